Background: an optimization exercise with open tools, aiming at small area, a short achievable clock period and few clock cycles. Do not read the settings as production practice.
Only simulation tests tie the RTL to the original design; equivalence was not proved.
The runs stand in the order in which they began. Some may have run side by side, so a run need not build on the results above it, and the first need not be the original design.
Some runs may be left out. An edit can pass the tests and still lose a function that they never use.
Power is estimated from default activity; no workload was simulated.

[design/flow/design.v]
module modbus_core (
    input  wire        clk,
    input  wire        rst,
    input  wire        rx_valid,
    input  wire [7:0]  rx_data,
    input  wire        rx_last,
    output wire        rx_ready,
    output wire        tx_valid,
    output reg  [7:0]  tx_data,
    output wire        tx_last,
    input  wire        tx_ready,
    input  wire        host_en,
    input  wire        host_we,
    input  wire [1:0]  host_space,    
    input  wire [4:0]  host_addr,
    input  wire [15:0] host_wdata,
    output reg  [15:0] host_rdata
);
    localparam integer N     = 32;
    localparam integer L_ID  = 4;
    localparam [8*L_ID-1:0] IDENT = "SM01";
    localparam integer SBYTES = 2*N;    
    localparam [1:0] S_RX = 2'd0, S_EXEC = 2'd1, S_COMMIT = 2'd2, S_TX = 2'd3;
    localparam [2:0] R_EXC = 3'd0, R_RDBITS = 3'd1, R_RDREGS = 3'd2,
                     R_ECHO = 3'd3, R_REPORT = 3'd4;
    reg [N-1:0] co;
    reg [N-1:0] di;
    reg [15:0]  hr [0:N-1];
    reg [15:0]  ir [0:N-1];
    reg [1:0]  state;
    reg [16:0] nbytes;         
    reg [15:0] tid, pid, mlen;
    reg [7:0]  unit, fc;
    reg [7:0]  p0, p1, p2, p3, bc;
    reg [7:0]  stage [0:SBYTES-1];
    assign rx_ready = (state == S_RX);
    wire rx_fire = rx_valid && rx_ready;
    wire [16:0] nbytes_inc = (nbytes == 17'h1FFFF) ? nbytes : nbytes + 17'd1;
    wire [15:0] start = {p0, p1};
    wire [15:0] qty   = {p2, p3};
    wire [16:0] plen  = nbytes - 17'd8;            
    wire [16:0] range_end = {1'b0, start} + {1'b0, qty};
    wire too_short = nbytes < 17'd7;
    wire len_mis   = nbytes != ({1'b0, mlen} + 17'd6);
    wire no_fc     = nbytes == 17'd7;
    wire fc_rdbits = (fc == 8'h01) || (fc == 8'h02);
    wire fc_rdregs = (fc == 8'h03) || (fc == 8'h04);
    wire fc_single = (fc == 8'h05) || (fc == 8'h06);
    wire fc_wcoils = (fc == 8'h0F);
    wire fc_wregs  = (fc == 8'h10);
    wire fc_report = (fc == 8'h11);
    wire out_of_range = range_end > N;
    wire addr_bad     = start >= N;
    wire shape4_bad   = plen != 17'd4;
    wire wc_bad = (plen < 17'd5) || ({9'd0, bc} != plen - 17'd5) ||
                  ({6'd0, bc, 3'b000} < {3'd0, qty});
    wire wr_bad = (plen < 17'd5) || ({9'd0, bc} != {qty, 1'b0}) ||
                  ({9'd0, bc} != plen - 17'd5);
    wire [16:0] rd_bytes = fc_rdbits ? ({1'b0, qty} + 17'd7) >> 3 : {qty, 1'b0};
    reg        d_ok;           
    reg [2:0]  d_kind;
    reg [7:0]  d_efc, d_ecode;
    reg        d_hdr, d_unit;  
    always @(*) begin
        d_ok   = 1'b0;
        d_kind = R_EXC;
        d_efc  = 8'h80;
        d_ecode = 8'h04;
        d_hdr  = 1'b1;
        d_unit = 1'b1;
        if (too_short) begin
            d_hdr  = 1'b0;
            d_unit = 1'b0;
        end else if (len_mis) begin
            d_unit = 1'b0;
        end else if (no_fc) begin
        end else begin
            d_efc = fc | 8'h80;
            if (fc_rdbits || fc_rdregs) begin
                if (shape4_bad)               d_ecode = 8'h04;
                else if (out_of_range)        d_ecode = 8'h02;
                else if (rd_bytes > 17'd255)  d_ecode = 8'h04;
                else begin
                    d_ok   = 1'b1;
                    d_kind = fc_rdbits ? R_RDBITS : R_RDREGS;
                end
            end else if (fc_single) begin
                if (shape4_bad)               d_ecode = 8'h04;
                else if (addr_bad)            d_ecode = 8'h02;
                else begin
                    d_ok = 1'b1; d_kind = R_ECHO;
                end
            end else if (fc_wcoils) begin
                if (wc_bad)                   d_ecode = 8'h04;
                else if (out_of_range)        d_ecode = 8'h02;
                else begin
                    d_ok = 1'b1; d_kind = R_ECHO;
                end
            end else if (fc_wregs) begin
                if (wr_bad)                   d_ecode = 8'h04;
                else if (out_of_range)        d_ecode = 8'h02;
                else begin
                    d_ok = 1'b1; d_kind = R_ECHO;
                end
            end else if (fc_report) begin
                d_ok = 1'b1; d_kind = R_REPORT;
            end else begin
                d_ecode = 8'h01;
            end
        end
    end
    reg [2:0]  r_kind;
    reg [7:0]  r_efc, r_ecode;
    reg        r_hdr, r_unit;
    reg [15:0] r_len;          
    reg [15:0] tx_idx;
    reg [15:0] cidx;           
    wire [15:0] rsp_len_w =
        !d_ok                ? 16'd3 :
        (d_kind == R_RDBITS) ? 16'd3 + rd_bytes[15:0] :
        (d_kind == R_RDREGS) ? 16'd3 + rd_bytes[15:0] :
        (d_kind == R_ECHO)   ? 16'd6 :
                               16'd5 + L_ID;
    wire need_commit = d_ok && (fc_wcoils || fc_wregs) && (qty != 16'd0);
    assign tx_valid = (state == S_TX);
    assign tx_last  = tx_valid && (tx_idx == r_len + 16'd5);
    wire   tx_fire  = tx_valid && tx_ready;
    wire [15:0] k  = tx_idx - 16'd7;    
    wire [15:0] m  = k - 16'd2;         
    wire [15:0] rd_reg_idx = start + (m >> 1);
    wire [15:0] rd_bit_base = start + {m[12:0], 3'b000};
    reg [15:0] rd_reg;
    reg [7:0]  rd_bits;
    integer b;
    always @(*) begin
        rd_reg = 16'h0000;
        if (rd_reg_idx < N)
            rd_reg = (fc == 8'h03) ? hr[rd_reg_idx[4:0]] : ir[rd_reg_idx[4:0]];
        rd_bits = 8'h00;
        for (b = 0; b < 8; b = b + 1) begin
            if ({m[12:0], 3'b000} + b < qty && rd_bit_base + b < N)
                rd_bits[b] = (fc == 8'h01) ? co[rd_bit_base[4:0] + b] : di[rd_bit_base[4:0] + b];
        end
    end
    always @(*) begin
        case (tx_idx)
            16'd0: tx_data = r_hdr ? tid[15:8] : 8'h00;
            16'd1: tx_data = r_hdr ? tid[7:0]  : 8'h00;
            16'd2: tx_data = r_hdr ? pid[15:8] : 8'h00;
            16'd3: tx_data = r_hdr ? pid[7:0]  : 8'h00;
            16'd4: tx_data = r_len[15:8];
            16'd5: tx_data = r_len[7:0];
            16'd6: tx_data = r_unit ? unit : 8'h00;
            default: begin
                case (r_kind)
                    R_EXC:
                        tx_data = (k == 16'd0) ? r_efc : r_ecode;
                    R_RDBITS, R_RDREGS:
                        if (k == 16'd0)      tx_data = fc;
                        else if (k == 16'd1) tx_data = r_len[7:0] - 8'd3;
                        else if (r_kind == R_RDBITS) tx_data = rd_bits;
                        else tx_data = m[0] ? rd_reg[7:0] : rd_reg[15:8];
                    R_ECHO:
                        case (k)
                            16'd0:   tx_data = fc;
                            16'd1:   tx_data = p0;
                            16'd2:   tx_data = p1;
                            16'd3:   tx_data = p2;
                            default: tx_data = p3;
                        endcase
                    default:   
                        case (k)
                            16'd0:   tx_data = 8'h11;
                            16'd1:   tx_data = 8'd2 + L_ID;
                            16'd2:   tx_data = unit;
                            16'd3:   tx_data = 8'hFF;
                            default: tx_data = IDENT[8*(L_ID-1-(k-4)) +: 8];
                        endcase
                endcase
            end
        endcase
    end
    wire [15:0] caddr = start + cidx;
    integer i;
    always @(posedge clk) begin
        if (rst) begin
            state  <= S_RX;
            nbytes <= 17'd0;
            tid <= 16'h0; pid <= 16'h0; mlen <= 16'h0;
            unit <= 8'h0; fc <= 8'h0;
            p0 <= 8'h0; p1 <= 8'h0; p2 <= 8'h0; p3 <= 8'h0; bc <= 8'h0;
            r_kind <= R_EXC; r_efc <= 8'h0; r_ecode <= 8'h0;
            r_hdr <= 1'b0; r_unit <= 1'b0; r_len <= 16'h0;
            tx_idx <= 16'h0; cidx <= 16'h0;
            co <= {N{1'b0}};
            di <= {N{1'b0}};
            for (i = 0; i < N; i = i + 1) begin
                hr[i] <= 16'h0;
                ir[i] <= 16'h0;
            end
        end else begin
            case (state)
                S_RX: begin
                    if (rx_fire) begin
                        nbytes <= nbytes_inc;
                        case (nbytes)
                            17'd0:  tid[15:8]  <= rx_data;
                            17'd1:  tid[7:0]   <= rx_data;
                            17'd2:  pid[15:8]  <= rx_data;
                            17'd3:  pid[7:0]   <= rx_data;
                            17'd4:  mlen[15:8] <= rx_data;
                            17'd5:  mlen[7:0]  <= rx_data;
                            17'd6:  unit <= rx_data;
                            17'd7:  fc   <= rx_data;
                            17'd8:  p0   <= rx_data;
                            17'd9:  p1   <= rx_data;
                            17'd10: p2   <= rx_data;
                            17'd11: p3   <= rx_data;
                            17'd12: bc   <= rx_data;
                            default:
                                if (nbytes < 17'd13 + SBYTES)
                                    stage[nbytes - 17'd13] <= rx_data;
                        endcase
                        if (rx_last)
                            state <= S_EXEC;
                    end
                end
                S_EXEC: begin
                    r_kind  <= d_kind;
                    r_efc   <= d_efc;
                    r_ecode <= d_ecode;
                    r_hdr   <= d_hdr;
                    r_unit  <= d_unit;
                    r_len   <= rsp_len_w;
                    tx_idx  <= 16'd0;
                    cidx    <= 16'd0;
                    if (d_ok && fc_single) begin
                        if (fc == 8'h05)
                            co[start[4:0]] <= (qty == 16'hFF00);
                        else
                            hr[start[4:0]] <= qty;
                    end
                    state <= need_commit ? S_COMMIT : S_TX;
                end
                S_COMMIT: begin
                    if (fc == 8'h0F)
                        co[caddr[4:0]] <= stage[cidx >> 3][cidx[2:0]];
                    else
                        hr[caddr[4:0]] <= {stage[{cidx, 1'b0}], stage[{cidx, 1'b1}]};
                    cidx <= cidx + 16'd1;
                    if (cidx + 16'd1 == qty)
                        state <= S_TX;
                end
                default: begin   
                    if (tx_fire) begin
                        tx_idx <= tx_idx + 16'd1;
                        if (tx_last) begin
                            state  <= S_RX;
                            nbytes <= 17'd0;
                            tid <= 16'h0; pid <= 16'h0; mlen <= 16'h0;
                            unit <= 8'h0; fc <= 8'h0;
                            p0 <= 8'h0; p1 <= 8'h0; p2 <= 8'h0; p3 <= 8'h0; bc <= 8'h0;
                        end
                    end
                end
            endcase
            if (host_en && host_we) begin
                case (host_space)
                    2'd0: co[host_addr] <= host_wdata[0];
                    2'd1: di[host_addr] <= host_wdata[0];
                    2'd2: hr[host_addr] <= host_wdata;
                    default: ir[host_addr] <= host_wdata;
                endcase
            end
        end
    end
    always @(posedge clk) begin
        if (host_en && !host_we) begin
            case (host_space)
                2'd0: host_rdata <= {15'd0, co[host_addr]};
                2'd1: host_rdata <= {15'd0, di[host_addr]};
                2'd2: host_rdata <= hr[host_addr];
                default: host_rdata <= ir[host_addr];
            endcase
        end
    end
endmodule
[design/flow/run.sh]
#!/bin/bash
# synth_recipe.tcl (not shown) runs the flow's synth.tcl, then flattens the netlist and writes it again
# the make line also repeats each setting of config.mk as NAME=value (left out here)
make -C /OpenROAD-flow-scripts/flow DESIGN_CONFIG=/design/flow/config.mk WORK_HOME=/design/flow/orfs CLKGATE_MAP_FILE= SYNTH_SCRIPT=/design/flow/synth_recipe.tcl finish
[design/flow/config.mk]
export PLATFORM = sky130hd
export DESIGN_NAME = modbus_core
export DESIGN_NICKNAME = modbus_core
export VERILOG_FILES = /design/flow/design.v
export SDC_FILE = /design/flow/constraint.sdc
export NUM_CORES = 4
export LEC_CHECK = 0
export CAP_MARGIN = 20
export CORE_MARGIN = 2
export CORE_UTILIZATION = 40
export SLEW_MARGIN = 20
[design/flow/constraint.sdc]
create_clock -name core_clock -period 12.0 [get_ports {clk}]
set_input_delay 2.4000 -clock core_clock [delete_from_list [all_inputs] [get_ports {clk}]]
set_output_delay 2.4000 -clock core_clock [all_outputs]
set_load 0.01 [all_outputs]
==> results of run 1 <==
==> kinds of logic (layout without fill, tap and decap cells) <==
| logic type | after synthesis | in the layout | share of synthesized area, % |
|---|---|---|---|
| xor+xnor | 217 | 217 | 1.80 |
| fa+ha+maj | 116 | 116 | 1.37 |
| compound gates | 1728 | 1728 | 12.3 |
| simple gates | 2597 | 2597 | 12.1 |
| buf+inv | 952 | 859 | 3.51 |
| mux | 1161 | 1161 | 21.0 |
| flops | 1812 | 1812 | 47.9 |
| other cells | 0 | 9 | 0 |
==> metal layers <==
metal,GRT usage (%),routed length (microns),vias up
met5,0,117,-
met4,15.1,25800,16
met3,8.30,54000,1076
met2,45.8,189000,6377
met1,41.2,161000,42900
li1,-,-,33800
==> synthesized netlist by cell type (all sizes together) (198+ instances only) <==
master | number | area [sq um]
a21oi | 289 | 1450
nor2 | 601 | 2260
clkbuf | 630 | 2370
a32o | 392 | 3920
and2 | 566 | 3540
edfxtp | 1552 | 46600
dfxtp | 260 | 5200
mux4 | 875 | 19700
o21ai | 267 | 1340
nand2 | 615 | 2310
mux2i | 198 | 1980
buf | 224 | 1060
nand3 | 225 | 1130
==> flip-flops by register name, summed over array words and instances, names as in the netlist, 16 cells and up, named ones only <==
register	cells
stage	512
ir	512
mlen	16
tx_idx	16
nbytes	17
r_len	16
co	32
pid	16
cidx	16
tid	16
host_rdata	16
hr	512
di	32
==> power breakdown <==
group / internal, uW / switching, uW
Combinational: 662 / 1480
Clock: 3680 / 2830
Sequential: 7040 / 191
Total: 11400 / 4510
==> per-stage QoR <==
| stage | utilization, % | worst slack [ns] |
|---|---|---|
| 6_report | 44.6 | 1.05 |
| 3_3_place_gp | 41.9 | 2.03 |
| 4_1_cts | 44.5 | 1.19 |
| 2_1_floorplan | - | 3.76 |
| 5_1_grt | 44.6 | 0.640 |
| 3_5_place_dp | 42.0 | 2.15 |
==> worst max-delay path by stage <==
stage	startpoint	end	slack, ns	depth (start not counted)
2_1_floorplan	tx_idx[0]	tx_data[3]	3.76	23
3_5_place_dp	tx_idx[0]	tx_data[1]	2.15	18
5_1_grt	tx_idx[2]	tx_data[2]	0.64	21
3_3_place_gp	tx_idx[0]	tx_data[1]	2.03	18
4_1_cts	tx_idx[0]	tx_data[1]	1.19	18
6_report	tx_idx[0]	tx_data[1]	1.05	17
==> worst max-delay path: stages, from the launching register on <==
cell             delay (ns)
dfxtp_1                0.33
buf_4                  0.28
ha_1                   0.42
xor2_1                 0.24
inv_1                  0.11
ha_1                   0.46
inv_1                  0.09
fa_4                   1.00
buf_12                 0.42
buf_12                 0.49
mux4_2                 0.46
mux4_2                 0.48
mux2i_1                0.51
mux4_2                 0.49
nor2_1                 0.14
a2111oi_0              0.84
a21oi_1                0.17
clkdlybuf4s50_1        0.55
==> area by class of cell <==
type                    instances  area (sq um)  share of cell area [%]
clock buffers                 253          5420                    4.54
repair buffers                381          3020                    2.52
inverters                      98           368                   0.308
well taps                    3552          4440                    3.72
clock inverters               127          1450                    1.21
flip-flops and latches       1812         51800                    43.3
multi-input cells            5819         53000                    44.3
diodes                          9          22.5                  0.0188
==> impl_metrics.env, run 1 <==
export IMPL_final_common_cell="edfxtp_1"
export IMPL_cp_end_kind="primary output"
export IMPL_fin_cells=12100
export IMPL_synth_area_sq_um=108000
export IMPL_r2r_cells=15
export IMPL_avgSynthCellArea_sq_um=12.6
export IMPL_setup_viol=0
export IMPL_vdd_drop_max_mv=0.162
export IMPL_cts_resized=0
export IMPL_drive_above_1_share_pct=21.6
export IMPL_dp_cells=11700
export IMPL_nFillCells=23900
export IMPL_ant_nets=0
export IMPL_synthArstFlopShare_pct=0
export IMPL_max_freq_ghz=0.0913
export IMPL_period_share_pct=91.3
export IMPL_max_slew_margin_pct=8.19
export IMPL_holdCritStartpoint="tid[12]"
export IMPL_start_util_pct=40.3
export IMPL_dpl_hpwl_microns=289000
export IMPL_place_area_sq_um=113000
export IMPL_setup_tns_ns=0
export IMPL_rows=190
export IMPL_core_area_sq_um=268000
export IMPL_first_global_vias=79300
export IMPL_final_cell_mix="1552 x edfxtp_1, 875 x mux4_2, 613 x nand2_1"
export IMPL_post_cts_buffers=0
export IMPL_skew_ns=0.116
export IMPL_min_to="tid[12]"
export IMPL_area_delta_synth_final_pct=10.6
export IMPL_track_usage_pct=30.7
export IMPL_maxCapViolCount=0
export IMPL_numCtsBuffers=204
export IMPL_ys_flop_type="edfxtp_1"
export IMPL_total_power_uw=15900
export IMPL_worstHoldPathType="reg -> reg"
export IMPL_via_per_inst=6.98
export IMPL_die_x_microns=524
export IMPL_syn_inst=8583
export IMPL_finalInstanceArea_sq_um=120000
export IMPL_cp_arrival_ns=8.55
export IMPL_required_ns=9.60
export IMPL_cts_root_buffer="clkbuf_16"
export IMPL_synth_cell_type_count=102
export IMPL_grt_overflow_total=0
export IMPL_nets=8470
export IMPL_path_class="reg -> out"
export IMPL_hold_viol=0
export IMPL_hold_slack_ns=0.451
export IMPL_gp_congestion=0.993
export IMPL_wl_per_cell_microns=35.7
export IMPL_cellPowerDensity_nw_per_um2=133
export IMPL_grt_pass1_wl_microns=607000
export IMPL_drtIter0Drc=14400
export IMPL_syn_nets=8737
export IMPL_cts_hold_buf=0
export IMPL_first_pass_iters=9
export IMPL_fp_dieH_microns=524
export IMPL_start_kind="flip-flop"
export IMPL_rsz0062_at_grt="no"
export IMPL_clockBufferDepth=3
export IMPL_cts_clk_slew_worst_paths_ns=0.06
export IMPL_synth_seq_cells=1812
export IMPL_synth_edf_count=1552
export IMPL_numPortBuffers=64
export IMPL_drt_wl_total_microns=430000
export IMPL_cts_tree="built"
export IMPL_clk_latency_ns=0.92
export IMPL_antenna_found_initial=26
export IMPL_pin_count=65
export IMPL_ys_seq_area_share_pct=47.9
export IMPL_tightest_slew_ns=1.37
export IMPL_worstPathMaxFanout=84
export IMPL_reg2reg_from="nbytes[3]"
export IMPL_r2r_end="hr[6][11]"
export IMPL_report_final_slew_viol_count=0
export IMPL_yosys_warnings=1
export IMPL_p_leak_uw=0.0380
export IMPL_dieArea_sq_um=274000
export IMPL_period_needed_ns=10.95
export IMPL_numClockSinks=1812
export IMPL_status="timing/DRC/antenna clean"
export IMPL_grt_max_degree=85
export IMPL_rrSetupSlack_ns=4.73
export IMPL_cts_htree_levels=4
export IMPL_drc=0
export IMPL_via_count=84100
export IMPL_min_path_cells=2
Testbench counts, summed over its fixed seeds: cycles 50,377.
==> run 2: changes to the inputs <==
==> design/flow/design.v (replaced) <==
module modbus_core (
    input  wire        clk,
    input  wire        rst,
    input  wire        rx_valid,
    input  wire [7:0]  rx_data,
    input  wire        rx_last,
    output wire        rx_ready,
    output wire        tx_valid,
    output wire [7:0]  tx_data,
    output wire        tx_last,
    input  wire        tx_ready,
    input  wire        host_en,
    input  wire        host_we,
    input  wire [1:0]  host_space,    
    input  wire [4:0]  host_addr,
    input  wire [15:0] host_wdata,
    output wire [15:0] host_rdata
);
    localparam [2:0] K_EXC = 3'd0, K_RDBITS = 3'd1, K_RDREGS = 3'd2,
                     K_ECHO = 3'd3, K_REPORT = 3'd4;
    integer i;
    reg [15:0] hr  [0:31];
    reg [15:0] ir  [0:31];
    reg [15:0] stg [0:31];       
    reg [31:0] hr_v, ir_v;       
    reg [31:0] co, di;
    reg [31:0] co_stg;           
    reg       rx_ready_q;
    reg       q0_v, q1_v;
    reg [8:0] q0, q1;            
    assign rx_ready = rx_ready_q;
    wire       push = rx_valid && rx_ready_q;
    wire [7:0] d    = q0[7:0];
    wire       dl   = q0[8];
    wire       pop;
    always @(posedge clk) begin
        if (rst) begin
            q0_v <= 1'b0; q1_v <= 1'b0; rx_ready_q <= 1'b1;
        end else begin
            if (pop) begin
                if (q1_v) begin
                    q0 <= q1;
                    if (push) q1 <= {rx_last, rx_data};
                    else      q1_v <= 1'b0;
                end else if (push) begin
                    q0 <= {rx_last, rx_data};
                end else begin
                    q0_v <= 1'b0;
                end
            end else if (push) begin
                if (!q0_v) begin
                    q0 <= {rx_last, rx_data}; q0_v <= 1'b1;
                end else begin
                    q1 <= {rx_last, rx_data}; q1_v <= 1'b1;
                end
            end
            rx_ready_q <= !((q0_v && q1_v && !pop) ||
                            (q0_v && !pop && push) ||
                            (q1_v && push));
        end
    end
    reg [8:0]  r_n;              
    reg        r_done;
    reg [15:0] r_tid, r_pid, r_rem;
    reg        r_over;
    reg [7:0]  r_unit, r_fc, r_p0, r_p1, r_p2, r_p3, r_bc;
    reg [4:0]  r_wa;             
    reg        r_lo;             
    wire xfer;                   
    wire [8:0] n = r_done ? 9'd0 : r_n;    
    wire hr_hi_w = (r_fc == 8'h06 && n == 9'd10) || (r_fc == 8'h10 && n >= 9'd13 && !r_lo);
    wire hr_lo_w = (r_fc == 8'h06 && n == 9'd11) || (r_fc == 8'h10 && n >= 9'd13 &&  r_lo);
    wire [4:0] hr_a = (r_fc == 8'h06) ? r_p1[4:0] : r_wa;
    wire co_single = (r_fc == 8'h05 && n == 9'd11);
    wire co_multi  = (r_fc == 8'h0F && n >= 9'd13 && n < 9'd17);
    wire [1:0] jb  = n[1:0] - 2'd1;        
    wire [7:0] rot = (d << r_p1[2:0]) | (d >> (4'd8 - {1'b0, r_p1[2:0]}));
    wire       cval = (r_p2 == 8'hFF) && (d == 8'h00);
    reg  [31:0] co_wen;
    reg  [31:0] co_wd;
    always @(*) begin
        for (i = 0; i < 32; i = i + 1) begin
            co_wen[i] = 1'b0;
            co_wd[i]  = co_single ? cval : rot[i % 8];
            if (co_single && r_p1[4:0] == i) co_wen[i] = 1'b1;
            if (co_multi && ((i[4:0] - r_p1[4:0]) >> 3) == jb) co_wen[i] = 1'b1;
        end
    end
    reg        w_v;
    reg [31:0] w_hrm, w_com;     
    wire conflict = w_v && (((hr_hi_w || hr_lo_w) && w_hrm[hr_a]) ||
                            ((co_single || co_multi) && |(co_wen & w_com)));
    wire proc = q0_v && (!r_done || xfer) && !conflict;
    assign pop = proc;
    always @(posedge clk) begin
        if (rst) begin
            r_n <= 9'd0; r_done <= 1'b0; r_over <= 1'b0;
        end else begin
            if (xfer) begin
                r_done <= 1'b0; r_n <= 9'd0; r_over <= 1'b0;
            end
            if (proc) begin
                r_n <= (n == 9'h1FF) ? n : n + 9'd1;
                if (dl) r_done <= 1'b1;
                case (n)
                    9'd0:  r_tid[15:8] <= d;
                    9'd1:  r_tid[7:0]  <= d;
                    9'd2:  r_pid[15:8] <= d;
                    9'd3:  r_pid[7:0]  <= d;
                    9'd4:  r_rem[15:8] <= d;
                    9'd5:  r_rem[7:0]  <= d;
                    9'd6:  r_unit <= d;
                    9'd7:  r_fc <= d;
                    9'd8:  r_p0 <= d;
                    9'd9:  begin r_p1 <= d; r_wa <= d[4:0]; end
                    9'd10: r_p2 <= d;
                    9'd11: r_p3 <= d;
                    9'd12: begin r_bc <= d; r_lo <= 1'b0; end
                    default: ;
                endcase
                if (n >= 9'd6) begin
                    r_rem <= r_rem - 16'd1;
                    if (r_rem == 16'd0) r_over <= 1'b1;
                end
                if (r_fc == 8'h10 && n >= 9'd13) begin
                    r_lo <= !r_lo;
                    if (r_lo) r_wa <= r_wa + 5'd1;
                end
            end
        end
    end
    wire too_short = r_n < 9'd7;
    wire len_ok    = (r_rem == 16'd0) && !r_over;
    wire no_fc     = r_n == 9'd7;
    wire plen4     = r_n == 9'd12;
    wire plen_ge5  = r_n >= 9'd13;
    wire bc_match  = r_n == ({1'b0, r_bc} + 9'd13);
    wire [8:0] send = {1'b0, r_p1} + {1'b0, r_p3};
    wire in_range  = (r_p0 == 8'd0) && (r_p2 == 8'd0) && (send <= 9'd32);
    wire addr_ok   = (r_p0 == 8'd0) && (r_p1 < 8'd32);
    wire wc_ok     = plen_ge5 && bc_match && (r_p2 < 8'd8) &&
                     ({r_bc, 3'b000} >= {r_p2[2:0], r_p3});
    wire wr_ok     = plen_ge5 && bc_match && (r_p2 == 8'd0) && !r_p3[7] &&
                     (r_bc == {r_p3[6:0], 1'b0});
    reg [2:0] dk;
    reg [7:0] db0, db1;
    reg       dhdr, duok, dwr_hr, dwr_co, dsingle;
    always @(*) begin
        dk = K_EXC; db0 = 8'h80; db1 = 8'h04; dhdr = 1'b1; duok = 1'b1;
        dwr_hr = 1'b0; dwr_co = 1'b0; dsingle = 1'b0;
        if (too_short) begin
            dhdr = 1'b0; duok = 1'b0;
        end else if (!len_ok) begin
            duok = 1'b0;
        end else if (no_fc) begin
        end else begin
            db0 = r_fc | 8'h80;
            case (r_fc)
                8'h01, 8'h02, 8'h03, 8'h04: begin
                    if (!plen4)          db1 = 8'h04;
                    else if (!in_range)  db1 = 8'h02;
                    else begin
                        db0 = r_fc;
                        if (r_fc == 8'h03 || r_fc == 8'h04) begin
                            dk = K_RDREGS; db1 = {r_p3[6:0], 1'b0};
                        end else begin
                            dk = K_RDBITS; db1 = (r_p3 + 8'd7) >> 3;
                        end
                    end
                end
                8'h05, 8'h06: begin
                    if (!plen4)          db1 = 8'h04;
                    else if (!addr_ok)   db1 = 8'h02;
                    else begin
                        dk = K_ECHO; db0 = r_fc; db1 = r_p0; dsingle = 1'b1;
                        if (r_fc[0]) dwr_co = 1'b1; else dwr_hr = 1'b1;
                    end
                end
                8'h0F: begin
                    if (!wc_ok)          db1 = 8'h04;
                    else if (!in_range)  db1 = 8'h02;
                    else begin
                        dk = K_ECHO; db0 = r_fc; db1 = r_p0; dwr_co = 1'b1;
                    end
                end
                8'h10: begin
                    if (!wr_ok)          db1 = 8'h04;
                    else if (!in_range)  db1 = 8'h02;
                    else begin
                        dk = K_ECHO; db0 = r_fc; db1 = r_p0; dwr_hr = 1'b1;
                    end
                end
                8'h11: begin
                    dk = K_REPORT; db0 = 8'h11; db1 = 8'h06;
                end
                default: db1 = 8'h01;
            endcase
        end
    end
    wire [6:0] dlen = (dk == K_RDBITS || dk == K_RDREGS) ? 7'd3 + db1[6:0] :
                      (dk == K_ECHO)   ? 7'd6 :
                      (dk == K_REPORT) ? 7'd9 : 7'd3;
    wire [5:0] mend = dsingle ? {1'b0, r_p1[4:0]} + 6'd1 : send[5:0];
    reg  [31:0] dmask;
    always @(*)
        for (i = 0; i < 32; i = i + 1)
            dmask[i] = (i >= r_p1[5:0]) && (i < mend);
    reg [15:0] w_tid, w_pid;
    reg [7:0]  w_unit, w_b0, w_b1, w_p1, w_p2, w_p3;
    reg [2:0]  w_k;
    reg        w_hdr, w_uok;
    reg [6:0]  w_len;
    reg        t_busy;
    reg [15:0] t_tid, t_pid;
    reg [7:0]  t_unit, t_b0, t_b1, t_p1, t_p2, t_p3;
    reg [2:0]  t_k;
    reg        t_hdr, t_uok;
    reg [6:0]  t_len;
    reg [6:0]  t_idx;
    reg [5:0]  t_rem;
    reg [4:0]  raddr;
    reg [1:0]  rsp;
    reg [15:0] rd_word;
    reg       o_v, o_l, s_v, s_l;
    reg [7:0] o_d, s_d;
    assign tx_valid = o_v;
    assign tx_data  = o_d;
    assign tx_last  = o_l;
    wire produce = t_busy && !s_v;
    wire t_lastb = (t_idx == t_len + 7'd5);
    wire handoff = w_v && (!t_busy || (produce && t_lastb));
    assign xfer  = r_done && (!w_v || handoff);
    wire [15:0] hr_r = hr_v[raddr] ? hr[raddr] : 16'h0000;
    wire [15:0] ir_r = ir_v[raddr] ? ir[raddr] : 16'h0000;
    wire [15:0] word = rsp[0] ? ir_r : hr_r;
    wire [31:0] sp   = rsp[0] ? di : co;
    wire [63:0] sp2  = {sp, sp} >> raddr;
    wire [7:0]  rot8 = sp2[7:0];
    assign host_rdata = rsp[1] ? word : {15'd0, rot8[0]};
    reg [7:0] cmask;
    always @(*)
        for (i = 0; i < 8; i = i + 1)
            cmask[i] = (t_rem > i);
    reg [7:0] nb;    
    always @(*) begin
        case (t_idx)
            7'd0: nb = t_hdr ? t_tid[15:8] : 8'h00;
            7'd1: nb = t_hdr ? t_tid[7:0]  : 8'h00;
            7'd2: nb = t_hdr ? t_pid[15:8] : 8'h00;
            7'd3: nb = t_hdr ? t_pid[7:0]  : 8'h00;
            7'd4: nb = 8'h00;
            7'd5: nb = {1'b0, t_len};
            7'd6: nb = t_uok ? t_unit : 8'h00;
            7'd7: nb = t_b0;
            7'd8: nb = t_b1;
            default: begin
                case (t_k)
                    K_RDREGS: nb = t_idx[0] ? rd_word[15:8] : rd_word[7:0];
                    K_RDBITS: nb = rot8 & cmask;
                    K_ECHO:
                        case (t_idx[1:0])
                            2'd1:    nb = t_p1;
                            2'd2:    nb = t_p2;
                            default: nb = t_p3;
                        endcase
                    default:   
                        case (t_idx[2:0])
                            3'd1:    nb = t_unit;
                            3'd2:    nb = 8'hFF;
                            3'd3:    nb = 8'h53;
                            3'd4:    nb = 8'h4D;
                            3'd5:    nb = 8'h30;
                            default: nb = 8'h31;
                        endcase
                endcase
            end
        endcase
    end
    wire h_wr = host_en && host_we;
    wire h_rd = host_en && !host_we;
    reg        hc_v;             
    reg        hc_sp;            
    reg [4:0]  hc_a;
    always @(posedge clk) begin
        if (rst) begin
            w_v <= 1'b0; t_busy <= 1'b0;
            o_v <= 1'b0; s_v <= 1'b0;
            hc_v <= 1'b0;
            hr_v <= 32'd0; ir_v <= 32'd0;
            co <= 32'd0; di <= 32'd0;
        end else begin
            if (xfer) begin
                w_v <= 1'b1;
                w_tid <= r_tid; w_pid <= r_pid; w_unit <= r_unit;
                w_b0 <= db0; w_b1 <= db1;
                w_p1 <= r_p1; w_p2 <= r_p2; w_p3 <= r_p3;
                w_k <= dk; w_hdr <= dhdr; w_uok <= duok; w_len <= dlen;
                w_hrm <= dwr_hr ? dmask : 32'd0;
                w_com <= dwr_co ? dmask : 32'd0;
            end else if (handoff) begin
                w_v <= 1'b0;
            end
            if (!o_v || tx_ready) begin
                if (s_v) begin
                    o_v <= 1'b1; o_d <= s_d; o_l <= s_l; s_v <= 1'b0;
                end else begin
                    o_v <= produce; o_d <= nb; o_l <= t_lastb;
                end
            end else if (produce) begin
                s_v <= 1'b1; s_d <= nb; s_l <= t_lastb;
            end
            if (t_busy && t_idx <= 7'd8)
                rd_word <= word;
            if (produce) begin
                t_idx <= t_idx + 7'd1;
                if (t_lastb) t_busy <= 1'b0;
                if (t_idx >= 7'd9) begin
                    if (t_k == K_RDREGS) begin
                        if (t_idx[0]) raddr <= raddr + 5'd1;
                        else          rd_word <= word;
                    end
                    if (t_k == K_RDBITS) begin
                        raddr <= raddr + 5'd8;
                        t_rem <= (t_rem > 6'd8) ? t_rem - 6'd8 : 6'd0;
                    end
                end
            end
            if (handoff) begin
                t_busy <= 1'b1;
                t_idx <= 7'd0;
                t_tid <= w_tid; t_pid <= w_pid; t_unit <= w_unit;
                t_b0 <= w_b0; t_b1 <= w_b1;
                t_p1 <= w_p1; t_p2 <= w_p2; t_p3 <= w_p3;
                t_k <= w_k; t_hdr <= w_hdr; t_uok <= w_uok; t_len <= w_len;
                t_rem <= w_p3[5:0];
                raddr <= w_p1[4:0];
                rsp <= w_b0[1:0] - 2'd1;
            end
            if (h_rd) begin
                raddr <= host_addr;
                rsp <= host_space;
            end
            hc_v <= h_wr && !host_space[0];
            hc_sp <= host_space[1];
            hc_a <= host_addr;
            if (h_wr && host_space == 2'd1)
                di[host_addr] <= host_wdata[0];
            if (h_wr && host_space == 2'd3) begin
                ir[host_addr] <= host_wdata;
                ir_v[host_addr] <= 1'b1;
            end
            for (i = 0; i < 32; i = i + 1) begin
                if ((handoff && w_hrm[i]) || (hc_v && hc_sp && hc_a == i)) begin
                    hr[i] <= stg[i];
                    hr_v[i] <= 1'b1;
                end
                if ((handoff && w_com[i]) || (hc_v && !hc_sp && hc_a == i))
                    co[i] <= co_stg[i];
            end
        end
    end
    wire [7:0] wb_hi = h_wr ? host_wdata[15:8] : d;
    wire [7:0] wb_lo = h_wr ? host_wdata[7:0]  : d;
    always @(posedge clk) begin
        for (i = 0; i < 32; i = i + 1) begin
            if ((proc && hr_hi_w && hr_a == i) || (h_wr && host_space == 2'd2 && host_addr == i))
                stg[i][15:8] <= wb_hi;
            if ((proc && hr_lo_w && hr_a == i) || (h_wr && host_space == 2'd2 && host_addr == i))
                stg[i][7:0] <= wb_lo;
            if ((proc && co_wen[i]) || (h_wr && host_space == 2'd0 && host_addr == i))
                co_stg[i] <= h_wr ? host_wdata[0] : co_wd[i];
        end
    end
endmodule
==> run 2 against run 1 <==
Against the previous run: sequential share of layout area rose by 21 points; power increased by 6.2%; utilization increased by 1.5 points; register-to-register slack improved by 0.34 ns; largest cell class is now registers; flip-flop and latch count increased by 344; critical path depth down 4; cell count shrank 30%; non-clock buffer count shrank 91; fmax is 31% higher; largest power group unchanged; setup slack better by 2.6 ns; synthesized cell count fell by 39%.
==> impl_metrics.env, run 2 <==
export IMPL_status="timing/DRC/antenna clean"
export IMPL_seqPwrFrac_pct=50.9
export IMPL_grt_pass1_wl_microns=394000
export IMPL_cp_num_buf_inv=3
export IMPL_ys_seq_area_share_pct=73.2
export IMPL_start_util_pct=40.3
export IMPL_core_area_sq_um=215000
export IMPL_numCtsBuffers=211
export IMPL_required_ns=9.60
export IMPL_min_to="hr[13][11]"
export IMPL_drc=0
export IMPL_gp_congestion=0.980
export IMPL_r2r_cells=16
export IMPL_holdCritStartpoint="stg[13][11]"
export IMPL_ant_nets=0
export IMPL_worstPathMaxFanout=32
export IMPL_numClockSinks=2156
export IMPL_slowest_delay_ns=0.82
export IMPL_period_needed_ns=8.33
export IMPL_synth_edf_count=2004
export IMPL_synth_area_leaders="edfxtp_1 70%, mux4_2 6.3%, dfxtp_1 3.5%, nor2_1 1.6%, mux2i_1 1.6%"
export IMPL_die_x_microns=469
export IMPL_max_freq_ghz=0.120
export IMPL_period_share_pct=69.4
export IMPL_track_usage_pct=25.7
export IMPL_worstHoldPathType="reg -> reg"
export IMPL_drtIter0Drc=8656
export IMPL_pre_cts_ws_ns=4.67
export IMPL_yosysTopAreaCell="edfxtp_1"
export IMPL_max_slew_margin_pct=22.1
export IMPL_maxCapViolCount=0
export IMPL_start_kind="flip-flop"
export IMPL_p_sw_share_pct=24.4
export IMPL_synthArstFlopShare_pct=0
export IMPL_tightest_slew_ns=1.17
export IMPL_met2_usage_pct=38.7
export IMPL_nets=5557
export IMPL_avgSynthCellArea_sq_um=16.4
export IMPL_antenna_found_initial=11
export IMPL_synth_area_sq_um=86400
export IMPL_layout_setup_ws_ns=3.67
export IMPL_final_cell_mix="2004 x edfxtp_1, 328 x nor2_1, 277 x nand2_1"
export IMPL_cp_arrival_ns=5.93
export IMPL_cts_hold_buf=0
export IMPL_hold_viol=0
export IMPL_dieArea_sq_um=220000
export IMPL_cts_htree_levels=4
export IMPL_rows=170
export IMPL_grt_overflow_total=0
export IMPL_wl_per_cell_microns=33.9
export IMPL_crit_family="buffers and inverters"
export IMPL_syn_nets=5352
export IMPL_synthTopCellsByCount="2004 x edfxtp_1, 368 x nor2_1, 277 x nand2_1, 241 x mux4_2, 228 x clkbuf_1"
export IMPL_drive_above_1_share_pct=17.6
export IMPL_p_sw_uw=4120
export IMPL_cellPowerDensity_nw_per_um2=171
export IMPL_cts_clk_slew_worst_paths_ns=0.06
export IMPL_synth_cell_type_count=95
export IMPL_p_int_uw=12800
export IMPL_p_leak_uw=0.0319
export IMPL_cts_resized=0
export IMPL_yosysTopAreaCellShare_pct=69.6
export IMPL_via_per_inst=6.24
export IMPL_numPortBuffers=64
export IMPL_synth_seq_cells=2156
export IMPL_cts_tree="built"
export IMPL_cts_root_buffer="clkbuf_16"
export IMPL_reg2reg_from="r_p1[2]"
export IMPL_rrSetupSlack_ns=5.07
export IMPL_pin_count=65
export IMPL_final_common_cell="edfxtp_1"
export IMPL_gr_usage_met3_pct=6.08
export IMPL_dpl_hpwl_microns=190000
export IMPL_r2r_end="stg[18][11]"
export IMPL_path_cells="buf_4 > ha_1 > and3_1 > ha_1 > or4_1 > nor4_1 > o211ai_1 > buf_4 > nand4_1 > o32a_1 > a21oi_1 > nor2b_1 > clkdlybuf4s50_1"
export IMPL_nFillCells=18100
export IMPL_rsz0062_at_grt="no"
export IMPL_syn_inst=5255
export IMPL_cp_end_kind="primary output"
export IMPL_first_global_vias=50200
export IMPL_reg_top3="hr (512), ir (512), stg (512)"
export IMPL_ys_flop_type="edfxtp_1"
export IMPL_skew_ns=0.0706
export IMPL_via_count=53000
export IMPL_setup_tns_ns=0
export IMPL_post_cts_buffers=0
export IMPL_first_pass_iters=9
export IMPL_report_final_slew_viol_count=0
export IMPL_area_delta_synth_final_pct=14.4
export IMPL_grt_max_degree=86
export IMPL_path_class="reg -> out"
export IMPL_synth_most_common_cell="edfxtp_1"
export IMPL_fp_dieH_microns=469
export IMPL_startpoint="raddr[1]"
export IMPL_yosys_warnings=3
export IMPL_pwr_share_comb_pct=9.0
export IMPL_clk_latency_ns=0.88
export IMPL_grt_busiest_layer="met2"
export IMPL_drt_wl_total_microns=287000
export IMPL_clockBufferDepth=3
export IMPL_setup_viol=0
export IMPL_vdd_drop_max_mv=0.161
export IMPL_min_path_cells=0
export IMPL_use_met1_pct=35.6
export IMPL_utilization_pct=46.1
export IMPL_cp_slowest_cell="a21oi_1"
export IMPL_p_clk_share_pct=40.1
-- run 2: routing by layer --
metal	part of all wire, %	vias up
li1	-	21600
met1	39	27200
met2	45	3521
met3	11	671
met4	5.0	12
met5	0.027	-
-- run 2: cell families after synthesis --
family / synth area share (%)
DFF: 73.2
and+or+nand+nor: 6.42
AOI/OAI and AO/OA: 8.57
muxes: 8.25
xor gates and xnor gates: 1.01
adders and majority gates: 0.863
buffers and inverters: 1.71
-- run 2: worst max path at each step --
stage / cells after the start / endpoint / slack [ns]
floorplan: 4 / w_b0[0] / 1.81
global placement: 15 / host_rdata[14] / 4.58
detailed placement: 13 / host_rdata[10] / 4.67
CTS: 13 / host_rdata[10] / 3.77
global route: 13 / host_rdata[10] / 3.54
finish: 13 / host_rdata[10] / 3.67
-- run 2: cell type report --
type | count | area (sq um) | area share [%]
Sequential cell | 2156 | 63200 | 64.0
Multi-Input combinational cell | 2734 | 22400 | 22.6
Clock buffer | 257 | 5610 | 5.67
Tap cell | 2838 | 3550 | 3.59
Timing Repair Buffer | 290 | 2310 | 2.34
Clock inverter | 140 | 1500 | 1.52
Inverter | 67 | 260 | 0.263
Antenna cell | 4 | 10.0 | 0.0101
-- run 2: power groups by stage --
stage,Combinational (uW),Sequential [uW],Clock [uW]
detailed placement,1480,8740,0
global route,1590,8600,7110
finish,1520,8590,6770
floorplan,921,8670,0
global placement,1470,8740,0
CTS,1490,8590,6820
-- run 2: metrics by stage --
stage | area (sq um) | hold WS (ns) | instances | total power (uW)
floorplan | 86400 | 0.400 | 5255 | 9590
global route | 98800 | 0.382 | 8484 | 17300
detailed placement | 91700 | 0.405 | 8085 | 10200
finish | 98800 | 0.375 | 8486 | 16900
global placement | 91700 | 0.400 | 8085 | 10200
CTS | 98800 | 0.375 | 8482 | 16900
-- run 2: worst register-to-register path, delay by kind of cell, from the launching register on --
| family | cells | cell delay (ns) |
|---|---|---|
| AOI/OAI and AO/OA | 6 | 2.62 |
| and+or+nand+nor | 4 | 1.39 |
| adders and majority gates | 2 | 0.65 |
| DFF | 1 | 0.31 |
| buffers and inverters | 4 | 1.52 |
Testbench counts for the RTL of run 2, summed over its fixed seeds: cycles 26,568.
==> run 3: changes to the inputs <==
--- a/design/flow/design.v
+++ b/design/flow/design.v
@@ -71,5 +71,5 @@
     wire hr_hi_w = (r_fc == 8'h06 && n == 9'd10) || (r_fc == 8'h10 && n >= 9'd13 && !r_lo);
     wire hr_lo_w = (r_fc == 8'h06 && n == 9'd11) || (r_fc == 8'h10 && n >= 9'd13 &&  r_lo);
-    wire [4:0] hr_a = (r_fc == 8'h06) ? r_p1[4:0] : r_wa;
+    wire [4:0] hr_a = r_wa;
     wire co_single = (r_fc == 8'h05 && n == 9'd11);
     wire co_multi  = (r_fc == 8'h0F && n >= 9'd13 && n < 9'd17);
@@ -88,7 +88,13 @@
     end
     reg        w_v;
-    reg [31:0] w_hrm, w_com;     
-    wire conflict = w_v && (((hr_hi_w || hr_lo_w) && w_hrm[hr_a]) ||
-                            ((co_single || co_multi) && |(co_wen & w_com)));
+    reg        w_hrw, w_cow;     
+    reg [5:0]  w_ms;             
+    reg [5:0]  w_me;
+    reg [31:0] w_in;             
+    always @(*)
+        for (i = 0; i < 32; i = i + 1)
+            w_in[i] = (i >= w_ms) && (i < w_me);
+    wire conflict = w_v && (((hr_hi_w || hr_lo_w) && w_hrw) ||
+                            ((co_single || co_multi) && w_cow));
     wire proc = q0_v && (!r_done || xfer) && !conflict;
     assign pop = proc;
@@ -202,8 +208,4 @@
                       (dk == K_REPORT) ? 7'd9 : 7'd3;
     wire [5:0] mend = dsingle ? {1'b0, r_p1[4:0]} + 6'd1 : send[5:0];
-    reg  [31:0] dmask;
-    always @(*)
-        for (i = 0; i < 32; i = i + 1)
-            dmask[i] = (i >= r_p1[5:0]) && (i < mend);
     reg [15:0] w_tid, w_pid;
     reg [7:0]  w_unit, w_b0, w_b1, w_p1, w_p2, w_p3;
@@ -228,14 +230,17 @@
     assign tx_last  = o_l;
     wire produce = t_busy && !s_v;
-    wire t_lastb = (t_idx == t_len + 7'd5);
+    reg  t_lastb;                
     wire handoff = w_v && (!t_busy || (produce && t_lastb));
     assign xfer  = r_done && (!w_v || handoff);
-    wire [15:0] hr_r = hr_v[raddr] ? hr[raddr] : 16'h0000;
-    wire [15:0] ir_r = ir_v[raddr] ? ir[raddr] : 16'h0000;
-    wire [15:0] word = rsp[0] ? ir_r : hr_r;
+    wire h_rd = host_en && !host_we;
+    wire [4:0]  ra   = t_busy ? raddr : host_addr;
+    wire [1:0]  rs   = t_busy ? rsp : host_space;
+    wire [15:0] hr_r = hr_v[ra] ? hr[ra] : 16'h0000;
+    wire [15:0] ir_r = ir_v[ra] ? ir[ra] : 16'h0000;
+    wire [15:0] word = rs[1] ? (rs[0] ? ir_r : hr_r) : {15'd0, rs[0] ? di[ra] : co[ra]};
     wire [31:0] sp   = rsp[0] ? di : co;
     wire [63:0] sp2  = {sp, sp} >> raddr;
     wire [7:0]  rot8 = sp2[7:0];
-    assign host_rdata = rsp[1] ? word : {15'd0, rot8[0]};
+    assign host_rdata = rd_word;
     reg [7:0] cmask;
     always @(*)
@@ -278,5 +283,4 @@
     end
     wire h_wr = host_en && host_we;
-    wire h_rd = host_en && !host_we;
     reg        hc_v;             
     reg        hc_sp;            
@@ -296,6 +300,6 @@
                 w_p1 <= r_p1; w_p2 <= r_p2; w_p3 <= r_p3;
                 w_k <= dk; w_hdr <= dhdr; w_uok <= duok; w_len <= dlen;
-                w_hrm <= dwr_hr ? dmask : 32'd0;
-                w_com <= dwr_co ? dmask : 32'd0;
+                w_hrw <= dwr_hr; w_cow <= dwr_co;
+                w_ms <= r_p1[5:0]; w_me <= mend;
             end else if (handoff) begin
                 w_v <= 1'b0;
@@ -310,8 +314,9 @@
                 s_v <= 1'b1; s_d <= nb; s_l <= t_lastb;
             end
-            if (t_busy && t_idx <= 7'd8)
+            if ((t_busy && t_idx <= 7'd8) || h_rd)
                 rd_word <= word;
             if (produce) begin
                 t_idx <= t_idx + 7'd1;
+                t_lastb <= (t_idx + 7'd1 == t_len + 7'd5);
                 if (t_lastb) t_busy <= 1'b0;
                 if (t_idx >= 7'd9) begin
@@ -329,4 +334,5 @@
                 t_busy <= 1'b1;
                 t_idx <= 7'd0;
+                t_lastb <= 1'b0;
                 t_tid <= w_tid; t_pid <= w_pid; t_unit <= w_unit;
                 t_b0 <= w_b0; t_b1 <= w_b1;
@@ -337,8 +343,4 @@
                 rsp <= w_b0[1:0] - 2'd1;
             end
-            if (h_rd) begin
-                raddr <= host_addr;
-                rsp <= host_space;
-            end
             hc_v <= h_wr && !host_space[0];
             hc_sp <= host_space[1];
@@ -351,9 +353,9 @@
             end
             for (i = 0; i < 32; i = i + 1) begin
-                if ((handoff && w_hrm[i]) || (hc_v && hc_sp && hc_a == i)) begin
+                if ((handoff && w_hrw && w_in[i]) || (hc_v && hc_sp && hc_a == i)) begin
                     hr[i] <= stg[i];
                     hr_v[i] <= 1'b1;
                 end
-                if ((handoff && w_com[i]) || (hc_v && !hc_sp && hc_a == i))
+                if ((handoff && w_cow && w_in[i]) || (hc_v && !hc_sp && hc_a == i))
                     co[i] <= co_stg[i];
             end
==> design/flow/flow/run.sh (new file) <==
#!/bin/bash
set -euo pipefail
bash standard.sh SETUP_SLACK_MARGIN=7.5 finish > flow.log 2>&1
==> design/flow/standard.sh (new file) <==
#!/bin/bash
# synth_recipe.tcl (not shown) runs the flow's synth.tcl, then flattens the netlist and writes it again
# the make line also repeats each setting of config.mk as NAME=value (left out here)
make -C /OpenROAD-flow-scripts/flow DESIGN_CONFIG=/design/flow/config.mk WORK_HOME=/design/flow/orfs CLKGATE_MAP_FILE= SYNTH_SCRIPT=/design/flow/synth_recipe.tcl "${@:-finish}"
removed: design/flow/run.sh
==> run 3 against run 2 <==
Against the previous run: still clean; flip-flop and latch count decreased by 60; synthesized cell count grew 0.84%; die area is 3.0% lower; cell count grew 0.88%; utilization grew 0.71 points; register-to-register slack better by 2.5 ns; largest cell class unchanged; largest power group unchanged; highest routed layer unchanged.
==> impl_metrics.env, run 3 <==
export IMPL_status="timing/DRC/antenna clean"
export IMPL_dpl_hpwl_microns=180000
export IMPL_regArea_sq_um=61500
export IMPL_avgSynthCellArea_sq_um=15.8
export IMPL_clockBufferDepth=3
export IMPL_grt_pass1_wl_microns=391000
export IMPL_max_slew_margin_pct=21.0
export IMPL_drc=0
export IMPL_required_ns=12.69
export IMPL_synth_most_common_cell="edfxtp_1"
export IMPL_drive_above_1_share_pct=18.8
export IMPL_track_usage_pct=26.2
export IMPL_synthArstFlopShare_pct=0
export IMPL_grt_max_degree=76
export IMPL_start_kind="input port"
export IMPL_pin_count=65
export IMPL_die_x_microns=462
export IMPL_worstHoldPathType="reg -> reg"
export IMPL_cts_root_buffer="clkbuf_16"
export IMPL_gp_congestion=0.960
export IMPL_numPortBuffers=64
export IMPL_period_share_pct=38.1
export IMPL_yosys_warnings=3
export IMPL_setup_tns_ns=0
export IMPL_utilization_pct=46.8
export IMPL_reg2reg_from="r_done"
export IMPL_vdd_drop_max_mv=0.151
export IMPL_setup_viol=0
export IMPL_numClockSinks=2096
export IMPL_yosysTopAreaCell="edfxtp_1"
export IMPL_path_class="in -> reg"
export IMPL_syn_inst=5299
export IMPL_cts_hold_buf=0
export IMPL_max_freq_ghz=0.219
export IMPL_slowest_delay_ns=0.78
export IMPL_nets=5673
export IMPL_core_area_sq_um=209000
export IMPL_drt_wl_total_microns=284000
export IMPL_first_pass_iters=6
export IMPL_ys_seq_area_share_pct=73.3
export IMPL_clk_latency_ns=0.90
export IMPL_yosysTopAreaCellShare_pct=69.8
export IMPL_tightest_slew_ns=1.18
export IMPL_syn_nets=5396
export IMPL_final_common_cell="edfxtp_1"
export IMPL_ant_nets=0
export IMPL_cp_arrival_ns=5.26
export IMPL_skew_ns=0.132
export IMPL_layout_setup_ws_ns=7.43
export IMPL_area_delta_synth_final_pct=16.6
export IMPL_dieArea_sq_um=213000
export IMPL_antenna_found_initial=13
export IMPL_rows=168
export IMPL_synth_edf_count=1949
export IMPL_hold_viol=0
export IMPL_cellPowerDensity_nw_per_um2=156
export IMPL_cts_clk_slew_worst_paths_ns=0.06
export IMPL_wl_per_cell_microns=33.1
export IMPL_holdCritStartpoint="stg[24][7]"
export IMPL_multi_input_area_sq_um=22000
export IMPL_nFillCells=17900
export IMPL_final_cell_mix="1949 x edfxtp_1, 355 x nand2_1, 256 x buf_4"
export IMPL_period_needed_ns=4.57
export IMPL_worstPathMaxFanout=21
export IMPL_cp_slowest_cell="a211oi_1"
export IMPL_via_per_inst=6.13
export IMPL_synth_cell_type_count=100
export IMPL_start_util_pct=40.1
export IMPL_reg_top3="hr (512), ir (512), stg (512)"
export IMPL_total_power_uw=15300
export IMPL_p_leak_uw=0.0314
export IMPL_cp_end_kind="flip-flop"
export IMPL_synth_area_leaders="edfxtp_1 70%, mux4_2 4.9%, dfxtp_1 3.5%, a22oi_1 2.1%, nand2_1 1.6%"
export IMPL_hold_slack_ns=0.335
export IMPL_cts_htree_levels=4
export IMPL_rsz0062_at_grt="yes"
export IMPL_ys_flop_type="edfxtp_1"
export IMPL_pre_cts_ws_ns=4.78
export IMPL_synth_area_sq_um=83800
export IMPL_startpoint="host_addr[2]"
export IMPL_maxCapViolCount=0
export IMPL_drtIter0Drc=7854
export IMPL_first_global_vias=50100
export IMPL_cts_tree="built"
export IMPL_fp_dieH_microns=462
export IMPL_via_count=52400
export IMPL_synth_seq_cells=2096
export IMPL_report_final_slew_viol_count=0
export IMPL_synthTopCellsByCount="1949 x edfxtp_1, 367 x nand2_1, 333 x nor2_1, 237 x a22oi_1, 218 x clkbuf_1"
export IMPL_numCtsBuffers=208
export IMPL_grt_overflow_total=0
export IMPL_path_cells="buf_4 > nor3_1 > or2_2 > a22oi_1 > a211oi_1 > or4_4 > o22ai_4 > o22ai_1 > a22o_1"
-- run 3: timing repair --
item,4_1_cts,5_1_grt
setup buffers,47,13
pin swaps,32,14
gates resized for setup,189,44
setup endpoints to repair,1070,542
cloned,10,3
-- run 3: worst paths after layout --
kind / to / slack (ns) / depth (start not counted)
worst max-delay path: rd_word[4] / 7.43 / 9
worst min register to register: hr[24][7] / 0.34 / 0
worst max register to register: stg[22][13] / 7.58 / 14
worst min-delay path: hr[24][7] / 0.34 / 0
-- run 3: through the flow --
step,area [sq um],std cells
after floorplan,84300,5299
after global placement,89000,8096
after detailed placement,89000,8098
after CTS,97300,8541
after global routing,97700,8560
final,97700,8561
-- run 3: cell families after synthesis --
family | Yosys count | synth area share (%)
simple gates | 1190 | 6.79
flops | 2096 | 73.3
mux | 344 | 6.95
compound gates | 1157 | 9.34
buf+inv | 363 | 1.75
xor+xnor | 90 | 0.940
fa+ha+maj | 59 | 0.890
-- run 3: area by class of cell --
type                       count  share of cell area, %
clock inverter               130                   1.42
sequential                  2096                   62.9
clock buffer                 256                   5.59
multi-input combinational   2840                   22.5
timing repair buffer         368                   3.69
tap                         2805                   3.59
inverter                      62                  0.246
antenna                        4                 0.0102
-- run 3: layer usage --
layer	part of all wire [%]	GRT usage [%]
met1	39	35.3
met4	4.6	10.3
met5	0.027	0
met2	46	41.1
met3	11	6.26
-- run 3: worst max-delay path, delay by kind of cell --
kind                   cells  cell delay (ns)
AND/OR/NAND/NOR            3             1.27
buffers and inverters      1             0.21
AO/OA/AOI/OAI              5             1.37
-- run 3: where the power goes --
group / switching [uW] / total (uW) / internal, uW
logic: 499 / 723 / 224
clock network: 2900 / 6520 / 3620
registers: 27.7 / 8020 / 7990
Testbench counts for the RTL of run 3, summed over its fixed seeds: cycles 26,601.
==> run 4: changes to the inputs <==
==> design/flow/flow/run.sh (replaced) <==
#!/bin/bash
set -euo pipefail
bash standard.sh SETUP_SLACK_MARGIN=8 finish > flow.log 2>&1
--- a/design/flow/config.mk
+++ b/design/flow/config.mk
@@ -9,3 +9,5 @@
 export CORE_MARGIN = 2
 export CORE_UTILIZATION = 40
+export CTS_CLUSTER_DIAMETER = 60
+export CTS_CLUSTER_SIZE = 30
 export SLEW_MARGIN = 20
==> run 4 against run 3 <==
Against the previous run: cell count is 0.56% higher; largest cell class unchanged; clock skew is 0.025 ns lower; critical path type unchanged; critical endpoint is now rd_word[0]; highest routed layer unchanged; worst hold slack worse by 0.0049 ns; largest power group unchanged; via count is 2.4% higher; die area stayed put.
==> impl_metrics.env, run 4 <==
export IMPL_dpl_hpwl_microns=181000
export IMPL_crit_family="compound AO/OA/AOI/OAI gates"
export IMPL_slowest_delay_ns=0.48
export IMPL_drtIter0Drc=8459
export IMPL_synth_seq_cells=2096
export IMPL_rsz0062_at_grt="yes"
export IMPL_track_usage_pct=27.0
export IMPL_avgSynthCellArea_sq_um=15.8
export IMPL_clk_latency_ns=0.89
export IMPL_vdd_drop_max_mv=0.155
export IMPL_skew_ns=0.107
export IMPL_fp_dieH_microns=462
export IMPL_numClockSinks=2096
export IMPL_reg_top3="hr (512), ir (512), stg (512)"
export IMPL_grt_max_degree=79
export IMPL_cts_tree="built"
export IMPL_grt_pass1_wl_microns=401000
export IMPL_core_area_sq_um=209000
export IMPL_status="timing/DRC/antenna clean"
export IMPL_drive_above_1_share_pct=23.7
export IMPL_final_cell_mix="1949 x edfxtp_1, 350 x nand2_1, 298 x buf_4"
export IMPL_cts_root_buffer="clkbuf_16"
export IMPL_ant_nets=0
export IMPL_first_global_vias=50400
export IMPL_synth_most_common_cell="edfxtp_1"
export IMPL_syn_nets=5396
export IMPL_die_x_microns=462
export IMPL_syn_inst=5299
export IMPL_gp_congestion=0.957
export IMPL_fin_cells=8609
export IMPL_setup_viol=0
export IMPL_period_share_pct=36.7
export IMPL_rows=168
export IMPL_setup_tns_ns=0
export IMPL_dieArea_sq_um=213000
export IMPL_start_util_pct=40.1
export IMPL_first_pass_iters=8
export IMPL_yosysTopAreaCell="edfxtp_1"
export IMPL_path_cells="buf_12 > buf_12 > nand3b_1 > and2_4 > buf_4 > nor2_4 > buf_12 > buf_4 > a22oi_1 > nand4_1 > o32ai_4 > o22a_1 > a21oi_1"
export IMPL_report_final_slew_viol_count=0
export IMPL_required_ns=12.57
export IMPL_cp_num_buf_inv=5
export IMPL_wl_per_cell_microns=34.0
export IMPL_cp_end_kind="flip-flop"
export IMPL_place_area_sq_um=88900
export IMPL_antenna_found_initial=19
export IMPL_cts_hold_buf=0
export IMPL_synthArstFlopShare_pct=0
export IMPL_synth_area_leaders="edfxtp_1 70%, mux4_2 4.9%, dfxtp_1 3.5%, a22oi_1 2.1%, nand2_1 1.6%"
export IMPL_numCtsBuffers=136
export IMPL_clockBufferDepth=3
export IMPL_pin_count=65
export IMPL_worstPathMaxFanout=5
export IMPL_nets=5780
export IMPL_dp_cells=8051
export IMPL_grt_overflow_total=0
export IMPL_ys_flop_type="edfxtp_1"
export IMPL_ys_seq_area_share_pct=73.3
export IMPL_synth_edf_count=1949
export IMPL_numPortBuffers=64
export IMPL_synthTopCellsByCount="1949 x edfxtp_1, 367 x nand2_1, 333 x nor2_1, 237 x a22oi_1, 218 x clkbuf_1"
export IMPL_max_slew_margin_pct=16.1
export IMPL_via_count=53700
export IMPL_start_kind="input port"
export IMPL_max_freq_ghz=0.227
export IMPL_path_class="in -> reg"
export IMPL_finalInstanceArea_sq_um=99900
export IMPL_period_needed_ns=4.41
export IMPL_yosysTopAreaCellShare_pct=69.8
export IMPL_area_delta_synth_final_pct=19.2
export IMPL_cp_arrival_ns=4.98
export IMPL_worstHoldPathType="reg -> reg"
export IMPL_p_leak_uw=0.0320
export IMPL_yosys_warnings=3
export IMPL_maxCapViolCount=0
export IMPL_tightest_slew_ns=1.22
export IMPL_hold_viol=0
export IMPL_cp_slowest_cell="o32ai_4"
export IMPL_final_common_cell="edfxtp_1"
export IMPL_crit_path_frequent_cell="buf_12"
export IMPL_cts_clk_slew_worst_paths_ns=0.10
export IMPL_drc=0
export IMPL_synth_cell_type_count=100
export IMPL_synth_area_sq_um=83800
export IMPL_cts_htree_levels=4
export IMPL_drt_wl_total_microns=292000
export IMPL_cellPowerDensity_nw_per_um2=141
export IMPL_via_per_inst=6.24
==> run 4: final cells by class <==
cell class                 count  area (sq um)
tap                         2805          3510
timing repair inverter         1          8.76
fill                       17700        109000
antenna                        8          20.0
timing repair buffer         544          6390
inverter                      62           254
multi-input combinational   2842         23300
clock inverter               106          1520
clock buffer                 145          3470
sequential                  2096         61500
==> run 4: repair_timing <==
action                     4_1_cts  5_1_grt
setup endpoints to repair     1345      683
setup buffers                  254       15
pin swaps                      157       33
gates resized for setup        522       64
gates cloned                    29        1
==> run 4: stage by stage <==
step | utilization (%) | power (uW) | hold WS (ns) | setup WS (ns)
CTS | 47.6 | 14100 | 0.346 | 7.75
global placement | 42.6 | 8800 | 0.400 | 4.66
global route | 47.8 | 14400 | 0.344 | 7.67
finish | 47.8 | 14100 | 0.330 | 7.59
floorplan | - | 8510 | 0.400 | 7.15
detailed placement | 42.6 | 8810 | 0.405 | 4.64
==> run 4: routing by layer <==
metal	wire [microns]	share of wire, %	vias up	global-route usage (%)
met2	131000	45	3704	41.1
met3	35200	12	658	6.36
met5	263	0.090	-	0.701
met4	14900	5.1	10	11.4
met1	111000	38	27500	37.1
li1	-	-	21800	-
==> run 4: cell families after synthesis <==
family	Yosys count	share of synthesized area (%)
muxes	344	6.95
xor gates and xnor gates	90	0.940
buffers and inverters	363	1.75
DFF	2096	73.3
and+or+nand+nor	1190	6.79
AOI/OAI and AO/OA	1157	9.34
adders and majority gates	59	0.890
==> run 4: path summary, 6_finish.rpt <==
path	from	to	slack (ns)	cells past startpoint
worst max-delay path	host_addr[0]	rd_word[0]	7.59	13
worst min-delay path	stg[19][5]	hr[19][5]	0.33	0
worst max register to register	raddr[2]	rd_word[0]	7.99	11
worst min register to register	stg[19][5]	hr[19][5]	0.33	0
==> run 4: power by group <==
group,leakage (uW),switching (uW),internal [uW]
logic,0.0109,542,282
clock network,0.00236,2880,2360
registers,0.0188,26.6,7980
==> run 5: changes to the inputs <==
--- a/design/flow/design.v
+++ b/design/flow/design.v
@@ -23,5 +23,5 @@
     reg [15:0] ir  [0:31];
     reg [15:0] stg [0:31];       
-    reg [31:0] hr_v, ir_v;       
+    reg [31:0] hr_v;             
     reg [31:0] co, di;
     reg [31:0] co_stg;           
@@ -66,13 +66,14 @@
     reg [7:0]  r_unit, r_fc, r_p0, r_p1, r_p2, r_p3, r_bc;
     reg [4:0]  r_wa;             
-    reg        r_lo;             
+    reg        s_hw, s_lw;       
+    reg        s_c1, s_cm;       
     wire xfer;                   
     wire [8:0] n = r_done ? 9'd0 : r_n;    
-    wire hr_hi_w = (r_fc == 8'h06 && n == 9'd10) || (r_fc == 8'h10 && n >= 9'd13 && !r_lo);
-    wire hr_lo_w = (r_fc == 8'h06 && n == 9'd11) || (r_fc == 8'h10 && n >= 9'd13 &&  r_lo);
+    wire hr_hi_w = s_hw;
+    wire hr_lo_w = s_lw;
     wire [4:0] hr_a = r_wa;
-    wire co_single = (r_fc == 8'h05 && n == 9'd11);
-    wire co_multi  = (r_fc == 8'h0F && n >= 9'd13 && n < 9'd17);
-    wire [1:0] jb  = n[1:0] - 2'd1;        
+    wire co_single = s_c1;
+    wire co_multi  = s_cm;
+    wire [1:0] jb  = r_n[1:0] - 2'd1;      
     wire [7:0] rot = (d << r_p1[2:0]) | (d >> (4'd8 - {1'b0, r_p1[2:0]}));
     wire       cval = (r_p2 == 8'hFF) && (d == 8'h00);
@@ -102,4 +103,5 @@
         if (rst) begin
             r_n <= 9'd0; r_done <= 1'b0; r_over <= 1'b0;
+            s_hw <= 1'b0; s_lw <= 1'b0; s_c1 <= 1'b0; s_cm <= 1'b0;
         end else begin
             if (xfer) begin
@@ -122,5 +124,13 @@
                     9'd10: r_p2 <= d;
                     9'd11: r_p3 <= d;
-                    9'd12: begin r_bc <= d; r_lo <= 1'b0; end
+                    9'd12: r_bc <= d;
+                    default: ;
+                endcase
+                case (n)
+                    9'd9:  s_hw <= (r_fc == 8'h06);
+                    9'd10: begin s_hw <= 1'b0; s_lw <= (r_fc == 8'h06); s_c1 <= (r_fc == 8'h05); end
+                    9'd11: begin s_lw <= 1'b0; s_c1 <= 1'b0; end
+                    9'd12: begin s_hw <= (r_fc == 8'h10); s_lw <= 1'b0; s_cm <= (r_fc == 8'h0F); end
+                    9'd16: s_cm <= 1'b0;
                     default: ;
                 endcase
@@ -130,6 +140,9 @@
                 end
                 if (r_fc == 8'h10 && n >= 9'd13) begin
-                    r_lo <= !r_lo;
-                    if (r_lo) r_wa <= r_wa + 5'd1;
+                    s_hw <= s_lw; s_lw <= s_hw;
+                    if (s_lw) r_wa <= r_wa + 5'd1;
+                end
+                if (dl) begin
+                    s_hw <= 1'b0; s_lw <= 1'b0; s_c1 <= 1'b0; s_cm <= 1'b0;
                 end
             end
@@ -223,5 +236,7 @@
     reg [4:0]  raddr;
     reg [1:0]  rsp;
-    reg [15:0] rd_word;
+    reg [15:0] rd_word;          
+    reg        rd_wv;            
+    reg        rd_bitq;          
     reg       o_v, o_l, s_v, s_l;
     reg [7:0] o_d, s_d;
@@ -236,11 +251,11 @@
     wire [4:0]  ra   = t_busy ? raddr : host_addr;
     wire [1:0]  rs   = t_busy ? rsp : host_space;
-    wire [15:0] hr_r = hr_v[ra] ? hr[ra] : 16'h0000;
-    wire [15:0] ir_r = ir_v[ra] ? ir[ra] : 16'h0000;
-    wire [15:0] word = rs[1] ? (rs[0] ? ir_r : hr_r) : {15'd0, rs[0] ? di[ra] : co[ra]};
+    wire [15:0] word = rs[0] ? ir[ra] : hr[ra];
+    wire        wv   = rs[1] && (rs[0] || hr_v[ra]);
+    wire        bitv = !rs[1] && (rs[0] ? di[ra] : co[ra]);
     wire [31:0] sp   = rsp[0] ? di : co;
     wire [63:0] sp2  = {sp, sp} >> raddr;
     wire [7:0]  rot8 = sp2[7:0];
-    assign host_rdata = rd_word;
+    assign host_rdata = {rd_word[15:1] & {15{rd_wv}}, (rd_word[0] & rd_wv) | rd_bitq};
     reg [7:0] cmask;
     always @(*)
@@ -261,5 +276,5 @@
             default: begin
                 case (t_k)
-                    K_RDREGS: nb = t_idx[0] ? rd_word[15:8] : rd_word[7:0];
+                    K_RDREGS: nb = (t_idx[0] ? rd_word[15:8] : rd_word[7:0]) & {8{rd_wv}};
                     K_RDBITS: nb = rot8 & cmask;
                     K_ECHO:
@@ -291,5 +306,5 @@
             o_v <= 1'b0; s_v <= 1'b0;
             hc_v <= 1'b0;
-            hr_v <= 32'd0; ir_v <= 32'd0;
+            hr_v <= 32'd0;
             co <= 32'd0; di <= 32'd0;
         end else begin
@@ -314,6 +329,7 @@
                 s_v <= 1'b1; s_d <= nb; s_l <= t_lastb;
             end
-            if ((t_busy && t_idx <= 7'd8) || h_rd)
-                rd_word <= word;
+            if ((t_busy && t_idx <= 7'd8) || h_rd) begin
+                rd_word <= word; rd_wv <= wv; rd_bitq <= bitv;
+            end
             if (produce) begin
                 t_idx <= t_idx + 7'd1;
@@ -323,5 +339,7 @@
                     if (t_k == K_RDREGS) begin
                         if (t_idx[0]) raddr <= raddr + 5'd1;
-                        else          rd_word <= word;
+                        else begin
+                            rd_word <= word; rd_wv <= wv;
+                        end
                     end
                     if (t_k == K_RDBITS) begin
@@ -348,8 +366,4 @@
             if (h_wr && host_space == 2'd1)
                 di[host_addr] <= host_wdata[0];
-            if (h_wr && host_space == 2'd3) begin
-                ir[host_addr] <= host_wdata;
-                ir_v[host_addr] <= 1'b1;
-            end
             for (i = 0; i < 32; i = i + 1) begin
                 if ((handoff && w_hrw && w_in[i]) || (hc_v && hc_sp && hc_a == i)) begin
@@ -362,13 +376,18 @@
         end
     end
+    always @(posedge clk)
+        for (i = 0; i < 32; i = i + 1)
+            if (rst || (h_wr && host_space == 2'd3 && host_addr == i))
+                ir[i] <= rst ? 16'h0000 : host_wdata;
+    wire stw = q0_v && !conflict;
     wire [7:0] wb_hi = h_wr ? host_wdata[15:8] : d;
     wire [7:0] wb_lo = h_wr ? host_wdata[7:0]  : d;
     always @(posedge clk) begin
         for (i = 0; i < 32; i = i + 1) begin
-            if ((proc && hr_hi_w && hr_a == i) || (h_wr && host_space == 2'd2 && host_addr == i))
+            if ((stw && hr_hi_w && hr_a == i) || (h_wr && host_space == 2'd2 && host_addr == i))
                 stg[i][15:8] <= wb_hi;
-            if ((proc && hr_lo_w && hr_a == i) || (h_wr && host_space == 2'd2 && host_addr == i))
+            if ((stw && hr_lo_w && hr_a == i) || (h_wr && host_space == 2'd2 && host_addr == i))
                 stg[i][7:0] <= wb_lo;
-            if ((proc && co_wen[i]) || (h_wr && host_space == 2'd0 && host_addr == i))
+            if ((stw && co_wen[i]) || (h_wr && host_space == 2'd0 && host_addr == i))
                 co_stg[i] <= h_wr ? host_wdata[0] : co_wd[i];
         end
==> design/flow/run.sh (new file) <==
#!/bin/bash
# synth_recipe.tcl (not shown) runs the flow's synth.tcl, then flattens the netlist and writes it again
# the make line also repeats each setting of config.mk as NAME=value (left out here)
make -C /OpenROAD-flow-scripts/flow DESIGN_CONFIG=/design/flow/config.mk WORK_HOME=/design/flow/orfs CLKGATE_MAP_FILE= SYNTH_SCRIPT=/design/flow/synth_recipe.tcl finish
--- a/design/flow/config.mk
+++ b/design/flow/config.mk
@@ -9,5 +9,6 @@
 export CORE_MARGIN = 2
 export CORE_UTILIZATION = 40
-export CTS_CLUSTER_DIAMETER = 60
-export CTS_CLUSTER_SIZE = 30
+export CTS_CLUSTER_DIAMETER = 50
+export CTS_CLUSTER_SIZE = 25
+export SETUP_SLACK_MARGIN = 5
 export SLEW_MARGIN = 20
removed: design/flow/flow/run.sh
removed: design/flow/standard.sh
==> run 5 against run 4 <==
Against the previous run: via count grew 1.3%; largest cell class unchanged; clock power grew 15%; synthesized cell count grew 2.9%; global-route usage is 1.7 points higher; first-iteration DRC count increased by 16%; cell count fell by 1.9%; die area fell by 1.6%; highest routed layer unchanged; register-to-register slack got worse by 1.3 ns; worst hold slack better by 0.067 ns; clock skew down 0.038 ns; synthesized area down 1.6%.
==> impl_metrics.env, run 5 <==
export IMPL_fp_dieH_microns=458
export IMPL_post_cts_buffers=0
export IMPL_rsz0062_at_grt="no"
export IMPL_syn_inst=5455
export IMPL_synth_xor_area_share_pct=0.903
export IMPL_synthTopCellsByCount="1950 x edfxtp_1, 485 x nand2_1, 279 x clkbuf_1, 276 x nor2_1, 225 x a22oi_1"
export IMPL_p_leak_uw=0.0308
export IMPL_muxShareOfSynthArea_pct=3.11
export IMPL_cp_end_kind="flip-flop"
export IMPL_holdCritStartpoint="stg[10][3]"
export IMPL_cellPowerDensity_nw_per_um2=159
export IMPL_nets=5713
export IMPL_synthAdderAreaFrac_pct=0.995
export IMPL_core_area_sq_um=205000
export IMPL_path_class="in -> reg"
export IMPL_dieArea_sq_um=210000
export IMPL_synthArstFlopShare_pct=0
export IMPL_cts_hold_buf=0
export IMPL_final_cell_mix="1950 x edfxtp_1, 475 x nand2_1, 246 x nor2_1"
export IMPL_synth_seq_cells=2069
export IMPL_pin_count=65
export IMPL_r2r_end="rd_word[2]"
export IMPL_drive_above_1_share_pct=14.1
export IMPL_grt_overflow_total=0
export IMPL_ant_nets=0
export IMPL_cts_root_buffer="clkbuf_16"
export IMPL_cp_arrival_ns=7.36
export IMPL_synth_area_leaders="edfxtp_1 71%, dfxtp_1 2.9%, nand2_1 2.2%, a22oi_1 2.0%, a221oi_1 1.7%"
export IMPL_wl_per_cell_microns=36.4
export IMPL_first_pass_iters=8
export IMPL_setup_viol=0
export IMPL_min_path_cells=0
export IMPL_numCtsBuffers=165
export IMPL_setup_tns_ns=0
export IMPL_synth_cell_type_count=92
export IMPL_required_ns=12.58
export IMPL_max_slew_margin_pct=12.0
export IMPL_die_x_microns=458
export IMPL_yosys_warnings=4
export IMPL_report_final_slew_viol_count=0
export IMPL_avgSynthCellArea_sq_um=15.1
export IMPL_grt_pass1_wl_microns=416000
export IMPL_rrSetupSlack_ns=6.72
export IMPL_clk_latency_ns=0.89
export IMPL_numClockSinks=2069
export IMPL_period_share_pct=56.5
export IMPL_synth_comb_area_leader="compound AO/OA/AOI/OAI gates"
export IMPL_start_util_pct=40.3
export IMPL_antenna_found_initial=22
export IMPL_yosysTopAreaCellShare_pct=71.0
export IMPL_syn_nets=5558
export IMPL_r2r_cells=12
export IMPL_first_global_vias=50200
export IMPL_cts_resized=0
export IMPL_status="timing/DRC/antenna clean"
export IMPL_place_area_sq_um=88000
export IMPL_cts_tree="built"
export IMPL_max_freq_ghz=0.147
export IMPL_reg_top3="hr (512), ir (512), stg (512)"
export IMPL_synth_most_common_cell="edfxtp_1"
export IMPL_tightest_slew_ns=1.31
export IMPL_dp_cells=8129
export IMPL_period_needed_ns=6.78
export IMPL_drtIter0Drc=9835
export IMPL_start_kind="input port"
export IMPL_vdd_drop_max_mv=0.133
export IMPL_maxCapViolCount=0
export IMPL_cts_clk_slew_worst_paths_ns=0.09
export IMPL_track_usage_pct=28.7
export IMPL_ys_seq_area_share_pct=73.9
export IMPL_cts_htree_levels=4
export IMPL_reg2reg_from="t_busy"
export IMPL_hold_viol=0
export IMPL_dpl_hpwl_microns=201000
export IMPL_startpoint="host_addr[4]"
export IMPL_fin_cells=8445
export IMPL_worstHoldPathType="reg -> reg"
export IMPL_hold_slack_ns=0.397
export IMPL_drt_wl_total_microns=307000
export IMPL_worstPathMaxFanout=45
export IMPL_via_count=54400
export IMPL_clockBufferDepth=3
export IMPL_nFillCells=17500
export IMPL_min_to="hr[10][3]"
export IMPL_drc=0
export IMPL_numPortBuffers=64
export IMPL_ys_flop_type="edfxtp_1"
export IMPL_grt_max_degree=80
export IMPL_finalInstanceArea_sq_um=94200
export IMPL_skew_ns=0.0686
export IMPL_yosysTopAreaCell="edfxtp_1"
export IMPL_rows=166
export IMPL_synth_edf_count=1950
export IMPL_synth_area_sq_um=82500
export IMPL_via_per_inst=6.44
export IMPL_synth_compound_area_share_pct=11.3
export IMPL_area_delta_synth_final_pct=14.2
export IMPL_final_common_cell="edfxtp_1"
export IMPL_synth_simple_area_share_pct=8.04
export IMPL_gp_congestion=0.971
==> run 5: cell count changes in the layout (fill, tap and decap cells not counted), moves of 64 or more <==
| cell | delta |
|---|---|
| o22ai_1 | -64 |
| mux4_2 | -129 |
| buf_12 | -111 |
| a22o_1 | +86 |
| a221oi_1 | +103 |
| nand2_1 | +125 |
==> run 5: cell type report <==
| class | count | area (sq um) | share of cell area, % |
|---|---|---|---|
| Clock buffer | 176 | 4230 | 4.50 |
| Timing Repair Buffer | 304 | 2440 | 2.59 |
| Sequential cell | 2069 | 60900 | 64.7 |
| Clock inverter | 130 | 1840 | 1.95 |
| Inverter | 68 | 258 | 0.274 |
| Tap cell | 2688 | 3360 | 3.57 |
| Antenna cell | 8 | 20.0 | 0.0213 |
| Multi-Input combinational cell | 3002 | 21100 | 22.4 |
==> run 5: logic make-up after synthesis <==
group / count (synthesis)
flops: 2069
simple gates: 1382
compound gates: 1289
buf+inv: 384
mux: 181
xor+xnor: 85
fa+ha+maj: 65
==> run 5: critical path, cell delays in order <==
cell             delay, ns
clkdlybuf4s50_1       0.46
buf_4                 0.30
mux2_4                0.79
buf_4                 0.74
a221oi_4              0.14
buf_4                 0.34
buf_4                 0.28
a22oi_1               0.22
nand2_1               0.08
a2111oi_0             0.33
nand4_1               0.15
nor4_1                0.88
o41ai_1               0.14
==> run 5: how the worst max path moves through the flow <==
| stage | endpoint | slack (ns) | cells past startpoint |
|---|---|---|---|
| after global placement | rd_word[5] | 4.61 | 12 |
| after floorplan | w_b0[0] | 5.94 | 4 |
| final | rd_word[2] | 5.22 | 13 |
| after detailed placement | rd_word[5] | 4.66 | 11 |
| after CTS | rd_word[5] | 5.57 | 11 |
| after global routing | rd_word[2] | 5.23 | 13 |
==> run 5: metal layers <==
| metal | GRT usage, % | routed length, microns |
|---|---|---|
| met5 | 0 | 32 |
| met4 | 15.2 | 19100 |
| met3 | 6.55 | 39600 |
| met2 | 41.2 | 130000 |
| met1 | 40.5 | 119000 |
==> run 5: stage by stage <==
step | utilization, % | setup WS (ns) | total power [uW]
detailed placement | 43.0 | 4.66 | 9040
global placement | 43.0 | 4.61 | 9030
global route | 46.0 | 5.23 | 15200
CTS | 45.9 | 5.57 | 14900
floorplan | - | 5.94 | 8610
finish | 46.0 | 5.22 | 14900
==> run 5: where the power goes <==
| group | switching [uW] | internal, uW | total (uW) | leakage (uW) |
|---|---|---|---|---|
| clock network | 2970 | 3040 | 6020 | 0.00290 |
| registers | 71.7 | 8060 | 8130 | 0.0189 |
| logic | 604 | 178 | 782 | 0.00901 |
Testbench counts for the RTL of run 5, summed over its fixed seeds: cycles 26,601.
==> run 6: changes to the inputs <==
==> design/flow/flow/run.sh (new file) <==
#!/bin/bash
set -euo pipefail
bash standard.sh SETUP_SLACK_MARGIN=8 \
  "BUFFER_PORTS_ARGS=-buffer_cell sky130_fd_sc_hd__buf_4" finish > flow.log 2>&1
==> design/flow/standard.sh (new file) <==
#!/bin/bash
# synth_recipe.tcl (not shown) runs the flow's synth.tcl, then flattens the netlist and writes it again
# the make line also repeats each setting of config.mk as NAME=value (left out here)
make -C /OpenROAD-flow-scripts/flow DESIGN_CONFIG=/design/flow/config.mk WORK_HOME=/design/flow/orfs CLKGATE_MAP_FILE= SYNTH_SCRIPT=/design/flow/synth_recipe.tcl "${@:-finish}"
--- a/design/flow/config.mk
+++ b/design/flow/config.mk
@@ -11,4 +11,3 @@
 export CTS_CLUSTER_DIAMETER = 50
 export CTS_CLUSTER_SIZE = 25
-export SETUP_SLACK_MARGIN = 5
 export SLEW_MARGIN = 20
removed: design/flow/run.sh
==> run 6 against run 5 <==
Against the previous run: combinational power is 33% higher; wire length is 11% higher; first-iteration DRC count is 14% higher; clock skew is 0.015 ns higher; non-clock buffer count is 257 higher; synthesized area stayed put; flip-flop and latch count stayed put; count of clock-buffer cells in the layout is 8 lower; power is 0.17% higher; die area stayed put; largest power group unchanged; design area is 6.1% higher; synthesized cell count stayed put.
==> impl_metrics.env, run 6 <==
export IMPL_status="timing/DRC/antenna clean"
export IMPL_grt_pass1_wl_microns=455000
export IMPL_synth_compound_area_share_pct=11.3
export IMPL_rsz0062_at_grt="yes"
export IMPL_start_kind="input port"
export IMPL_report_final_slew_viol_count=0
export IMPL_cellPowerDensity_nw_per_um2=150
export IMPL_skew_ns=0.0836
export IMPL_drc=0
export IMPL_path_cells="buf_12 > or3b_4 > buf_12 > buf_6 > a221oi_4 > buf_12 > buf_16 > a22oi_2 > nand2_1 > a2111oi_4 > nand4_1 > nor4_4 > o41ai_2"
export IMPL_cts_tree="built"
export IMPL_numClockSinks=2069
export IMPL_synthAdderAreaFrac_pct=0.995
export IMPL_core_area_sq_um=205000
export IMPL_yosys_warnings=4
export IMPL_synth_xor_area_share_pct=0.903
export IMPL_die_x_microns=458
export IMPL_via_per_inst=6.62
export IMPL_max_slew_margin_pct=10.4
export IMPL_synth_simple_area_share_pct=8.04
export IMPL_tightest_slew_ns=1.34
export IMPL_seqPwrFrac_pct=54.4
export IMPL_start_util_pct=40.3
export IMPL_track_usage_pct=31.9
export IMPL_cp_num_buf_inv=5
export IMPL_nFillCells=17100
export IMPL_ys_flop_type="edfxtp_1"
export IMPL_synthArstFlopShare_pct=0
export IMPL_p_leak_uw=0.0333
export IMPL_pwr_share_comb_pct=7.0
export IMPL_cts_clk_slew_worst_paths_ns=0.09
export IMPL_ys_seq_area_share_pct=73.9
export IMPL_crit_family="simple AND/OR/NAND/NOR gates"
export IMPL_period_needed_ns=4.34
export IMPL_dieArea_sq_um=210000
export IMPL_via_count=57600
export IMPL_rows=166
export IMPL_hold_slack_ns=0.376
export IMPL_pre_cts_ws_ns=5.43
export IMPL_avgSynthCellArea_sq_um=15.1
export IMPL_yosysTopAreaCellShare_pct=71.0
export IMPL_max_freq_ghz=0.231
export IMPL_synth_seq_cells=2069
export IMPL_maxCapViolCount=0
export IMPL_cts_htree_levels=4
export IMPL_setup_viol=0
export IMPL_ant_nets=0
export IMPL_clockBufferDepth=3
export IMPL_synth_edf_count=1950
export IMPL_final_cell_mix="1950 x edfxtp_1, 463 x nand2_1, 339 x buf_4"
export IMPL_crit_path_frequent_cell="buf_12"
export IMPL_worstPathMaxFanout=6
export IMPL_synthTopCellsByCount="1950 x edfxtp_1, 485 x nand2_1, 279 x clkbuf_1, 276 x nor2_1, 225 x a22oi_1"
export IMPL_muxShareOfSynthArea_pct=3.11
export IMPL_syn_nets=5558
export IMPL_period_share_pct=36.1
export IMPL_cp_arrival_ns=4.95
export IMPL_wl_per_cell_microns=39.2
export IMPL_worstHoldPathType="reg -> reg"
export IMPL_grt_overflow_total=0
export IMPL_nets=5967
export IMPL_numPortBuffers=64
export IMPL_first_pass_iters=10
export IMPL_multi_input_area_sq_um=22900
export IMPL_synth_area_sq_um=82500
export IMPL_grt_max_degree=73
export IMPL_regArea_sq_um=60900
export IMPL_dpl_hpwl_microns=205000
export IMPL_fp_dieH_microns=458
export IMPL_cp_end_kind="flip-flop"
export IMPL_setup_tns_ns=0
export IMPL_drive_above_1_share_pct=22.9
export IMPL_finalInstanceArea_sq_um=99900
export IMPL_numCtsBuffers=159
export IMPL_drt_wl_total_microns=341000
export IMPL_required_ns=12.61
export IMPL_cp_slowest_cell="nor4_4"
export IMPL_p_int_uw=11200
export IMPL_antenna_found_initial=32
export IMPL_p_clk_share_pct=38.7
export IMPL_p_sw_uw=3720
export IMPL_vdd_drop_max_mv=0.128
export IMPL_yosysTopAreaCell="edfxtp_1"
export IMPL_synth_area_leaders="edfxtp_1 71%, dfxtp_1 2.9%, nand2_1 2.2%, a22oi_1 2.0%, a221oi_1 1.7%"
export IMPL_hold_viol=0
export IMPL_final_common_cell="edfxtp_1"
export IMPL_p_sw_share_pct=24.8
export IMPL_gp_congestion=0.978
export IMPL_synth_comb_area_leader="compound AO/OA/AOI/OAI gates"
export IMPL_utilization_pct=48.8
export IMPL_reg_top3="hr (512), ir (512), stg (512)"
export IMPL_syn_inst=5455
export IMPL_synth_cell_type_count=92
export IMPL_synth_most_common_cell="edfxtp_1"
export IMPL_clk_latency_ns=0.89
export IMPL_pin_count=65
export IMPL_path_class="in -> reg"
export IMPL_layout_setup_ws_ns=7.66
export IMPL_place_area_sq_um=88000
export IMPL_drtIter0Drc=11200
export IMPL_first_global_vias=52300
export IMPL_slowest_delay_ns=0.43
export IMPL_area_delta_synth_final_pct=21.2
export IMPL_cts_root_buffer="clkbuf_16"
-- run 6: cell types whose count changed in the layout (fill, tap and decap cells not counted), sizes merged, moves of 3 or more --
cell,before,now
bufbuf,0,11
clkbuf,177,173
bufinv,13,9
diode,8,27
buf,240,545
clkdlybuf4s50,63,0
clkinv,52,47
clkinvlp,13,16
-- run 6: final cells by class --
cell class	count	area share (%)
flip-flops and latches	2069	61.0
multi-input cells	3005	22.9
repair buffers	561	6.66
clock buffers	168	4.12
well taps	2688	3.37
clock inverters	124	1.61
inverters	68	0.275
diodes	27	0.0676
-- run 6: worst register-to-register path, stage by stage (launching register included) --
cell	delay [ns]
edfxtp_1	0.36
buf_4	0.24
ha_1	0.48
nor2b_1	0.34
nor2b_1	0.23
buf_4	0.20
a22o_1	0.23
o21ai_0	0.84
o2111ai_1	0.47
mux2_2	0.40
-- run 6: layer usage --
metal,wire [microns],global-route usage (%)
met1,124000,42.6
met2,141000,44.4
met3,49600,11.1
met4,26000,19.7
met5,128,0
-- run 6: power by group through the flow --
stage	combinational, uW	sequential (uW)	clock [uW]
after floorplan	380	8270	0
after global placement	743	8290	0
after detailed placement	753	8290	0
after CTS	952	8130	5790
after global routing	1040	8140	6060
final	1040	8130	5780
-- run 6: cells by family (layout without fill, tap and decap cells) --
group                      count (synthesis)  after routing
and+or+nand+nor                         1382           1383
other                                      0             27
xor gates and xnor gates                  85             85
muxes                                    181            183
buffers and inverters                    384            921
adders and majority gates                 65             65
AOI/OAI and AO/OA                       1289           1289
DFF                                     2069           2069
-- run 6: path summary, 6_finish.rpt --
check,startpoint,to,depth (start not counted),slack (ns)
setup / recovery,host_addr[0],rd_word[2],13,7.66
hold reg to reg,stg[6][3],hr[6][3],0,0.38
setup reg to reg,t_idx[0],o_d[0],9,7.99
hold / removal,stg[6][3],hr[6][3],0,0.38
-- run 6: timing repair --
action / CTS / global route
setup buffers: 220 / 59
pin swaps: 110 / 84
resized for setup: 403 / 100
gates cloned: 29 / 3
hold buffers: 0 / 0
setup endpoints to repair: 664 / 292
-- run 6: metrics by stage --
stage	instances	power [uW]
2_1_floorplan	5455	8650
3_3_place_gp	8074	9030
3_5_place_dp	8077	9050
4_1_cts	8618	14900
5_1_grt	8684	15200
6_report	8710	15000
==> run 7: changes to the inputs <==
--- a/design/flow/design.v
+++ b/design/flow/design.v
@@ -251,7 +251,19 @@
     wire [4:0]  ra   = t_busy ? raddr : host_addr;
     wire [1:0]  rs   = t_busy ? rsp : host_space;
-    wire [15:0] word = rs[0] ? ir[ra] : hr[ra];
-    wire        wv   = rs[1] && (rs[0] || hr_v[ra]);
-    wire        bitv = !rs[1] && (rs[0] ? di[ra] : co[ra]);
+    reg  [31:0] rsel;
+    reg  [15:0] word;
+    reg         hv, bv;
+    always @(*) begin
+        for (i = 0; i < 32; i = i + 1)
+            rsel[i] = (ra == i);
+        word = 16'h0000; hv = 1'b0; bv = 1'b0;
+        for (i = 0; i < 32; i = i + 1) begin
+            word = word | ({16{rsel[i] & !rs[0]}} & hr[i]) | ({16{rsel[i] & rs[0]}} & ir[i]);
+            hv = hv | (rsel[i] & hr_v[i]);
+            bv = bv | (rsel[i] & (rs[0] ? di[i] : co[i]));
+        end
+    end
+    wire        wv   = rs[1] && (rs[0] || hv);
+    wire        bitv = !rs[1] && bv;
     wire [31:0] sp   = rsp[0] ? di : co;
     wire [63:0] sp2  = {sp, sp} >> raddr;
==> run 7 against run 6 <==
Against the previous run: still clean on timing, DRC and antenna; count of clock-buffer cells in the layout up 41; largest power group unchanged; first-iteration DRC count up 2.5%; clock skew rose by 0.033 ns; combinational power decreased by 17%; utilization down 0.20 points.
==> impl_metrics.env, run 7 <==
export IMPL_max_slew_margin_pct=13.8
export IMPL_syn_inst=5363
export IMPL_cp_end_kind="flip-flop"
export IMPL_nets=5861
export IMPL_numClockSinks=2069
export IMPL_cp_slowest_cell="nand4_1"
export IMPL_rows=166
export IMPL_wl_per_cell_microns=43.5
export IMPL_tightest_slew_ns=1.29
export IMPL_drtIter0Drc=11500
export IMPL_synth_seq_cells=2069
export IMPL_syn_nets=5463
export IMPL_track_usage_pct=35.0
export IMPL_fin_cells=8641
export IMPL_gp_congestion=1.02
export IMPL_numCtsBuffers=197
export IMPL_dieArea_sq_um=209000
export IMPL_setup_viol=0
export IMPL_status="timing/DRC/antenna clean"
export IMPL_maxCapViolCount=0
export IMPL_hold_viol=0
export IMPL_synth_area_leaders="edfxtp_1 71%, a22oi_1 3.1%, dfxtp_1 2.9%, nand2_1 1.7%, mux4_2 1.6%"
export IMPL_path_class="in -> reg"
export IMPL_total_power_uw=15800
export IMPL_synth_cell_type_count=100
export IMPL_p_leak_uw=0.0329
export IMPL_place_area_sq_um=87400
export IMPL_reg2reg_from="t_idx[1]"
export IMPL_endpoint="rd_word[11]"
export IMPL_start_util_pct=40.2
export IMPL_dpl_hpwl_microns=243000
export IMPL_numPortBuffers=64
export IMPL_slowest_delay_ns=0.48
export IMPL_clockBufferDepth=3
export IMPL_reg_top3="hr (512), ir (512), stg (512)"
export IMPL_ys_flop_type="edfxtp_1"
export IMPL_core_area_sq_um=204000
export IMPL_yosysTopAreaCell="edfxtp_1"
export IMPL_grt_max_degree=81
export IMPL_antenna_found_initial=25
export IMPL_yosys_warnings=4
export IMPL_finalInstanceArea_sq_um=99300
export IMPL_cts_hold_buf=0
export IMPL_drive_above_1_share_pct=24.2
export IMPL_final_common_cell="edfxtp_1"
export IMPL_cts_clk_slew_worst_paths_ns=0.08
export IMPL_avgSynthCellArea_sq_um=15.3
export IMPL_rrSetupSlack_ns=7.92
export IMPL_via_count=58100
export IMPL_max_freq_ghz=0.228
export IMPL_cts_root_buffer="clkbuf_16"
export IMPL_path_cells="buf_16 > or3b_4 > nand2_8 > buf_6 > buf_6 > and3_4 > buf_12 > a22o_1 > a221oi_2 > nand4_1 > nor4_2 > a31oi_1"
export IMPL_drc=0
export IMPL_period_needed_ns=4.38
export IMPL_area_delta_synth_final_pct=20.9
export IMPL_ant_nets=0
export IMPL_via_per_inst=6.73
export IMPL_pin_count=65
export IMPL_first_pass_iters=10
export IMPL_vdd_drop_max_mv=0.161
export IMPL_utilization_pct=48.6
export IMPL_rsz0062_at_grt="yes"
export IMPL_cellPowerDensity_nw_per_um2=159
export IMPL_yosysTopAreaCellShare_pct=71.3
export IMPL_dp_cells=7977
export IMPL_die_x_microns=457
export IMPL_synth_area_sq_um=82100
export IMPL_grt_overflow_total=0
export IMPL_synth_edf_count=1950
export IMPL_ys_seq_area_share_pct=74.2
export IMPL_grt_pass1_wl_microns=488000
export IMPL_setup_tns_ns=0
export IMPL_period_share_pct=36.5
export IMPL_drt_wl_total_microns=376000
export IMPL_worstPathMaxFanout=6
export IMPL_report_final_slew_viol_count=0
export IMPL_fp_dieH_microns=457
export IMPL_first_global_vias=52200
export IMPL_cts_htree_levels=4
export IMPL_final_cell_mix="1950 x edfxtp_1, 389 x buf_4, 341 x nand2_1"
export IMPL_cts_tree="built"
export IMPL_start_kind="input port"
export IMPL_synthArstFlopShare_pct=0
export IMPL_skew_ns=0.117
export IMPL_synth_most_common_cell="edfxtp_1"
export IMPL_crit_path_frequent_cell="buf_6"
export IMPL_clk_latency_ns=0.92
export IMPL_synthTopCellsByCount="1950 x edfxtp_1, 377 x nand2_1, 334 x a22oi_1, 303 x nor2_1, 296 x clkbuf_1"
export IMPL_r2r_cells=10
export IMPL_required_ns=12.64
export IMPL_cp_arrival_ns=5.02
export IMPL_r2r_end="rd_word[7]"
export IMPL_startpoint="host_addr[3]"
export IMPL_worstHoldPathType="reg -> reg"
## run 7: changes by cell type after synthesis, sizes merged, moves of 18 or more
cell | before | now
a22oi | 225 | 334
nand2 | 486 | 378
and3 | 50 | 100
nand3 | 162 | 116
a221oi | 160 | 120
nand4 | 81 | 116
nor2 | 276 | 303
a21oi | 164 | 142
mux2i | 81 | 103
o21ai | 206 | 184
clkbuf | 279 | 297
## run 7: worst max-delay path, delay by kind of cell
kind	cells	cell delay (ns)
AO/OA/AOI/OAI	3	0.53
buffers and inverters	4	0.57
AND/OR/NAND/NOR	5	1.47
## run 7: power by group
group	internal, uW	switching [uW]	total, uW	leakage, uW
clock	3520	3310	6830	0.00345
combinational	225	641	866	0.0106
sequential	8060	75.5	8140	0.0189
total	11800	4020	15800	0.0329
## run 7: through the flow
| stage | hold slack (ns) | setup WS (ns) |
|---|---|---|
| global route | 0.344 | 7.72 |
| CTS | 0.344 | 7.77 |
| detailed placement | 0.405 | 5.72 |
| finish | 0.343 | 7.62 |
| floorplan | 0.400 | 7.08 |
| global placement | 0.400 | 5.78 |
## run 7: area by class of cell
class / count / area, sq um
sequential: 2069 / 60900
fill: 17300 / 105000
inverter: 62 / 254
clock inverter: 163 / 2250
antenna: 19 / 47.5
tap: 2688 / 3360
clock buffer: 209 / 5010
timing repair buffer: 531 / 5410
multi-input combinational: 2900 / 22000
## run 7: worst min path at each step
stage | start | to | cells after the start
2_1_floorplan | stg[0][0] | hr[0][0] | 0
5_1_grt | stg[28][14] | hr[28][14] | 0
6_report | stg[9][12] | hr[9][12] | 0
4_1_cts | stg[4][14] | hr[4][14] | 0
3_3_place_gp | stg[26][6] | hr[26][6] | 0
3_5_place_dp | stg[11][13] | hr[11][13] | 0
## run 7: layer usage
metal  share of wire, %  vias to the layer above  global-route usage, %  wire length [microns]
met5              0.066                        -                  0.367                    247
met4                7.5                       20                   20.7                  28400
met3                 15                     1255                   14.8                  57300
met2                 41                     5387                   49.1                 155000
met1                 36                    29200                   45.0                 135000
li1                   -                    22200                      -                      -
## run 7: logic make-up after synthesis
kind of cell	after synthesis	share of synthesized area [%]
AOI/OAI and AO/OA	1224	10.7
xor gates and xnor gates	84	0.896
adders and majority gates	62	0.954
buffers and inverters	401	1.90
DFF	2069	74.2
muxes	191	3.27
and+or+nand+nor	1332	8.07
## run 7: timing repair
item	4_1_cts	5_1_grt
endpoints found under the setup margin	1524	357
endpoints found under the hold margin	0	0
pin swaps	84	68
gates resized for setup	349	111
setup buffers	203	50
gates cloned	12	6
Testbench counts for the RTL of run 7, summed over its fixed seeds: cycles 26,601.
==> run 8: changes to the inputs <==
==> design/flow/flow/run.sh (replaced) <==
#!/bin/bash
set -euo pipefail
bash standard.sh SETUP_SLACK_MARGIN=8 \
  "BUFFER_PORTS_ARGS=-buffer_cell sky130_fd_sc_hd__buf_4" \
  "CTS_ARGS=-sink_clustering_enable -repair_clock_nets -sink_clustering_size 25 -sink_clustering_max_diameter 50 -dont_use_dummy_load" \
  finish > flow.log 2>&1
--- a/design/flow/config.mk
+++ b/design/flow/config.mk
@@ -9,5 +9,3 @@
 export CORE_MARGIN = 2
 export CORE_UTILIZATION = 40
-export CTS_CLUSTER_DIAMETER = 50
-export CTS_CLUSTER_SIZE = 25
 export SLEW_MARGIN = 20
==> run 8 against run 7 <==
Against the previous run: still clean; clock power shrank 21%; die area is the same; worst hold slack lost 0.021 ns; synthesized area is the same; non-clock buffer count shrank 104; critical path depth shrank 2; largest power group unchanged; highest routed layer unchanged.
==> impl_metrics.env, run 8 <==
export IMPL_status="timing/DRC/antenna clean"
export IMPL_nFillCells=17600
export IMPL_first_pass_iters=9
export IMPL_rows=166
export IMPL_grt_pass1_wl_microns=481000
export IMPL_drtIter0Drc=11300
export IMPL_dpl_hpwl_microns=243000
export IMPL_setup_tns_ns=0
export IMPL_track_usage_pct=34.5
export IMPL_cellPowerDensity_nw_per_um2=150
export IMPL_start_util_pct=40.2
export IMPL_drive_above_1_share_pct=20.3
export IMPL_worstPathMaxFanout=16
export IMPL_period_needed_ns=4.42
export IMPL_die_x_microns=457
export IMPL_yosysTopAreaCellShare_pct=71.3
export IMPL_crit_family="compound AO/OA/AOI/OAI gates"
export IMPL_synth_area_leaders="edfxtp_1 71%, a22oi_1 3.1%, dfxtp_1 2.9%, nand2_1 1.7%, mux4_2 1.6%"
export IMPL_synthArstFlopShare_pct=0
export IMPL_cts_tree="built"
export IMPL_seqPwrFrac_pct=56.7
export IMPL_dieArea_sq_um=209000
export IMPL_slowest_delay_ns=0.59
export IMPL_cts_htree_levels=4
export IMPL_clk_latency_ns=0.90
export IMPL_cts_root_buffer="clkbuf_16"
export IMPL_multi_input_area_sq_um=22000
export IMPL_regArea_sq_um=60900
export IMPL_report_final_slew_viol_count=0
export IMPL_grt_busiest_layer="met2"
export IMPL_cp_num_buf_inv=3
export IMPL_fin_cells=8362
export IMPL_p_sw_share_pct=22.5
export IMPL_antenna_found_initial=23
export IMPL_hold_viol=0
export IMPL_path_class="in -> reg"
export IMPL_pwr_share_comb_pct=5.8
export IMPL_final_cell_mix="1950 x edfxtp_1, 343 x nand2_1, 307 x a22oi_1"
export IMPL_grt_overflow_total=0
export IMPL_wl_per_cell_microns=44.4
export IMPL_syn_inst=5363
export IMPL_max_slew_margin_pct=15.1
export IMPL_numPortBuffers=64
export IMPL_clockBufferDepth=3
export IMPL_avgSynthCellArea_sq_um=15.3
export IMPL_synth_edf_count=1950
export IMPL_hold_slack_ns=0.323
export IMPL_cp_arrival_ns=4.99
export IMPL_ant_nets=0
export IMPL_p_leak_uw=0.0312
export IMPL_path_cells="buf_16 > or3b_4 > buf_12 > nand2_4 > nand2_1 > a21oi_2 > buf_4 > a221oi_1 > nand4_1 > o32a_1"
export IMPL_synth_seq_cells=2069
export IMPL_yosys_warnings=4
export IMPL_skew_ns=0.147
export IMPL_p_clk_share_pct=37.5
export IMPL_synth_area_sq_um=82100
export IMPL_via_per_inst=6.83
export IMPL_gp_congestion=1.02
export IMPL_grt_max_degree=81
export IMPL_numClockSinks=2069
export IMPL_setup_viol=0
export IMPL_dp_cells=7977
export IMPL_ys_seq_area_share_pct=74.2
export IMPL_numCtsBuffers=197
export IMPL_use_met1_pct=44.6
export IMPL_maxCapViolCount=0
export IMPL_p_int_uw=11100
export IMPL_core_area_sq_um=204000
export IMPL_vdd_drop_max_mv=0.159
export IMPL_yosysTopAreaCell="edfxtp_1"
export IMPL_period_share_pct=36.8
export IMPL_cp_end_kind="flip-flop"
export IMPL_rsz0062_at_grt="yes"
export IMPL_pin_count=65
export IMPL_worstHoldPathType="reg -> reg"
export IMPL_syn_nets=5463
export IMPL_final_common_cell="edfxtp_1"
export IMPL_ys_flop_type="edfxtp_1"
export IMPL_first_global_vias=51200
export IMPL_drt_wl_total_microns=371000
export IMPL_synth_most_common_cell="edfxtp_1"
export IMPL_start_kind="input port"
export IMPL_via_count=57100
export IMPL_reg_top3="hr (512), ir (512), stg (512)"
export IMPL_synth_cell_type_count=100
export IMPL_p_sw_uw=3240
export IMPL_drc=0
export IMPL_utilization_pct=46.9
export IMPL_synthTopCellsByCount="1950 x edfxtp_1, 377 x nand2_1, 334 x a22oi_1, 303 x nor2_1, 296 x clkbuf_1"
export IMPL_cts_clk_slew_worst_paths_ns=0.08
export IMPL_cp_slowest_cell="a221oi_1"
export IMPL_required_ns=12.57
export IMPL_nets=5759
export IMPL_gr_usage_met3_pct=14.2
export IMPL_fp_dieH_microns=457
export IMPL_met2_usage_pct=48.1
export IMPL_tightest_slew_ns=1.27
export IMPL_max_freq_ghz=0.226
export IMPL_area_delta_synth_final_pct=16.6
==> run 8: cell counts after synthesis <==
No cell type changed its count.
==> run 8: path summary, 6_finish.rpt <==
kind / startpoint / endpoint / slack [ns] / cells past startpoint
hold reg to reg: stg[28][14] / hr[28][14] / 0.32 / 0
setup / recovery: host_addr[3] / rd_word[7] / 7.58 / 10
setup reg to reg: t_idx[1] / rd_word[7] / 7.90 / 10
hold / removal: stg[28][14] / hr[28][14] / 0.32 / 0
==> run 8: what timing repair did <==
item                                     CTS  global route
gates resized for setup                  268           128
hold buffers                               0             0
setup buffers                             88            64
gates cloned                               8            10
pin swaps                                 57            59
hold endpoints to repair                   0             0
endpoints found under the setup margin  1593           201
==> run 8: logic make-up after synthesis <==
kind of cell               Yosys count  synth area share [%]
adders and majority gates           62                 0.954
buffers and inverters              401                  1.90
xor gates and xnor gates            84                 0.896
muxes                              191                  3.27
AOI/OAI and AO/OA                 1224                  10.7
DFF                               2069                  74.2
and+or+nand+nor                   1332                  8.07
==> run 8: layout make-up <==
type                            instances  area share (%)
Inverter                               62           0.269
Multi-Input combinational cell       2902            22.9
Antenna cell                           17          0.0444
Clock buffer                          197            5.15
Tap cell                             2688            3.51
Sequential cell                      2069            63.6
Timing Repair Buffer                  427            4.45
==> run 8: metal layers <==
metal | vias up | wire length (microns)
li1 | 21800 | -
met1 | 28900 | 134000
met2 | 5145 | 152000
met3 | 1175 | 56100
met4 | 12 | 28700
met5 | - | 78
==> run 8: through the flow <==
step           power, uW  setup WS [ns]  area (sq um)
6_report           14400           7.58         95800
5_1_grt            14600           7.68         95700
4_1_cts            14300           7.75         94300
3_5_place_dp        8980           5.72         87400
3_3_place_gp        8980           5.78         87300
2_1_floorplan       8580           7.08         83500
==> run 8: power groups by stage <==
stage / Sequential [uW] / Clock (uW) / Combinational, uW
floorplan: 8270 / 0 / 310
global placement: 8300 / 0 / 674
detailed placement: 8300 / 0 / 679
CTS: 8140 / 5390 / 763
global route: 8160 / 5640 / 826
finish: 8150 / 5380 / 840
==> run 9: changes to the inputs <==
--- a/design/flow/config.mk
+++ b/design/flow/config.mk
@@ -9,3 +9,4 @@
 export CORE_MARGIN = 2
 export CORE_UTILIZATION = 40
+export PLACE_DENSITY = 0.72
 export SLEW_MARGIN = 20
==> run 9 against run 8 <==
Against the previous run: sequential power about the same; die area unchanged; fmax decreased by 1.7%; synthesized area unchanged; count of clock-buffer cells in the layout decreased by 17; clock skew decreased by 0.0095 ns; sequential share of layout area decreased by 0.26 points; non-clock buffer count increased by 65; highest routed layer unchanged; power decreased by 2.1%; register-to-register slack improved by 0.05 ns.
==> impl_metrics.env, run 9 <==
export IMPL_status="timing/DRC/antenna clean"
export IMPL_pre_cts_ws_ns=5.90
export IMPL_synth_compound_area_share_pct=10.7
export IMPL_reg2reg_from="raddr[3]"
export IMPL_cts_tree="built"
export IMPL_r2r_cells=8
export IMPL_yosysTopAreaCell="edfxtp_1"
export IMPL_min_path_cells=0
export IMPL_pwr_share_comb_pct=6.2
export IMPL_first_global_vias=51300
export IMPL_yosysTopAreaCellShare_pct=71.3
export IMPL_layout_setup_ws_ns=7.50
export IMPL_grt_overflow_total=0
export IMPL_start_util_pct=40.2
export IMPL_synth_seq_cells=2069
export IMPL_cts_root_buffer="clkbuf_16"
export IMPL_seqPwrFrac_pct=57.9
export IMPL_p_int_uw=10900
export IMPL_start_kind="input port"
export IMPL_pin_count=65
export IMPL_cts_htree_levels=4
export IMPL_via_per_inst=6.87
export IMPL_synth_most_common_cell="edfxtp_1"
export IMPL_drtIter0Drc=11800
export IMPL_cp_end_kind="flip-flop"
export IMPL_wl_per_cell_microns=43.6
export IMPL_area_delta_synth_final_pct=17.1
export IMPL_r2r_end="rd_word[9]"
export IMPL_numClockSinks=2069
export IMPL_report_final_slew_viol_count=0
export IMPL_rrSetupSlack_ns=7.95
export IMPL_endpoint="rd_word[9]"
export IMPL_synth_area_leaders="edfxtp_1 71%, a22oi_1 3.1%, dfxtp_1 2.9%, nand2_1 1.7%, mux4_2 1.6%"
export IMPL_first_pass_iters=9
export IMPL_dieArea_sq_um=209000
export IMPL_clockBufferDepth=3
export IMPL_synthArstFlopShare_pct=0
export IMPL_max_slew_margin_pct=13.4
export IMPL_path_class="in -> reg"
export IMPL_synth_xor_area_share_pct=0.896
export IMPL_via_count=57800
export IMPL_tightest_slew_ns=1.30
export IMPL_avgSynthCellArea_sq_um=15.3
export IMPL_grt_max_degree=75
export IMPL_synth_simple_area_share_pct=8.07
export IMPL_numCtsBuffers=180
export IMPL_p_sw_uw=3160
export IMPL_p_clk_share_pct=35.9
export IMPL_rsz0062_at_grt="yes"
export IMPL_drive_above_1_share_pct=21.3
export IMPL_vdd_drop_max_mv=0.180
export IMPL_die_x_microns=457
export IMPL_numPortBuffers=64
export IMPL_synthAdderAreaFrac_pct=0.954
export IMPL_track_usage_pct=33.8
export IMPL_core_area_sq_um=204000
export IMPL_syn_nets=5463
export IMPL_hold_viol=0
export IMPL_dp_cells=7973
export IMPL_period_needed_ns=4.50
export IMPL_total_power_uw=14100
export IMPL_ys_flop_type="edfxtp_1"
export IMPL_cp_arrival_ns=5.10
export IMPL_synthTopCellsByCount="1950 x edfxtp_1, 377 x nand2_1, 334 x a22oi_1, 303 x nor2_1, 296 x clkbuf_1"
export IMPL_p_sw_share_pct=22.5
export IMPL_p_leak_uw=0.0314
export IMPL_ant_nets=0
export IMPL_final_common_cell="edfxtp_1"
export IMPL_worstHoldPathType="reg -> reg"
export IMPL_cellPowerDensity_nw_per_um2=146
export IMPL_synth_comb_area_leader="compound AO/OA/AOI/OAI gates"
export IMPL_synth_edf_count=1950
export IMPL_dpl_hpwl_microns=240000
export IMPL_worstPathMaxFanout=21
export IMPL_skew_ns=0.138
export IMPL_fin_cells=8405
export IMPL_ys_seq_area_share_pct=74.2
export IMPL_yosys_warnings=4
export IMPL_clk_latency_ns=0.86
export IMPL_startpoint="host_space[0]"
export IMPL_antenna_found_initial=26
export IMPL_syn_inst=5363
export IMPL_rows=166
export IMPL_gp_congestion=1.05
export IMPL_setup_tns_ns=0
export IMPL_nets=5804
export IMPL_required_ns=12.60
export IMPL_cts_hold_buf=0
export IMPL_synth_cell_type_count=100
export IMPL_drc=0
export IMPL_fp_dieH_microns=457
export IMPL_synth_area_sq_um=82100
export IMPL_cts_clk_slew_worst_paths_ns=0.06
export IMPL_max_freq_ghz=0.222
export IMPL_muxShareOfSynthArea_pct=3.27
export IMPL_drt_wl_total_microns=367000
export IMPL_maxCapViolCount=0
export IMPL_grt_pass1_wl_microns=472000
export IMPL_period_share_pct=37.5
export IMPL_setup_viol=0
export IMPL_reg_top3="hr (512), ir (512), stg (512)"
export IMPL_final_cell_mix="1950 x edfxtp_1, 360 x buf_4, 341 x nand2_1"
[run 9: cell counts after synthesis]
Identical to the previous run, type by type.
[run 9: worst min path at each step]
stage	startpoint	end
2_1_floorplan	stg[0][0]	hr[0][0]
3_3_place_gp	stg[1][4]	hr[1][4]
3_5_place_dp	stg[0][11]	hr[0][11]
4_1_cts	stg[8][0]	hr[8][0]
5_1_grt	stg[8][0]	hr[8][0]
6_report	stg[8][0]	hr[8][0]
[run 9: timing repair]
action                                  in CTS  in global routing
gates cloned                                 1                 11
setup buffers                               95                128
endpoints found under the setup margin     955                495
pin swaps                                   45                 87
gates resized for setup                    237                202
[run 9: area by class of cell]
class	count	area [sq um]
diodes	15	37.5
clock buffers	180	4500
fillers	17500	108000
inverters	62	255
multi-input cells	2899	22200
flip-flops and latches	2069	60900
well taps	2688	3360
repair buffers	492	4860
[run 9: through the flow]
stage,area [sq um],hold WS [ns],utilization (%)
2_1_floorplan,83500,0.400,-
3_3_place_gp,87300,0.400,42.7
3_5_place_dp,87500,0.405,42.8
4_1_cts,93900,0.344,45.9
5_1_grt,96100,0.355,47.0
6_report,96100,0.338,47.0
[run 9: worst max-delay path, cell delays in order]
cell	delay (ns)
buf_12	0.16
or3_4	0.20
nand2_8	0.15
and3_1	0.26
buf_6	0.19
a22oi_2	0.23
nand4_1	0.43
or4_4	0.69
o32a_1	0.29
[run 9: kinds of logic after synthesis]
kind of cell | after synthesis
buffers and inverters | 401
AO/OA/AOI/OAI | 1224
XOR/XNOR | 84
AND/OR/NAND/NOR | 1332
flip-flops | 2069
multiplexers | 191
adder cells (fa/ha/maj) | 62
[run 9: power by group through the flow]
stage	Combinational, uW	Clock, uW	Sequential, uW
4_1_cts	764	5060	8140
2_1_floorplan	310	0	8270
3_5_place_dp	680	0	8310
3_3_place_gp	669	0	8300
5_1_grt	850	5300	8160
6_report	867	5050	8150
[run 9: per-layer routing]
| layer | GRT usage (%) | vias to the layer above | part of all wire [%] |
|---|---|---|---|
| met2 | 46.2 | 5518 | 40 |
| met4 | 19.9 | 20 | 7.9 |
| met3 | 14.9 | 1270 | 17 |
| li1 | - | 21900 | - |
| met5 | 0.0689 | - | 0.077 |
| met1 | 44.2 | 29000 | 35 |
==> run 10: changes to the inputs <==
--- a/design/flow/config.mk
+++ b/design/flow/config.mk
@@ -6,7 +6,6 @@
 export NUM_CORES = 4
 export LEC_CHECK = 0
-export CAP_MARGIN = 20
+export CAP_MARGIN = 10
 export CORE_MARGIN = 2
 export CORE_UTILIZATION = 40
-export PLACE_DENSITY = 0.72
-export SLEW_MARGIN = 20
+export SLEW_MARGIN = 10
==> run 10 against run 9 <==
Against the previous run: setup slack better by 0.14 ns; synthesized area is the same; worst hold slack worse by 0.0084 ns; combinational power down 0.7%; via count fell by 0.91%; wire length rose by 1.7%; largest power group unchanged.
==> impl_metrics.env, run 10 <==
export IMPL_required_ns=12.58
export IMPL_ys_flop_type="edfxtp_1"
export IMPL_reg2reg_from="s_cm"
export IMPL_yosys_warnings=4
export IMPL_synth_edf_count=1950
export IMPL_worstPathMaxFanout=7
export IMPL_start_kind="input port"
export IMPL_maxCapViolCount=0
export IMPL_report_final_slew_viol_count=0
export IMPL_max_slew_margin_pct=12.5
export IMPL_via_per_inst=6.78
export IMPL_grt_pass1_wl_microns=483000
export IMPL_tightest_slew_ns=1.31
export IMPL_ys_seq_area_share_pct=74.2
export IMPL_cellPowerDensity_nw_per_um2=147
export IMPL_p_leak_uw=0.0318
export IMPL_cts_clk_slew_worst_paths_ns=0.06
export IMPL_total_power_uw=14300
export IMPL_core_area_sq_um=204000
export IMPL_first_pass_iters=8
export IMPL_avgSynthCellArea_sq_um=15.3
export IMPL_final_common_cell="edfxtp_1"
export IMPL_r2r_end="stg[14][0]"
export IMPL_startpoint="host_addr[4]"
export IMPL_syn_inst=5363
export IMPL_synth_cell_type_count=100
export IMPL_period_share_pct=36.3
export IMPL_cts_root_buffer="clkbuf_16"
export IMPL_grt_max_degree=81
export IMPL_path_class="in -> reg"
export IMPL_dpl_hpwl_microns=243000
export IMPL_first_global_vias=51900
export IMPL_dp_cells=7974
export IMPL_nFillCells=17500
export IMPL_synthTopCellsByCount="1950 x edfxtp_1, 377 x nand2_1, 334 x a22oi_1, 303 x nor2_1, 296 x clkbuf_1"
export IMPL_max_freq_ghz=0.229
export IMPL_grt_overflow_total=0
export IMPL_cts_htree_levels=4
export IMPL_rsz0062_at_grt="yes"
export IMPL_setup_tns_ns=0
export IMPL_status="timing/DRC/antenna clean"
export IMPL_wl_per_cell_microns=44.1
export IMPL_finalInstanceArea_sq_um=97000
export IMPL_drt_wl_total_microns=373000
export IMPL_syn_nets=5463
export IMPL_final_cell_mix="1950 x edfxtp_1, 377 x buf_4, 341 x nand2_1"
export IMPL_drc=0
export IMPL_vdd_drop_max_mv=0.172
export IMPL_utilization_pct=47.5
export IMPL_skew_ns=0.147
export IMPL_numCtsBuffers=192
export IMPL_cp_arrival_ns=4.94
export IMPL_hold_viol=0
export IMPL_r2r_cells=6
export IMPL_numPortBuffers=64
export IMPL_pin_count=65
export IMPL_period_needed_ns=4.36
export IMPL_endpoint="rd_word[3]"
export IMPL_ant_nets=0
export IMPL_synthArstFlopShare_pct=0
export IMPL_yosysTopAreaCell="edfxtp_1"
export IMPL_rrSetupSlack_ns=8.02
export IMPL_gp_congestion=1.02
export IMPL_drive_above_1_share_pct=22.4
export IMPL_yosysTopAreaCellShare_pct=71.3
export IMPL_dieArea_sq_um=209000
export IMPL_clk_latency_ns=0.90
export IMPL_synth_seq_cells=2069
export IMPL_start_util_pct=40.2
export IMPL_via_count=57200
export IMPL_synth_area_sq_um=82100
export IMPL_rows=166
export IMPL_reg_top3="hr (512), ir (512), stg (512)"
export IMPL_cts_tree="built"
export IMPL_place_area_sq_um=87300
export IMPL_cts_hold_buf=0
export IMPL_worstHoldPathType="reg -> reg"
export IMPL_fp_dieH_microns=457
export IMPL_area_delta_synth_final_pct=18.1
export IMPL_die_x_microns=457
export IMPL_clockBufferDepth=3
export IMPL_cp_end_kind="flip-flop"
export IMPL_numClockSinks=2069
export IMPL_synth_area_leaders="edfxtp_1 71%, a22oi_1 3.1%, dfxtp_1 2.9%, nand2_1 1.7%, mux4_2 1.6%"
export IMPL_synth_most_common_cell="edfxtp_1"
export IMPL_setup_viol=0
export IMPL_drtIter0Drc=11400
export IMPL_track_usage_pct=34.7
export IMPL_antenna_found_initial=19
export IMPL_fin_cells=8447
export IMPL_nets=5854
[run 10: changes by cell type in the layout (fill, tap and decap cells not counted), moves of 8 or more]
cell,change
a221oi_1,-10
a221oi_2,+12
a22oi_1,-13
a22oi_2,+13
buf_12,+22
buf_4,+17
clkbuf_16,+10
diode_2,-8
nor2_2,+9
nor2_4,-9
o21ai_2,+12
o21ai_4,-11
[run 10: worst min-delay path by stage]
stage	from	endpoint	slack (ns)	cells past startpoint
after detailed placement	stg[11][13]	hr[11][13]	0.40	0
after CTS	stg[4][10]	hr[4][10]	0.33	0
after floorplan	stg[0][0]	hr[0][0]	0.40	0
after global routing	stg[4][10]	hr[4][10]	0.34	0
final	stg[4][10]	hr[4][10]	0.33	0
after global placement	stg[26][6]	hr[26][6]	0.40	0
[run 10: final cells by class]
type                    count  area [sq um]  area share (%)
multi-input cells        2903         22200            22.9
inverters                  62           256           0.264
diodes                      7          17.5          0.0181
repair buffers            526          5410            5.58
clock buffers             192          4800            4.95
well taps                2688          3360            3.47
flip-flops and latches   2069         60900            62.8
[run 10: routing by layer]
layer  part of all wire, %  global-route usage [%]  vias to the layer above
li1                      -                       -                    22000
met1                    36                    44.6                    29000
met2                    41                    49.0                     5108
met3                    15                    14.8                     1145
met4                   7.6                    19.5                       12
met5                 0.058                       0                        -
[run 10: cells by family after synthesis]
family	Yosys count	share of synthesized area [%]
AO/OA/AOI/OAI	1224	10.7
XOR/XNOR	84	0.896
multiplexers	191	3.27
buffers and inverters	401	1.90
flip-flops	2069	74.2
adder cells (fa/ha/maj)	62	0.954
AND/OR/NAND/NOR	1332	8.07
[run 10: timing repair]
action,in CTS,in global routing
pin swaps,91,77
resized for setup,365,125
setup buffers,189,63
endpoints found under the setup margin,1621,265
cloned,16,6
[run 10: per-stage QoR]
stage               hold WS (ns)  worst slack [ns]
CTS                        0.332              7.72
global route               0.341              7.67
global placement           0.400              5.78
detailed placement         0.405              5.78
finish                     0.330              7.64
floorplan                  0.400              7.08
[run 10: power breakdown]
part / switching, uW / internal [uW] / total [uW]
Sequential: 77.3 / 8070 / 8150
Clock: 2500 / 2780 / 5290
Combinational: 634 / 227 / 861
Total: 3220 / 11100 / 14300
[run 10: critical path: stages]
cell,delay (ns)
buf_16,0.11
nor2_4,0.04
a32o_4,0.36
buf_8,0.17
and3_2,0.34
buf_4,0.23
a22o_1,0.18
a221oi_2,0.55
nand4_1,0.17
o32a_1,0.36

==> static timing again, ports no longer ideal <==
No port has a modelled driver above. Below, the same layouts with a new extraction and two added sets of constraints.
Step 1, drivers: a clkbuf_16 drives clk and a buf_2 each remaining input, both assumed.
Step 2 adds t to the input delays and takes it off the output delays; t is the mean of the earliest and latest rising clock arrival at the registers after step 1. Input paths then give back, and output paths get back, about the clock's delay inside the block.
a / b / c = no drivers / after step 1 / after step 2; a / b = the first two.
run | shift t [ns] | setup slack, ns | pins driven straight from the clock port
run 1 | 0.960 | 1.049 / 0.955 / 1.915 | 1
run 2 | 0.947 | 3.672 / 3.571 / 4.518 | 1
run 3 | 0.935 | 7.428 / 7.392 / 6.457 | 1
run 4 | 0.938 | 7.592 / 7.646 / 6.708 | 1
run 5 | 0.946 | 5.219 / 5.280 / 4.334 | 1
run 6 | 0.931 | 7.663 / 7.489 / 6.558 | 1
run 7 | 0.954 | 7.617 / 7.586 / 6.631 | 1
run 8 | 0.910 | 7.581 / 7.537 / 6.627 | 1
run 9 | 0.898 | 7.505 / 7.452 / 6.554 | 1
run 10 | 0.904 | 7.642 / 7.537 / 6.632 | 1
After both steps setup and hold are still met in every run listed. The setup slack of run 6, which loses most, moves by -0.174 ns with the drivers and by -1.105 ns with both steps.
